This design comes from an exercise in tuning for small area, a short achievable clock period and few clock cycles per item on the open sky130 flow, not from production work. RTL that was checked went through simulation tests only; none was proved equivalent to the original. The runs stand in the order in which they began. Some may have run side by side, so a run need not build on the results above it, and the first need not be the original design. The series may have gaps, and a smaller design here may also do less where the tests do not look. The RTL of runs 3 and 4 was laid out without a check of its function. No activity file was given, so power comes from the tool's default toggle rates.

==> flow/design.v <==
module hfo_core128 (
    input  wire        clk,
    input  wire        rst,
    input  wire        req,
    input  wire        req_we,
    input  wire [7:0]  req_off,
    input  wire [4:0]  req_size,
    input  wire [63:0] req_wdata,
    output reg         ack,
    output reg         ack_err,
    output reg  [63:0] ack_rdata
);
    localparam [7:0] OP_NOP = 8'h00, OP_ADD = 8'h01, OP_SUB = 8'h02,
                     OP_EQ  = 8'h08, OP_NE  = 8'h09, OP_LTU = 8'h0A,
                     OP_LEU = 8'h0B, OP_GTU = 8'h0C, OP_GEU = 8'h0D,
                     OP_AND = 8'h10, OP_OR  = 8'h11, OP_XOR = 8'h12,
                     OP_NOT = 8'h13, OP_SLL = 8'h14, OP_SRL = 8'h15,
                     OP_SRA = 8'h16, OP_ZEXT64 = 8'h18,
                     OP_MUL = 8'h20, OP_MUL64 = 8'h21,
                     OP_DIVU = 8'h30, OP_REMU = 8'h31, OP_DIVS = 8'h32, OP_REMS = 8'h33,
                     OP_NEG = 8'h40, OP_SEXT64 = 8'h41,
                     OP_LTS = 8'h44, OP_LES = 8'h45, OP_GTS = 8'h46, OP_GES = 8'h47,
                     OP_FXADD64 = 8'h60, OP_FXSUB64 = 8'h61, OP_FXMUL64 = 8'h62,
                     OP_FXDIV64 = 8'h63, OP_FXMOD64 = 8'h64, OP_FXNEG64 = 8'h65,
                     OP_FXFROMINT64 = 8'h66,
                     OP_FXMUL128 = 8'h72, OP_FXDIV128 = 8'h73, OP_FXFROMINT128 = 8'h76;
    localparam [1:0] T_NONE = 2'd0, T64 = 2'd1, T96 = 2'd2, T128 = 2'd3;
    localparam [2:0] S_IDLE = 3'd0, S_ACK = 3'd1, S_MUL = 3'd2, S_DIV = 3'd3, S_FIN = 3'd4;
    localparam [2:0] P_PROD   = 3'd0,   
                     P_FXM128 = 3'd1,   
                     P_FXM64  = 3'd2,   
                     P_QUOT   = 3'd3,   
                     P_REM    = 3'd4,   
                     P_QONLY  = 3'd5,   
                     P_Q64    = 3'd6,   
                     P_R64    = 3'd7;   
    reg [127:0] opa, opb, y, z;
    reg         st_c, st_faulted;
    reg [1:0]   st_tier;
    reg [3:0]   st_cause;
    reg         force128;
    reg [31:0]  faultcmd;
    reg [2:0]   state;
    reg [7:0]   cnt;
    reg [127:0] wa, wb, acc;
    reg [2:0]   post;
    reg         qneg, rneg;
    reg [1:0]   tier_l;
    wire sz4    = (req_size == 5'd4);
    wire sz8    = (req_size == 5'd8);
    wire acc_ok = (sz4 && req_off[1:0] == 2'b00) ||
                  (sz8 && req_off[2:0] == 3'b000 && req_off < 8'h40);
    wire is_cmd  = req_we && sz4 && req_off == 8'h40;
    wire is_ctrl = req_we && sz4 && req_off == 8'h48;
    reg [127:0] rd_reg;
    reg [63:0]  rd_val;
    always @* begin
        case (req_off[5:4])
            2'd0: rd_reg = opa;
            2'd1: rd_reg = opb;
            2'd2: rd_reg = y;
            default: rd_reg = z;
        endcase
        rd_val = 64'd0;
        if (req_off < 8'h40) begin
            if (sz8)
                rd_val = req_off[3] ? rd_reg[127:64] : rd_reg[63:0];
            else
                rd_val = {32'd0, rd_reg[32*req_off[3:2] +: 32]};
        end else begin
            case (req_off)
                8'h44: rd_val = {32'd0, 24'd0, st_cause, st_tier, st_faulted, st_c};
                8'h48: rd_val = {32'd0, 31'd0, force128};
                8'h4C: rd_val = {32'd0, faultcmd};
                default: rd_val = 64'd0;
            endcase
        end
    end
    wire [31:0] cw  = req_wdata[31:0];
    wire [7:0]  opc = cw[7:0];
    reg opc_known;
    always @* begin
        case (opc)
            OP_NOP, OP_ADD, OP_SUB, OP_EQ, OP_NE, OP_LTU, OP_LEU, OP_GTU, OP_GEU,
            OP_AND, OP_OR, OP_XOR, OP_NOT, OP_SLL, OP_SRL, OP_SRA, OP_ZEXT64,
            OP_MUL, OP_MUL64, OP_DIVU, OP_REMU, OP_DIVS, OP_REMS,
            OP_NEG, OP_SEXT64, OP_LTS, OP_LES, OP_GTS, OP_GES,
            OP_FXADD64, OP_FXSUB64, OP_FXMUL64, OP_FXDIV64, OP_FXMOD64, OP_FXNEG64,
            OP_FXFROMINT64, OP_FXMUL128, OP_FXDIV128, OP_FXFROMINT128:
                opc_known = 1'b1;
            default: opc_known = 1'b0;
        endcase
    end
    wire legal = (cw[31:8] == 24'd0) && opc_known;
    wire is_mulop = (opc == OP_MUL) || (opc == OP_MUL64) ||
                    (opc == OP_FXMUL64) || (opc == OP_FXMUL128);
    wire is_divop = (opc == OP_DIVU) || (opc == OP_REMU) || (opc == OP_DIVS) ||
                    (opc == OP_REMS) || (opc == OP_FXDIV64) || (opc == OP_FXMOD64) ||
                    (opc == OP_FXDIV128);
    wire [127:0] A = opa;
    wire [127:0] B = opb;
    wire [6:0]   shamt = B[6:0];
    wire [128:0] add_full = {1'b0, A} + {1'b0, B};
    wire [127:0] sub_res  = A - B;
    wire         a_eq_b   = (A == B);
    wire         a_ltu_b  = (A < B);
    wire         a_lts_b  = ($signed(A) < $signed(B));
    wire         b_ltu_a  = !a_ltu_b && !a_eq_b;
    wire         b_lts_a  = !a_lts_b && !a_eq_b;
    wire [63:0]  fx_add = A[63:0] + B[63:0];
    wire [63:0]  fx_sub = A[63:0] - B[63:0];
    wire [63:0]  fx_neg = 64'd0 - A[63:0];
    wire [63:0]  fx_fi  = {A[51:0], 12'd0};
    reg [127:0] s_y;
    reg         s_c;
    always @* begin
        s_y = y;
        s_c = 1'b0;
        case (opc)
            OP_ADD:  begin s_y = add_full[127:0]; s_c = add_full[128]; end
            OP_SUB:  begin s_y = sub_res; s_c = a_ltu_b; end
            OP_EQ:   s_y = {127'd0, a_eq_b};
            OP_NE:   s_y = {127'd0, !a_eq_b};
            OP_LTU:  s_y = {127'd0, a_ltu_b};
            OP_LEU:  s_y = {127'd0, a_ltu_b || a_eq_b};
            OP_GTU:  s_y = {127'd0, b_ltu_a};
            OP_GEU:  s_y = {127'd0, !a_ltu_b};
            OP_AND:  s_y = A & B;
            OP_OR:   s_y = A | B;
            OP_XOR:  s_y = A ^ B;
            OP_NOT:  s_y = ~A;
            OP_SLL:  s_y = A << shamt;
            OP_SRL:  s_y = A >> shamt;
            OP_SRA:  s_y = $signed(A) >>> shamt;
            OP_ZEXT64: s_y = {64'd0, A[63:0]};
            OP_NEG:  s_y = 128'd0 - A;
            OP_SEXT64: s_y = {{64{A[63]}}, A[63:0]};
            OP_LTS:  s_y = {127'd0, a_lts_b};
            OP_LES:  s_y = {127'd0, a_lts_b || a_eq_b};
            OP_GTS:  s_y = {127'd0, b_lts_a};
            OP_GES:  s_y = {127'd0, !a_lts_b};
            OP_FXADD64: s_y = {{64{fx_add[63]}}, fx_add};
            OP_FXSUB64: s_y = {{64{fx_sub[63]}}, fx_sub};
            OP_FXNEG64: s_y = {{64{fx_neg[63]}}, fx_neg};
            OP_FXFROMINT64: s_y = {{64{fx_fi[63]}}, fx_fi};
            OP_FXFROMINT128: s_y = {A[115:0], 12'd0};
            default: ;
        endcase
    end
    function [127:0] mag;
        input [127:0] v;
        begin
            mag = v[127] ? (128'd0 - v) : v;
        end
    endfunction
    function [1:0] tier_mul;
        input [127:0] a;
        input [127:0] b;
        input         f;
        begin
            if (f) tier_mul = T128;
            else if (a[127:64] == 64'd0 && b[127:64] == 64'd0) tier_mul = T64;
            else tier_mul = T128;
        end
    endfunction
    function [1:0] tier_div;
        input [127:0] a;
        input [127:0] b;
        input         f;
        begin
            if (f) tier_div = T128;
            else if (a[127:64] == 64'd0 && b[127:64] == 64'd0) tier_div = T64;
            else if (b[127:32] == 96'd0) tier_div = T96;
            else tier_div = T128;
        end
    endfunction
    reg [127:0] dv_n, dv_d;
    reg         dv_signed;
    reg [63:0]  a_pre64;
    always @* begin
        a_pre64   = {A[51:0], 12'd0};
        dv_n      = A;
        dv_d      = B;
        dv_signed = 1'b0;
        case (opc)
            OP_DIVS, OP_REMS: dv_signed = 1'b1;
            OP_FXDIV128: begin
                dv_n = {A[115:0], 12'd0};
                dv_signed = 1'b1;
            end
            OP_FXDIV64: begin
                dv_n = {{64{a_pre64[63]}}, a_pre64};
                dv_d = {{64{B[63]}}, B[63:0]};
                dv_signed = 1'b1;
            end
            OP_FXMOD64: begin
                dv_n = {{64{A[63]}}, A[63:0]};
                dv_d = {{64{B[63]}}, B[63:0]};
                dv_signed = 1'b1;
            end
            default: ;
        endcase
    end
    wire [127:0] dv_ma = dv_signed ? mag(dv_n) : dv_n;
    wire [127:0] dv_mb = dv_signed ? mag(dv_d) : dv_d;
    wire         dv_zero = (dv_d == 128'd0);
    reg [1:0] c_tier;
    reg [2:0] c_post;
    always @* begin
        c_tier = T_NONE;
        c_post = P_PROD;
        case (opc)
            OP_MUL:      begin c_tier = tier_mul(A, B, force128); c_post = P_PROD; end
            OP_MUL64:    begin c_tier = T64; c_post = P_PROD; end
            OP_FXMUL128: begin c_tier = tier_mul(mag(A), mag(B), force128); c_post = P_FXM128; end
            OP_FXMUL64:  begin c_tier = T_NONE; c_post = P_FXM64; end
            OP_DIVU, OP_DIVS: begin c_tier = tier_div(dv_ma, dv_mb, force128); c_post = P_QUOT; end
            OP_REMU, OP_REMS: begin c_tier = tier_div(dv_ma, dv_mb, force128); c_post = P_REM; end
            OP_FXDIV128: begin c_tier = tier_div(dv_ma, dv_mb, force128); c_post = P_QONLY; end
            OP_FXDIV64:  begin c_tier = T_NONE; c_post = P_Q64; end
            OP_FXMOD64:  begin c_tier = T_NONE; c_post = P_R64; end
            default: ;
        endcase
    end
    wire         mul_narrow = (opc == OP_MUL64) || (opc == OP_FXMUL64);
    wire [127:0] mu_a = mul_narrow ? {64'd0, A[63:0]} : A;
    wire [127:0] mu_b = mul_narrow ? {64'd0, B[63:0]} : B;
    wire [127:0] mul_next = {acc[126:0], 1'b0} + (wb[127] ? wa : 128'd0);
    wire [128:0] div_sh   = {acc, wa[127]};
    wire [129:0] div_diff = {1'b0, div_sh} - {2'b00, wb};
    wire         div_ge   = !div_diff[129];
    wire [127:0] div_rem  = div_ge ? div_diff[127:0] : div_sh[127:0];
    wire [127:0] q_fin = qneg ? (128'd0 - wa)  : wa;
    wire [127:0] r_fin = rneg ? (128'd0 - acc) : acc;
    wire [127:0] prod_sra = $signed(acc) >>> 12;
    wire [63:0]  prod64_sra = $signed(acc[63:0]) >>> 12;
    always @(posedge clk) begin
        if (rst) begin
            opa <= 128'd0; opb <= 128'd0; y <= 128'd0; z <= 128'd0;
            st_c <= 1'b0; st_faulted <= 1'b0; st_tier <= T_NONE; st_cause <= 4'd0;
            force128 <= 1'b0; faultcmd <= 32'd0;
            state <= S_IDLE;
            ack <= 1'b0; ack_err <= 1'b0; ack_rdata <= 64'd0;
        end else begin
            case (state)
            S_IDLE: begin
                if (req) begin
                    ack_err   <= 1'b0;
                    ack_rdata <= 64'd0;
                    ack       <= 1'b1;
                    state     <= S_ACK;
                    if (!acc_ok) begin
                        ack_err <= 1'b1;
                    end else if (!req_we) begin
                        ack_rdata <= rd_val;
                    end else if (req_off < 8'h20) begin
                        if (sz8) begin
                            if (req_off[4]) opb[64*req_off[3] +: 64] <= req_wdata;
                            else            opa[64*req_off[3] +: 64] <= req_wdata;
                        end else begin
                            if (req_off[4]) opb[32*req_off[3:2] +: 32] <= req_wdata[31:0];
                            else            opa[32*req_off[3:2] +: 32] <= req_wdata[31:0];
                        end
                    end else if (is_ctrl) begin
                        if (req_wdata[1]) begin
                            opa <= 128'd0; opb <= 128'd0; y <= 128'd0; z <= 128'd0;
                            st_c <= 1'b0; st_faulted <= 1'b0; st_tier <= T_NONE;
                            st_cause <= 4'd0; force128 <= 1'b0; faultcmd <= 32'd0;
                        end else begin
                            force128 <= req_wdata[0];
                        end
                    end else if (is_cmd && !st_faulted) begin
                        if (!legal) begin
                            st_faulted <= 1'b1;
                            st_cause   <= 4'd2;
                            faultcmd   <= cw;
                        end else if (is_divop && dv_zero) begin
                            st_faulted <= 1'b1;
                            st_cause   <= 4'd1;
                            faultcmd   <= cw;
                        end else if (is_mulop) begin
                            ack    <= 1'b0;
                            state  <= S_MUL;
                            cnt    <= 8'd0;
                            wa     <= mu_a;
                            wb     <= mu_b;
                            acc    <= 128'd0;
                            post   <= c_post;
                            tier_l <= c_tier;
                        end else if (is_divop) begin
                            ack    <= 1'b0;
                            state  <= S_DIV;
                            cnt    <= 8'd0;
                            wa     <= dv_ma;
                            wb     <= dv_mb;
                            acc    <= 128'd0;
                            post   <= c_post;
                            tier_l <= c_tier;
                            qneg   <= dv_signed && (dv_n[127] ^ dv_d[127]);
                            rneg   <= dv_signed && dv_n[127];
                        end else begin
                            if (opc != OP_NOP) y <= s_y;
                            st_c    <= s_c;
                            st_tier <= T_NONE;
                        end
                    end
                end
            end
            S_ACK: begin
                ack   <= 1'b0;
                state <= S_IDLE;
            end
            S_MUL: begin
                acc <= mul_next;
                wb  <= {wb[126:0], 1'b0};
                cnt <= cnt + 8'd1;
                if (cnt == 8'd127) state <= S_FIN;
            end
            S_DIV: begin
                acc <= div_rem;
                wa  <= {wa[126:0], div_ge};
                cnt <= cnt + 8'd1;
                if (cnt == 8'd127) state <= S_FIN;
            end
            S_FIN: begin
                case (post)
                    P_PROD:   y <= acc;
                    P_FXM128: y <= prod_sra;
                    P_FXM64:  y <= {{64{prod64_sra[63]}}, prod64_sra};
                    P_QUOT:   begin y <= q_fin; z <= r_fin; end
                    P_REM:    y <= r_fin;
                    P_QONLY:  y <= q_fin;
                    P_Q64:    y <= {{64{q_fin[63]}}, q_fin[63:0]};
                    default:  y <= {{64{r_fin[63]}}, r_fin[63:0]};
                endcase
                st_c    <= 1'b0;
                st_tier <= tier_l;
                ack     <= 1'b1;
                ack_err <= 1'b0;
                ack_rdata <= 64'd0;
                state   <= S_ACK;
            end
            default: state <= S_IDLE;
            endcase
        end
    end
endmodule
==> flow/run.sh <==
#!/bin/bash
# synth_recipe.tcl (not shown) runs the flow's synth.tcl, then flattens the netlist and writes it again
# the make line also repeats each setting of config.mk as NAME=value (left out here)
make -C /OpenROAD-flow-scripts/flow DESIGN_CONFIG=/design/flow/config.mk WORK_HOME=/design/flow/orfs CLKGATE_MAP_FILE= SYNTH_SCRIPT=/design/flow/synth_recipe.tcl finish
==> flow/config.mk <==
export PLATFORM = sky130hd
export DESIGN_NAME = hfo_core128
export DESIGN_NICKNAME = hfo_core128
export VERILOG_FILES = /design/flow/design.v
export SDC_FILE = /design/flow/constraint.sdc
export NUM_CORES = 4
export LEC_CHECK = 0
export CAP_MARGIN = 20
export CORE_MARGIN = 2
export CORE_UTILIZATION = 15
export GPL_ROUTABILITY_DRIVEN = 1
export PLACE_DENSITY = 0.25
export SLEW_MARGIN = 20
==> flow/constraint.sdc <==
create_clock -name core_clock -period 10.0 [get_ports {clk}]
set_input_delay 2.0000 -clock core_clock [delete_from_list [all_inputs] [get_ports {clk}]]
set_output_delay 2.0000 -clock core_clock [all_outputs]
set_load 0.01 [all_outputs]
==> results of run 1 <==
-- worst paths after layout --
path | to | cells after the start | startpoint
worst max-delay path | tier_l[1]$_DFFE_PP_ | 16 | opa[1]$_SDFFE_PP0P_
worst min-delay path | faultcmd[27]$_SDFFE_PP0P_ | 2 | faultcmd[27]$_SDFFE_PP0P_
worst max register to register | tier_l[1]$_DFFE_PP_ | 16 | opa[1]$_SDFFE_PP0P_
worst min register to register | faultcmd[27]$_SDFFE_PP0P_ | 2 | faultcmd[27]$_SDFFE_PP0P_
-- cells by family (layout without fill, tap and decap cells) --
group / Yosys count / count (layout) / synth area share [%]
other: 0 / 146 / 0
XOR/XNOR: 995 / 995 / 6.54
adder cells (fa/ha/maj): 657 / 657 / 6.19
buffers and inverters: 2407 / 2109 / 6.83
flip-flops: 1019 / 1019 / 18.3
AND/OR/NAND/NOR: 6360 / 6360 / 21.7
AO/OA/AOI/OAI: 6397 / 6397 / 30.7
multiplexers: 783 / 783 / 9.78
-- per-stage QoR --
stage / utilization (%) / cells
floorplan: - / 18600
global placement: 17.1 / 29800
detailed placement: 17.2 / 29800
CTS: 17.8 / 30100
global route: 17.8 / 30200
finish: 17.8 / 30300
-- routing by layer --
layer	track usage [%]	vias up	part of all wire [%]
met2	39.9	9683	40
met1	39.5	86900	44
met4	15.8	46	6.7
met5	0	-	0.022
met3	6.14	1682	8.8
li1	-	68200	-
-- cell usage after synthesis, types with 76 or more instances --
cell type	n	area, um^2
o21ai_0	1308	6550
mux4_2	406	9140
mux2i_1	283	2830
and2_1	201	1260
a22oi_1	572	4290
o211ai_1	123	923
clkbuf_1	1507	5660
nor3_1	404	2020
o22ai_1	269	1680
nor2_1	2611	9800
a21o_1	235	1760
o21bai_1	177	1330
nor4_1	257	1610
o31ai_1	180	1350
nand2_1	1572	5900
a22o_1	78	683
or3_1	132	826
ha_1	653	8170
a31oi_1	204	1280
o221ai_1	127	1110
or4_1	96	721
a21oi_1	1941	9710
nand3_1	343	1720
dfxtp_1	620	12400
edfxtp_1	399	12000
xnor2_1	729	6380
nand4_1	294	1840
nand2b_1	100	626
xor2_1	266	2330
or2_2	76	475
a221oi_1	200	1750
inv_1	617	2320
mux2_2	94	1060
buf_1	213	800
a211oi_1	222	1670
-- flip-flops by register name, summed over array words and instances (netlist names) --
register / flops
state: 3
st_cause: 2
tier_l: 2
y: 128
ack_rdata: 64
cnt: 8
force128: 1
z: 128
st_c: 1
qneg: 1
wb: 128
ack_err: 1
st_faulted: 1
faultcmd: 32
wa: 128
acc: 128
rneg: 1
post: 3
st_tier: 2
opb: 128
opa: 128
ack: 1
-- power by group through the flow --
stage                     clock (uW)  sequential, uW  combinational, uW
final                           6270            4280                831
after global placement             0            4370                796
after global routing            6500            4280                807
after floorplan                    0            4370                281
after CTS                       6400            4280                795
after detailed placement           0            4370                793
-- final cells by class --
cell class | instances | area, um^2
diodes | 146 | 365
clock buffers | 222 | 4620
clock inverters | 77 | 773
fillers | 101000 | 729000
inverters | 634 | 2410
multi-input cells | 15200 | 101000
flip-flops and latches | 1019 | 24400
well taps | 11800 | 14800
repair buffers | 1176 | 9510
-- worst max-delay path: cells and delay by family (launching register included) --
kind | cells | cell delay (ps)
xor+xnor | 1 | 780
flops | 1 | 320
simple gates | 9 | 3900
buf+inv | 2 | 740
compound gates | 3 | 1730
fa+ha+maj | 1 | 680
-- layout by cell type, fill, tap and decap left out, types with 192 or more instances in the layout --
cell type / instances
nor2_1: 2573
a21oi_1: 1932
nand2_1: 1557
o21ai_0: 1269
buf_4: 988
xnor2_1: 725
ha_1: 653
inv_1: 612
dfxtp_1: 605
a22oi_1: 572
mux4_2: 406
edfxtp_1: 399
nor3_1: 389
nand3_1: 341
nand4_1: 294
mux2i_1: 281
o22ai_1: 266
xor2_1: 265
nor4_1: 239
a21o_1: 235
a211oi_1: 210
a31oi_1: 199
and2_1: 197
a221oi_1: 192
==> results.sh, run 1 <==
export IMPL_outcome="no timing/DRC/antenna violations"
export IMPL_pre_cts_ws_ps=935
export IMPL_vias=167000
export IMPL_slowest_delay_ps=1160
export IMPL_ys_async_sr_fraction_pct=0
export IMPL_synth_distinct_cells=101
export IMPL_relSlewSlack_pct=6.81
export IMPL_final_area_um2=158000
export IMPL_finalPower_uw=11400
export IMPL_cts_resized=0
export IMPL_nNetsFinal=18900
export IMPL_crit_path_end_kind="flip-flop"
export IMPL_crit_path_frequent_cell="nand3_1"
export IMPL_viasPerCell=5.50
export IMPL_wirelength_mm=1340
export IMPL_worst_slew_pin_slew_ps=1390
export IMPL_finClkSkew_ps=143
export IMPL_crit_chain="buf_4 -> inv_1 -> ha_1 -> and3_1 -> nand3_1 -> nor2_1 -> nand3_1 -> xnor2_1 -> nand4_1 -> nor3_1 -> nand3_1 -> nor4_1 -> a31oi_2 -> o41ai_1 -> nand2b_1 -> a2bb2oi_1"
export IMPL_grt_pass1_wl_mm=1690
export IMPL_post_cts_buffers=0
export IMPL_yosysSeqAreaShare_pct=18.3
export IMPL_synth_seq_cells=1019
export IMPL_fp_dieH_um=947
export IMPL_placed_cell_area_um2=152000
export IMPL_power_switching_uw=3400
export IMPL_holdBufCountCts=0
export IMPL_p_clk_share_pct=55.1
export IMPL_grt_max_degree=132
export IMPL_cts_tree="done"
export IMPL_place_congestion=1.01
export IMPL_hold_viol=0
export IMPL_startpoint_type="flip-flop"
export IMPL_syn_avg_cell_area_um2=7.16
export IMPL_p_int_uw=7990
export IMPL_dieArea_um2=896000
export IMPL_grt_usage_pct=28.3
export IMPL_cp_required_ps=10660
export IMPL_dp_hpwl_mm=1080
export IMPL_drtAntennaViolNets=0
export IMPL_drt_first_pass_iters=6
export IMPL_insertion_delay_ps=1040
export IMPL_port_buffers=146
export IMPL_rows=346
export IMPL_die_w_um=947
export IMPL_crit_slowest_cell="o41ai_1"
export IMPL_swShare_pct=29.8
export IMPL_critPathMaxFanout=11
export IMPL_antenna_found_initial=246
export IMPL_path_clk_slew_ps=60
export IMPL_powerDensity_nw_per_um2=72.1
export IMPL_min_period_ps=8590
export IMPL_initial_core_util_pct=15.0
export IMPL_hold_class="flip-flop to flip-flop"
export IMPL_synth_warnings=1
export IMPL_ios=147
export IMPL_area_growth_pct=18.6
export IMPL_ff2ff_setup_slack_ps=1410
export IMPL_final_layout_size_suffix_gt1_share_pct=12.0
export IMPL_worstSetupPathType="flip-flop to flip-flop"
export IMPL_syn_nets=19400
export IMPL_wl_per_cell_um=44.1
export IMPL_slew_viol_final=0
export IMPL_cts_inserted_buffers=165
export IMPL_p_comb_share_pct=7.3
export IMPL_max_freq_mhz=116
export IMPL_cap_violations=0
export IMPL_grt_ovfl_total=0
export IMPL_remaining_drc_errors=0
export IMPL_ys_flop_type="dfxtp_1"
export IMPL_fin_crit_sh_pct=85.9
export IMPL_tns_ps=0
export IMPL_vdd_drop_max_uv=143
export IMPL_drt_iter0_markers=25900
export IMPL_rsz0062_at_grt="no"
export IMPL_setup_violations=0
export IMPL_cts_root_buffer="clkbuf_16"
export IMPL_core_um2=887000
export IMPL_clock_path_buffers=4
export IMPL_leakagePower_uw=0.0558
export IMPL_synth_edf_count=399
export IMPL_syn_area_um2=133000
export IMPL_syn_inst=18600
export IMPL_cts_htree_levels=4
export IMPL_seq_power_share_pct=37.6
export IMPL_whs_ps=452
export IMPL_layout_setup_ws_ps=1410
export IMPL_clock_sinks=1019
export IMPL_worstPathArrival_ps=9250
export IMPL_grt_pass1_vias=153000
Testbench counts, summed over its fixed seeds: cycles 171,842, commands 3,200.
==> inputs of run 2 (changes only) <==
==> flow/design.v (replaced) <==
module hfo_core128 (
    input  wire        clk,
    input  wire        rst,
    input  wire        req,
    input  wire        req_we,
    input  wire [7:0]  req_off,
    input  wire [4:0]  req_size,
    input  wire [63:0] req_wdata,
    output wire        ack,
    output wire        ack_err,
    output wire [63:0] ack_rdata
);
    localparam [7:0] OP_NOP = 8'h00, OP_ADD = 8'h01, OP_SUB = 8'h02,
                     OP_EQ  = 8'h08, OP_NE  = 8'h09, OP_LTU = 8'h0A,
                     OP_LEU = 8'h0B, OP_GTU = 8'h0C, OP_GEU = 8'h0D,
                     OP_AND = 8'h10, OP_OR  = 8'h11, OP_XOR = 8'h12,
                     OP_NOT = 8'h13, OP_SLL = 8'h14, OP_SRL = 8'h15,
                     OP_SRA = 8'h16, OP_ZEXT64 = 8'h18,
                     OP_MUL = 8'h20, OP_MUL64 = 8'h21,
                     OP_DIVU = 8'h30, OP_REMU = 8'h31, OP_DIVS = 8'h32, OP_REMS = 8'h33,
                     OP_NEG = 8'h40, OP_SEXT64 = 8'h41,
                     OP_LTS = 8'h44, OP_LES = 8'h45, OP_GTS = 8'h46, OP_GES = 8'h47,
                     OP_FXADD64 = 8'h60, OP_FXSUB64 = 8'h61, OP_FXMUL64 = 8'h62,
                     OP_FXDIV64 = 8'h63, OP_FXMOD64 = 8'h64, OP_FXNEG64 = 8'h65,
                     OP_FXFROMINT64 = 8'h66,
                     OP_FXMUL128 = 8'h72, OP_FXDIV128 = 8'h73, OP_FXFROMINT128 = 8'h76;
    localparam [1:0] T_NONE = 2'd0, T64 = 2'd1, T96 = 2'd2, T128 = 2'd3;
    localparam [2:0] PH_E1 = 3'd0,   
                     PH_E2 = 3'd1,   
                     PH_ST = 3'd2,   
                     PH_P1 = 3'd3,   
                     PH_P2 = 3'd4;   
    reg [127:0] opa, opb, y, z;
    reg         st_c, st_faulted;
    reg [1:0]   st_tier;
    reg [3:0]   st_cause;
    reg         force128;
    reg [31:0]  faultcmd;
    reg         busy;
    reg         c_pend;      
    reg [2:0]   ph;
    reg [7:0]   opr;         
    reg [7:0]   cnt;
    reg [6:0]   sa;          
    reg [127:0] r;           
    reg         msel;        
    reg         nneg, dneg, szero;
    wire [127:0] A = opa;
    wire [127:0] B = opb;
    wire sz4    = (req_size == 5'd4);
    wire sz8    = (req_size == 5'd8);
    wire acc_ok = (sz4 && req_off[1:0] == 2'b00) ||
                  (sz8 && req_off[2:0] == 3'b000 && req_off[7:6] == 2'b00);
    wire rd_status = !req_we && sz4 && (req_off == 8'h44);
    assign ack     = req && (!busy || rd_status);
    assign ack_err = !acc_ok;
    wire fire   = req && (!busy || rd_status);
    wire wr_ok  = fire && req_we && acc_ok;
    wire is_cmd = wr_ok && sz4 && (req_off == 8'h40);
    wire is_ctl = wr_ok && sz4 && (req_off == 8'h48);
    wire is_opw = wr_ok && (req_off[7:5] == 3'b000);
    wire c_alu;
    wire c_now = c_pend ? c_alu : st_c;
    reg [127:0] rd_reg;
    reg [63:0]  rd_val;
    always @* begin
        case (req_off[5:4])
            2'd0: rd_reg = opa;
            2'd1: rd_reg = opb;
            2'd2: rd_reg = y;
            default: rd_reg = z;
        endcase
        rd_val = 64'd0;
        if (req_off[7:6] == 2'b00) begin
            if (sz8)
                rd_val = req_off[3] ? rd_reg[127:64] : rd_reg[63:0];
            else
                rd_val = {32'd0, rd_reg[32*req_off[3:2] +: 32]};
        end else begin
            case (req_off)
                8'h44: rd_val = {32'd0, 24'd0, st_cause, st_tier, st_faulted, c_now};
                8'h48: rd_val = {32'd0, 31'd0, force128};
                8'h4C: rd_val = {32'd0, faultcmd};
                default: rd_val = 64'd0;
            endcase
        end
    end
    assign ack_rdata = rd_val;
    wire [31:0] cw  = req_wdata[31:0];
    wire [7:0]  opc = cw[7:0];
    reg opc_known;
    always @* begin
        case (opc)
            OP_NOP, OP_ADD, OP_SUB, OP_EQ, OP_NE, OP_LTU, OP_LEU, OP_GTU, OP_GEU,
            OP_AND, OP_OR, OP_XOR, OP_NOT, OP_SLL, OP_SRL, OP_SRA, OP_ZEXT64,
            OP_MUL, OP_MUL64, OP_DIVU, OP_REMU, OP_DIVS, OP_REMS,
            OP_NEG, OP_SEXT64, OP_LTS, OP_LES, OP_GTS, OP_GES,
            OP_FXADD64, OP_FXSUB64, OP_FXMUL64, OP_FXDIV64, OP_FXMOD64, OP_FXNEG64,
            OP_FXFROMINT64, OP_FXMUL128, OP_FXDIV128, OP_FXFROMINT128:
                opc_known = 1'b1;
            default: opc_known = 1'b0;
        endcase
    end
    wire legal = (cw[31:8] == 24'd0) && opc_known;
    wire b_zero   = (B == 128'd0);
    wire b_lo0    = (B[63:0] == 64'd0);
    wire divzero  = ((opc == OP_DIVU || opc == OP_REMU || opc == OP_DIVS ||
                      opc == OP_REMS || opc == OP_FXDIV128) && b_zero) ||
                    ((opc == OP_FXDIV64 || opc == OP_FXMOD64) && b_lo0);
    wire a_hi0   = (A[127:64] == 64'd0);
    wire b_hi0   = (B[127:64] == 64'd0);
    wire a_m64   = a_hi0 || (A[127:64] == {64{1'b1}} && A[63:0] != 64'd0);
    wire b_m64   = b_hi0 || (B[127:64] == {64{1'b1}} && !b_lo0);
    wire b_u32   = (B[127:32] == 96'd0);
    wire b_m32   = b_u32 || (B[127:32] == {96{1'b1}} && B[31:0] != 32'd0);
    wire n_m64   = (A[115:52] == 64'd0) ||
                   (A[115:52] == {64{1'b1}} && A[51:0] != 52'd0);
    reg [1:0] c_tier;
    always @* begin
        c_tier = T_NONE;
        case (opc)
            OP_MUL:      c_tier = (a_hi0 && b_hi0) ? T64 : T128;
            OP_MUL64:    c_tier = T64;
            OP_FXMUL128: c_tier = (a_m64 && b_m64) ? T64 : T128;
            OP_DIVU, OP_REMU:
                         c_tier = (a_hi0 && b_hi0) ? T64 : b_u32 ? T96 : T128;
            OP_DIVS, OP_REMS:
                         c_tier = (a_m64 && b_m64) ? T64 : b_m32 ? T96 : T128;
            OP_FXDIV128: c_tier = (n_m64 && b_m64) ? T64 : b_m32 ? T96 : T128;
            default:     c_tier = T_NONE;
        endcase
        if (force128 && (opc == OP_MUL || opc == OP_FXMUL128 || opc == OP_DIVU ||
                         opc == OP_REMU || opc == OP_DIVS || opc == OP_REMS ||
                         opc == OP_FXDIV128))
            c_tier = T128;
    end
    wire o_add   = (opr == OP_ADD);
    wire o_sub   = (opr == OP_SUB);
    wire o_neg   = (opr == OP_NEG);
    wire o_fxadd = (opr == OP_FXADD64);
    wire o_fxsub = (opr == OP_FXSUB64);
    wire o_fxneg = (opr == OP_FXNEG64);
    wire o_ucmp  = (opr[7:3] == 5'b00001);             
    wire o_scmp  = (opr[7:2] == 6'b010001);            
    wire o_cmp   = o_ucmp || o_scmp;
    wire o_and   = (opr == OP_AND);
    wire o_or    = (opr == OP_OR);
    wire o_xor   = (opr == OP_XOR);
    wire o_not   = (opr == OP_NOT);
    wire o_zext  = (opr == OP_ZEXT64);
    wire o_sext  = (opr == OP_SEXT64);
    wire o_sll   = (opr == OP_SLL);
    wire o_srl   = (opr == OP_SRL);
    wire o_sra   = (opr == OP_SRA);
    wire o_fi64  = (opr == OP_FXFROMINT64);
    wire o_fi128 = (opr == OP_FXFROMINT128);
    wire o_mul64 = (opr == OP_MUL64);
    wire o_fxm64 = (opr == OP_FXMUL64);
    wire o_fxm128= (opr == OP_FXMUL128);
    wire o_divu  = (opr == OP_DIVU);
    wire o_divs  = (opr == OP_DIVS);
    wire o_fxd64 = (opr == OP_FXDIV64);
    wire o_fxmod = (opr == OP_FXMOD64);
    wire o_fxd128= (opr == OP_FXDIV128);
    wire is_mul  = (opr == OP_MUL) || o_mul64 || o_fxm64 || o_fxm128;
    wire is_div  = (opr[7:2] == 6'b001100) || o_fxd64 || o_fxmod || o_fxd128;
    wire dsgn    = o_divs || (opr == OP_REMS) || o_fxd64 || o_fxmod || o_fxd128;
    wire q_only  = o_fxd64 || o_fxd128;             
    wire negop   = o_neg || o_fxneg;
    wire addop   = o_add || o_fxadd;
    wire sumop   = o_add || o_sub || o_neg || o_fxadd || o_fxsub || o_fxneg;
    wire logop   = o_and || o_or || o_xor || o_not || o_zext || o_sext;
    wire shlop   = o_sll || o_fi64 || o_fi128;
    wire shrop   = o_srl || o_sra;
    wire e1 = busy && (ph == PH_E1);
    wire e2 = busy && (ph == PH_E2);
    wire st = busy && (ph == PH_ST);
    wire p1 = busy && (ph == PH_P1);
    wire p2 = busy && (ph == PH_P2);
    wire a_m12 = o_fxd128;              
    wire a_fxn = o_fxd64;               
    wire a_sx  = o_fxmod;               
    wire a_zx  = o_mul64 || o_fxm64;    
    wire b_sx  = o_fxd64 || o_fxmod;
    wire b_zx  = a_zx;
    wire [127:0] a_l12 = {A[115:0], 12'd0};
    wire [63:0]  aop_lo = (a_m12 || a_fxn) ? a_l12[63:0] : A[63:0];
    wire [63:0]  aop_hi = a_m12 ? a_l12[127:64] :
                          a_fxn ? {64{A[51]}} :
                          a_sx  ? {64{A[63]}} :
                          a_zx  ? 64'd0 : A[127:64];
    wire [127:0] aop = {aop_hi, aop_lo};
    wire [127:0] bop = {b_sx ? {64{B[63]}} : (b_zx ? 64'd0 : B[127:64]), B[63:0]};
    wire nneg_c = dsgn && aop[127];
    wire dneg_c = dsgn && bop[127];
    wire xs_a  = e1 && !negop && !is_div;
    wire xs_y2 = st && is_mul;
    wire xs_r2 = st && is_div;
    wire [127:0] ax = ({128{xs_a}}  & A) |
                      ({128{xs_y2}} & {y[126:0], 1'b0}) |
                      ({128{xs_r2}} & {r[126:0], y[127]});
    wire ys_b = (e1 && !negop && !is_div) || (st && is_div) || (st && is_mul && msel && r[127]);
    wire ys_a = (e1 && (negop || is_div)) || (st && is_mul && !msel && r[127]);
    wire post_r = !q_only && !(p2 && is_div);
    wire ys_y = (p1 || p2) && is_div && !post_r;
    wire ys_r = (p1 || p2) && is_div && post_r;
    wire [127:0] ay = ({128{ys_b}} & bop) | ({128{ys_a}} & aop) |
                      ({128{ys_y}} & y)   | ({128{ys_r}} & r);
    reg inv;
    always @* begin
        inv = 1'b0;
        if (e1) inv = is_div ? nneg_c : !addop;
        else if (st) inv = is_div && !dneg;
        else if (p1 || p2) inv = post_r ? nneg : (nneg ^ dneg);
    end
    wire [128:0] sum_full = {1'b0, ax} + {1'b0, ay ^ {128{inv}}} + {128'd0, inv};
    wire [127:0] sum  = sum_full[127:0];
    wire         cout = sum_full[128];
    assign c_alu = o_add ? cout : !cout;
    wire eq   = (sum == 128'd0);
    wire ltu  = !cout;
    wire lts  = (A[127] ^ B[127]) ? A[127] : ltu;
    wire lt   = o_scmp ? lts : ltu;
    reg  cmpbit;
    always @* begin
        case ({o_scmp, opr[2:0]})
            4'b0000: cmpbit = eq;             
            4'b0001: cmpbit = !eq;            
            4'b0010: cmpbit = lt;             
            4'b0011: cmpbit = lt || eq;       
            4'b0100: cmpbit = !(lt || eq);    
            4'b0101: cmpbit = !lt;            
            4'b1100: cmpbit = lt;             
            4'b1101: cmpbit = lt || eq;       
            4'b1110: cmpbit = !(lt || eq);    
            4'b1111: cmpbit = !lt;            
            default: cmpbit = 1'b0;
        endcase
    end
    wire dge = r[127] || cout;
    wire [127:0] lg = ({128{o_and}} & (A & B)) |
                      ({128{o_or}}  & (A | B)) |
                      ({128{o_xor}} & (A ^ B)) |
                      ({128{o_not}} & ~A) |
                      ({128{o_zext || o_sext}} & A);
    wire rs_y = (e2 && is_div) || ((p1 || p2) && is_mul);
    wire rs_b = e2 && is_mul && !msel;
    wire [127:0] rin = rs_y ? y : (rs_b ? bop : aop);
    reg [127:0] rot;
    always @* begin
        rot = rin;
        if (sa[0]) rot = {rot[126:0], rot[127]};
        if (sa[1]) rot = {rot[125:0], rot[127:126]};
        if (sa[2]) rot = {rot[123:0], rot[127:124]};
        if (sa[3]) rot = {rot[119:0], rot[127:120]};
        if (sa[4]) rot = {rot[111:0], rot[127:112]};
        if (sa[5]) rot = {rot[95:0],  rot[127:96]};
        if (sa[6]) rot = {rot[63:0],  rot[127:64]};
    end
    wire [127:0] gem;    
    genvar gi;
    generate
        for (gi = 0; gi < 128; gi = gi + 1) begin : g_ge
            assign gem[gi] = (gi >= sa);
        end
    endgenerate
    wire sh_left = (e1 && shlop) || e2 || (p1 && is_mul);
    wire kill    = e2 && is_div && szero;
    wire sa0     = (sa == 7'd0);
    wire [127:0] keep = sh_left ? (gem & {128{!kill}}) : (~gem | {128{sa0}});
    wire fill = ((e1 && o_sra) || (p2 && is_mul)) && rin[127];
    wire [127:0] shy = (rot & keep) | ({128{fill}} & ~keep);
    function [7:0] f_lzc;
        input [127:0] x;
        reg [127:0] zf, zn;
        reg [895:0] cf, cn;
        integer l, j;
        begin
            zf = ~x;
            cf = 896'd0;
            for (l = 1; l <= 7; l = l + 1) begin
                zn = 128'd0;
                cn = 896'd0;
                for (j = 0; j < (128 >> l); j = j + 1) begin
                    zn[j] = zf[2*j+1] & zf[2*j];
                    cn[j*7 +: 7] = zf[2*j+1] ? (cf[(2*j)*7 +: 7] | (7'd1 << (l-1)))
                                             : cf[(2*j+1)*7 +: 7];
                end
                zf = zn;
                cf = cn;
            end
            f_lzc = zf[0] ? 8'd128 : {1'b0, cf[6:0]};
        end
    endfunction
    wire [7:0] lz_a = f_lzc(aop ^ {128{nneg_c}});
    wire [7:0] lz_b = f_lzc(bop ^ {128{dneg_c}});
    wire [9:0] s_raw = {2'b00, lz_b} - {2'b00, lz_a} + {9'd0, nneg_c} + 10'd1;
    wire [7:0] s_div = s_raw[9] ? 8'd0 : (s_raw[8:0] > 9'd128) ? 8'd128 : s_raw[7:0];
    wire       a_fewer = (lz_a >= lz_b);
    wire [7:0] lz_max  = a_fewer ? lz_a : lz_b;
    wire ysel_sum = (e1 && (sumop || is_div)) || (st && is_mul) ||
                    ((p1 || p2) && is_div);
    wire ysel_log = e1 && logop;
    wire ysel_sh  = (e1 && (shlop || shrop)) || (e2 && is_div) || ((p1 || p2) && is_mul);
    wire ysel_cmp = e1 && o_cmp;
    wire ysel_dq  = st && is_div;
    wire [127:0] v = ({128{ysel_sum}} & sum) |
                     ({128{ysel_log}} & lg) |
                     ({128{ysel_sh}}  & shy) |
                     ({128{ysel_dq}}  & {y[126:0], dge}) |
                     {127'd0, ysel_cmp && cmpbit};
    wire hx_s = (e1 && (o_fxadd || o_fxsub || o_fxneg || o_sext || o_fi64)) ||
                ((p1 || p2) && (o_fxd64 || o_fxmod));
    wire hx_z = e1 && o_zext;
    wire [127:0] y_nx = {hx_s ? {64{v[63]}} : (hx_z ? 64'd0 : v[127:64]), v[63:0]};
    always @(posedge clk) begin
        if (rst) begin
            opa <= 128'd0; opb <= 128'd0; y <= 128'd0; z <= 128'd0;
            st_c <= 1'b0; st_faulted <= 1'b0; st_tier <= T_NONE; st_cause <= 4'd0;
            force128 <= 1'b0; faultcmd <= 32'd0;
            busy <= 1'b0; c_pend <= 1'b0;
        end else if (!busy) begin
            if (is_opw) begin
                if (sz8) begin
                    if (req_off[4]) opb[64*req_off[3] +: 64] <= req_wdata;
                    else            opa[64*req_off[3] +: 64] <= req_wdata;
                end else begin
                    if (req_off[4]) opb[32*req_off[3:2] +: 32] <= req_wdata[31:0];
                    else            opa[32*req_off[3:2] +: 32] <= req_wdata[31:0];
                end
            end
            if (is_ctl) begin
                if (req_wdata[1]) begin
                    opa <= 128'd0; opb <= 128'd0; y <= 128'd0; z <= 128'd0;
                    st_c <= 1'b0; st_faulted <= 1'b0; st_tier <= T_NONE;
                    st_cause <= 4'd0; force128 <= 1'b0; faultcmd <= 32'd0;
                end else begin
                    force128 <= req_wdata[0];
                end
            end
            if (is_cmd && !st_faulted) begin
                if (!legal) begin
                    st_faulted <= 1'b1;
                    st_cause   <= 4'd2;
                    faultcmd   <= cw;
                end else if (divzero) begin
                    st_faulted <= 1'b1;
                    st_cause   <= 4'd1;
                    faultcmd   <= cw;
                end else begin
                    st_c    <= 1'b0;
                    st_tier <= c_tier;
                    if (opc != OP_NOP) begin
                        busy   <= 1'b1;
                        ph     <= PH_E1;
                        opr    <= opc;
                        c_pend <= (opc == OP_ADD) || (opc == OP_SUB);
                        sa     <= (opc == OP_SLL) ? B[6:0] :
                                  (opc == OP_SRL || opc == OP_SRA) ? (7'd0 - B[6:0]) : 7'd12;
                    end
                end
            end
        end else begin
            if (ph != PH_P1 || !(o_divu || o_divs))
                y <= y_nx;
            case (ph)
            PH_E1: begin
                c_pend <= 1'b0;
                if (o_add || o_sub) st_c <= c_alu;
                nneg <= nneg_c;
                dneg <= dneg_c;
                if (is_div) begin
                    cnt   <= s_div;
                    sa    <= 7'd0 - s_div[6:0];
                    szero <= (s_div == 8'd0);
                    ph    <= PH_E2;
                end else if (is_mul) begin
                    msel <= a_fewer;
                    cnt  <= 8'd128 - lz_max;
                    sa   <= lz_max[6:0];
                    ph   <= PH_E2;
                end else begin
                    busy <= 1'b0;
                end
            end
            PH_E2: begin
                if (is_div) begin
                    r  <= rot & ~keep;
                    ph <= (cnt == 8'd0) ? PH_P1 : PH_ST;
                end else begin
                    r  <= shy;
                    sa <= o_fxm64 ? 7'd64 : 7'd116;
                    if (cnt == 8'd0) busy <= 1'b0;
                    else ph <= PH_ST;
                end
            end
            PH_ST: begin
                cnt <= cnt - 8'd1;
                if (is_div) begin
                    r <= dge ? sum : ax;
                    if (cnt == 8'd1) ph <= PH_P1;
                end else begin
                    r <= {r[126:0], 1'b0};
                    if (cnt == 8'd1) begin
                        if (o_fxm64)       ph <= PH_P1;
                        else if (o_fxm128) ph <= PH_P2;
                        else               busy <= 1'b0;
                    end
                end
            end
            PH_P1: begin
                if (is_div) begin
                    if (o_divu || o_divs) z <= sum;
                    if (o_divs) ph <= PH_P2;
                    else busy <= 1'b0;
                end else begin
                    sa <= 7'd52;
                    ph <= PH_P2;
                end
            end
            default: begin
                busy <= 1'b0;
            end
            endcase
        end
    end
endmodule
==> run 2 against run 1 <==
- now fails the layout checks on negative setup slack
- global-route usage is 1.9 points higher
- via count is 29% lower
- design area is 25% lower
==> results.sh, run 2 <==
export IMPL_cts_htree_levels=3
export IMPL_syn_area_um2=90200
export IMPL_final_layout_size_suffix_gt1_share_pct=21.1
export IMPL_grt_max_degree=109
export IMPL_max_freq_mhz=99.9
export IMPL_ff2ff_setup_slack_ps=130
export IMPL_path_clk_slew_ps=60
export IMPL_regArea_um2=15900
export IMPL_yosysTopAreaCellShare_pct=12.3
export IMPL_layout_common_cells="buf_4, nand2_1, nor2_1, a21oi_1, o21ai_0"
export IMPL_fp_dieH_um=780
export IMPL_fin_cells=21700
export IMPL_worstSetupPathType="flip-flop to primary output"
export IMPL_fin_crit_sh_pct=100
export IMPL_slew_viol_final=0
export IMPL_cap_violations=0
export IMPL_worstPathArrival_ps=8010
export IMPL_dp_cells=21300
export IMPL_multi_input_area_um2=69600
export IMPL_wl_per_cell_um=44.3
export IMPL_crit_path_end_kind="primary output"
export IMPL_viasPerCell=5.46
export IMPL_initial_core_util_pct=15.1
export IMPL_vias=118000
export IMPL_wirelength_mm=961
export IMPL_synth_warnings=1
export IMPL_syn_inst=12600
export IMPL_worst_slew_pin_slew_ps=1340
export IMPL_synth_top_area_cell="dfxtp_1"
export IMPL_grt_ovfl_total=0
export IMPL_rows=284
export IMPL_remaining_drc_errors=0
export IMPL_grt_usage_pct=30.2
export IMPL_nNetsFinal=14000
export IMPL_finClkSkew_ps=121
export IMPL_ys_async_sr_fraction_pct=0
export IMPL_synth_distinct_cells=114
export IMPL_yosysSeqAreaShare_pct=17.6
export IMPL_clock_path_buffers=4
export IMPL_min_period_ps=10010
export IMPL_insertion_delay_ps=950
export IMPL_port_buffers=146
export IMPL_startpoint_type="flip-flop"
export IMPL_cp_required_ps=8000
export IMPL_drt_first_pass_iters=10
export IMPL_hold_viol=0
export IMPL_ios=147
export IMPL_dp_hpwl_mm=792
export IMPL_die_w_um=780
export IMPL_core_um2=599000
export IMPL_num_fill_cells=67800
export IMPL_synthTopCellsByCount="nand2_1, nor2_1, a21oi_1"
export IMPL_area_growth_pct=32.1
export IMPL_layout_commonest_cell="buf_4"
export IMPL_slowest_delay_ps=560
export IMPL_rsz0062_at_grt="yes"
export IMPL_grt_pass1_wl_mm=1210
export IMPL_drtAntennaViolNets=0
export IMPL_crit_slowest_cell="or4b_4"
export IMPL_outcome="complete, but fails checks"
export IMPL_relSlewSlack_pct=9.52
export IMPL_yosysMostFrequentCell="nand2_1"
export IMPL_grt_pass1_vias=107000
export IMPL_place_congestion=1.00
export IMPL_hold_class="flip-flop to flip-flop"
export IMPL_cts_inserted_buffers=110
export IMPL_synth_area_top_cells="dfxtp_1, mux2i_1, a21oi_1, nand2_1, o21ai_0"
export IMPL_cts_root_buffer="clkbuf_16"
export IMPL_violatedChecks="negative setup slack"
export IMPL_drt_iter0_markers=19300
export IMPL_clock_sinks=713
export IMPL_syn_avg_cell_area_um2=7.17
export IMPL_syn_nets=13100
export IMPL_ys_flop_type="dfxtp_1"
export IMPL_critPathMaxFanout=15
export IMPL_synth_edf_count=158
export IMPL_setup_violations=1
export IMPL_antenna_found_initial=128
export IMPL_layout_setup_ws_ps=-5.53
export IMPL_dieArea_um2=608000
export IMPL_cts_tree="done"
export IMPL_synth_seq_cells=713
[run 2: cell count changes in the layout (fill, tap and decap cells not counted), moves of 258 or more]
cell	change
inv_1	-258
mux2i_1	+407
buf_4	+900
nor2_1	-1368
o21ai_0	-324
xnor2_1	-498
a21oi_1	-770
[run 2: worst max-delay path, delay by kind of cell (launching register included)]
| family | cells | cell delay (ps) |
|---|---|---|
| compound gates | 9 | 1520 |
| xor+xnor | 2 | 440 |
| fa+ha+maj | 1 | 330 |
| buf+inv | 7 | 1340 |
| flops | 1 | 470 |
| simple gates | 10 | 2880 |
[run 2: stage by stage]
step | worst slack, ps | hold WS, ps | util [%] | area, um^2 | TNS (ps)
floorplan | 407 | 431 | - | 90200 | 0
detailed placement | -724 | 459 | 18.9 | 113000 | -1430
global route | -81.7 | 485 | 19.9 | 119000 | -81.7
finish | -5.53 | 467 | 19.9 | 119000 | -5.53
global placement | -1950 | 455 | 18.9 | 113000 | -2720
CTS | -85.6 | 469 | 19.7 | 118000 | -85.6
[run 2: timing repair]
| action | in CTS | in global routing |
|---|---|---|
| pin swaps | 54 | 78 |
| cloned | 9 | 4 |
| resized for setup | 135 | 122 |
| hold buffers | 0 | 0 |
| endpoints found under the hold margin | 0 | 0 |
| setup buffers | 58 | 53 |
| setup endpoints to repair | 2 | 2 |
[run 2: final timing paths]
path	start	end	cells past startpoint
hold / removal	z[78]$_SDFFE_PP0P_	z[78]$_SDFFE_PP0P_	2
setup reg to reg	ph[0]$_SDFFCE_PN0P_	y[0]$_SDFFE_PP0P_	39
setup / recovery	opr[3]$_DFFE_PP_	ack_rdata[0]	29
hold reg to reg	z[78]$_SDFFE_PP0P_	z[78]$_SDFFE_PP0P_	2
[run 2: final cells by class]
cell class | instances | share of cell area, %
flip-flops and latches | 713 | 13.3
inverters | 365 | 1.18
well taps | 8008 | 8.41
diodes | 74 | 0.155
repair buffers | 2185 | 15.5
clock buffers | 162 | 2.68
multi-input cells | 10200 | 58.5
clock inverters | 32 | 0.266
[run 2: layer usage]
metal	global-route usage, %	part of all wire, %	vias up	wire length [um]
li1	-	-	49300	-
met1	42.2	44	61200	427000
met3	7.18	9.4	1028	90000
met4	17.3	7.1	18	68200
met5	0	0.013	-	123
met2	41.7	39	6880	375000
[run 2: cell families after synthesis]
kind of cell	count (synthesis)	share of synthesized area, %
AOI/OAI and AO/OA	4609	33.4
and+or+nand+nor	3838	19.0
buffers and inverters	1712	7.18
muxes	1003	14.3
DFF	713	17.6
adders and majority gates	408	5.68
xor gates and xnor gates	299	2.90
Testbench counts for the RTL of run 2, summed over its fixed seeds: cycles 55,264, commands 3,200.
Power of run 2 is not shown: the default activity estimate is doubtful for this run.
==> inputs of run 3 (changes only) <==
==> flow/design.v (replaced) <==
module hfo_core128 (
    input  wire        clk,
    input  wire        rst,
    input  wire        req,
    input  wire        req_we,
    input  wire [7:0]  req_off,
    input  wire [4:0]  req_size,
    input  wire [63:0] req_wdata,
    output wire        ack,
    output wire        ack_err,
    output wire [63:0] ack_rdata
);
    localparam [7:0] OP_NOP = 8'h00, OP_ADD = 8'h01, OP_SUB = 8'h02,
                     OP_EQ  = 8'h08, OP_NE  = 8'h09, OP_LTU = 8'h0A,
                     OP_LEU = 8'h0B, OP_GTU = 8'h0C, OP_GEU = 8'h0D,
                     OP_AND = 8'h10, OP_OR  = 8'h11, OP_XOR = 8'h12,
                     OP_NOT = 8'h13, OP_SLL = 8'h14, OP_SRL = 8'h15,
                     OP_SRA = 8'h16, OP_ZEXT64 = 8'h18,
                     OP_MUL = 8'h20, OP_MUL64 = 8'h21,
                     OP_DIVU = 8'h30, OP_REMU = 8'h31, OP_DIVS = 8'h32, OP_REMS = 8'h33,
                     OP_NEG = 8'h40, OP_SEXT64 = 8'h41,
                     OP_LTS = 8'h44, OP_LES = 8'h45, OP_GTS = 8'h46, OP_GES = 8'h47,
                     OP_FXADD64 = 8'h60, OP_FXSUB64 = 8'h61, OP_FXMUL64 = 8'h62,
                     OP_FXDIV64 = 8'h63, OP_FXMOD64 = 8'h64, OP_FXNEG64 = 8'h65,
                     OP_FXFROMINT64 = 8'h66,
                     OP_FXMUL128 = 8'h72, OP_FXDIV128 = 8'h73, OP_FXFROMINT128 = 8'h76;
    localparam [1:0] T_NONE = 2'd0, T64 = 2'd1, T96 = 2'd2, T128 = 2'd3;
    reg [127:0] opa, opb, y, z;
    reg         st_c, st_faulted;
    reg [1:0]   st_tier;
    reg [3:0]   st_cause;
    reg         force128;
    reg [31:0]  faultcmd;
    reg [7:0]   pa;
    reg [4:0]   ps;
    reg [63:0]  rdq;
    reg         rv;          
    reg         busy;
    reg         ph_e1, ph_e2, ph_st, ph_p1, ph_p2;
    reg [7:0]   opr;
    reg [7:0]   cnt;
    reg [6:0]   sa;
    reg [127:0] r;
    reg         msel;        
    reg         nneg, dneg;
    reg c_xa, c_xcs, c_xr2;                  
    reg c_yb, c_ya, c_yy, c_yr, c_ycs;       
    reg c_inv;                               
    reg c_ysum, c_ylog, c_ysh, c_ycmp, c_ydq, c_hxs, c_hxz, c_ywe, c_zwe;
    reg c_land, c_lor, c_lxor, c_lnot, c_lpass;
    reg c_cs, c_ceq, c_clt, c_cinv;          
    reg c_ry, c_rb, c_left, c_kill, c_fill;  
    reg c_re2d, c_re2m, c_rmul, c_rdiv;      
    reg c_addc, c_subc;                      
    reg am_m12, am_fxn, am_sx, am_zx, bm_sx, bm_zx, dsgn;
    wire [127:0] A = opa;
    wire [127:0] B = opb;
    wire sz4    = (req_size == 5'd4);
    wire sz8    = (req_size == 5'd8);
    wire acc_ok = (sz4 && req_off[1:0] == 2'b00) ||
                  (sz8 && req_off[2:0] == 3'b000 && req_off[7:6] == 2'b00);
    wire pa_st  = (pa == 8'h44) && (ps == 5'd4);    
    wire pa_y0  = (pa == 8'h20) && (ps == 5'd8);    
    wire pa_dir = pa_st || pa_y0;
    wire amatch = (req_off == pa) && (req_size == ps);
    wire hit    = amatch && (pa_dir || rv);
    wire rd_go  = hit && (!busy || (pa_st && !c_addc && !c_subc));
    assign ack     = req && (req_we ? !busy : rd_go);
    assign ack_err = !acc_ok;
    wire wr_ok  = req && req_we && !busy && acc_ok;
    wire is_cmd = wr_ok && sz4 && (req_off == 8'h40);
    wire is_ctl = wr_ok && sz4 && (req_off == 8'h48);
    wire is_opw = wr_ok && (req_off[7:5] == 3'b000);
    assign ack_rdata = pa_st ? {56'd0, st_cause, st_tier, st_faulted, st_c} :
                       pa_y0 ? y[63:0] : rdq;
    reg [7:0] pn;
    reg [4:0] pns;
    always @* begin
        pn = pa; pns = ps;
        if (pa_st)                          begin pn = 8'h20; pns = 5'd8; end
        else if (ps == 5'd8 && pa == 8'h20) pn = 8'h28;
        else if (ps == 5'd8 && pa == 8'h28) pn = 8'h30;
        else if (ps == 5'd8 && pa == 8'h30) pn = 8'h38;
    end
    wire       t_nx = pa_dir || rv;
    wire [7:0] ta   = t_nx ? pn : pa;
    wire       t8   = t_nx ? (pns == 5'd8) : (ps == 5'd8);
    wire       rd_hitnow = req && !req_we && rd_go;
    wire       rdq_ld = !busy && (t_nx ? rd_hitnow : 1'b1);
    wire [31:0] cw  = req_wdata[31:0];
    wire [7:0]  opc = cw[7:0];
    reg opc_known;
    always @* begin
        case (opc)
            OP_NOP, OP_ADD, OP_SUB, OP_EQ, OP_NE, OP_LTU, OP_LEU, OP_GTU, OP_GEU,
            OP_AND, OP_OR, OP_XOR, OP_NOT, OP_SLL, OP_SRL, OP_SRA, OP_ZEXT64,
            OP_MUL, OP_MUL64, OP_DIVU, OP_REMU, OP_DIVS, OP_REMS,
            OP_NEG, OP_SEXT64, OP_LTS, OP_LES, OP_GTS, OP_GES,
            OP_FXADD64, OP_FXSUB64, OP_FXMUL64, OP_FXDIV64, OP_FXMOD64, OP_FXNEG64,
            OP_FXFROMINT64, OP_FXMUL128, OP_FXDIV128, OP_FXFROMINT128:
                opc_known = 1'b1;
            default: opc_known = 1'b0;
        endcase
    end
    wire legal = (cw[31:8] == 24'd0) && opc_known;
    wire b_zero   = (B == 128'd0);
    wire b_lo0    = (B[63:0] == 64'd0);
    wire divzero  = ((opc == OP_DIVU || opc == OP_REMU || opc == OP_DIVS ||
                      opc == OP_REMS || opc == OP_FXDIV128) && b_zero) ||
                    ((opc == OP_FXDIV64 || opc == OP_FXMOD64) && b_lo0);
    wire a_hi0   = (A[127:64] == 64'd0);
    wire b_hi0   = (B[127:64] == 64'd0);
    wire a_m64   = a_hi0 || (A[127:64] == {64{1'b1}} && A[63:0] != 64'd0);
    wire b_m64   = b_hi0 || (B[127:64] == {64{1'b1}} && !b_lo0);
    wire b_u32   = (B[127:32] == 96'd0);
    wire b_m32   = b_u32 || (B[127:32] == {96{1'b1}} && B[31:0] != 32'd0);
    wire n_m64   = (A[115:52] == 64'd0) ||
                   (A[115:52] == {64{1'b1}} && A[51:0] != 52'd0);
    reg [1:0] c_tier;
    always @* begin
        c_tier = T_NONE;
        case (opc)
            OP_MUL:      c_tier = (a_hi0 && b_hi0) ? T64 : T128;
            OP_MUL64:    c_tier = T64;
            OP_FXMUL128: c_tier = (a_m64 && b_m64) ? T64 : T128;
            OP_DIVU, OP_REMU:
                         c_tier = (a_hi0 && b_hi0) ? T64 : b_u32 ? T96 : T128;
            OP_DIVS, OP_REMS:
                         c_tier = (a_m64 && b_m64) ? T64 : b_m32 ? T96 : T128;
            OP_FXDIV128: c_tier = (n_m64 && b_m64) ? T64 : b_m32 ? T96 : T128;
            default:     c_tier = T_NONE;
        endcase
        if (force128 && (opc == OP_MUL || opc == OP_FXMUL128 || opc == OP_DIVU ||
                         opc == OP_REMU || opc == OP_DIVS || opc == OP_REMS ||
                         opc == OP_FXDIV128))
            c_tier = T128;
    end
    wire start = is_cmd && !st_faulted && legal && !divzero && (opc != OP_NOP);
    wire s_dsgn = (opc == OP_DIVS) || (opc == OP_REMS) || (opc == OP_FXDIV64) ||
                  (opc == OP_FXMOD64) || (opc == OP_FXDIV128);
    wire s_fx64 = (opc == OP_FXDIV64) || (opc == OP_FXMOD64);
    wire s_nneg = s_dsgn && ((opc == OP_FXDIV128) ? A[115] :
                             (opc == OP_FXDIV64)  ? A[51]  :
                             (opc == OP_FXMOD64)  ? A[63]  : A[127]);
    wire s_dneg = s_dsgn && (s_fx64 ? B[63] : B[127]);
    wire [127:0] a_l12 = {A[115:0], 12'd0};
    wire [63:0]  aop_lo = (am_m12 || am_fxn) ? a_l12[63:0] : A[63:0];
    wire [63:0]  aop_hi = am_m12 ? a_l12[127:64] :
                          am_fxn ? {64{A[51]}} :
                          am_sx  ? {64{A[63]}} :
                          am_zx  ? 64'd0 : A[127:64];
    wire [127:0] aop = {aop_hi, aop_lo};
    wire [127:0] bop = {bm_sx ? {64{B[63]}} : (bm_zx ? 64'd0 : B[127:64]), B[63:0]};
    wire [127:0] mcand = {bm_zx ? 64'd0 : (msel ? B[127:64] : A[127:64]),
                          msel ? B[63:0] : A[63:0]};
    wire [127:0] cs_a  = {y[125:0], 2'b00};
    wire [127:0] cs_b  = {mcand[126:0], 1'b0} & {128{r[127]}};
    wire [127:0] cs_c  = mcand & {128{r[126]}};
    wire [127:0] cs_s  = cs_a ^ cs_b ^ cs_c;
    wire [127:0] cs_k  = (cs_a & cs_b) | (cs_a & cs_c) | (cs_b & cs_c);
    wire [127:0] ax = ({128{c_xa}}  & A) |
                      ({128{c_xcs}} & cs_s) |
                      ({128{c_xr2}} & {r[126:0], y[127]});
    wire [127:0] ay = ({128{c_yb}} & bop) | ({128{c_ya}} & aop) |
                      ({128{c_yy}} & y)   | ({128{c_yr}} & r) |
                      ({128{c_ycs}} & {cs_k[126:0], 1'b0});
    wire inv = c_inv;
    wire [128:0] sum_full = {1'b0, ax} + {1'b0, ay ^ {128{inv}}} + {128'd0, inv};
    wire [127:0] sum  = sum_full[127:0];
    wire         cout = sum_full[128];
    wire eq  = (ax == ay);
    wire ltu = !cout;
    wire lts = (A[127] ^ B[127]) ? A[127] : ltu;
    wire lt  = c_cs ? lts : ltu;
    wire cmpbit = c_cinv ^ ((c_clt && lt) || (c_ceq && eq));
    wire dge = r[127] || cout;
    wire [127:0] lg = ({128{c_land}}  & (A & B)) |
                      ({128{c_lor}}   & (A | B)) |
                      ({128{c_lxor}}  & (A ^ B)) |
                      ({128{c_lnot}}  & ~A) |
                      ({128{c_lpass}} & A);
    wire ri_y = busy ? c_ry : (ta[5:4] == 2'd2);
    wire ri_z = !busy && (ta[5:4] == 2'd3);
    wire ri_b = busy ? c_rb : (ta[5:4] == 2'd1);
    wire [127:0] rin = ri_y ? y : ri_z ? z : (ri_b ? bop : aop);
    wire [6:0] ramt = busy ? sa : {2'd0 - ta[3:2], 5'd0};
    reg [127:0] rot;
    always @* begin
        rot = rin;
        if (ramt[0]) rot = {rot[126:0], rot[127]};
        if (ramt[1]) rot = {rot[125:0], rot[127:126]};
        if (ramt[2]) rot = {rot[123:0], rot[127:124]};
        if (ramt[3]) rot = {rot[119:0], rot[127:120]};
        if (ramt[4]) rot = {rot[111:0], rot[127:112]};
        if (ramt[5]) rot = {rot[95:0],  rot[127:96]};
        if (ramt[6]) rot = {rot[63:0],  rot[127:64]};
    end
    wire [127:0] gem = {128{1'b1}} << sa;    
    wire sa0 = (sa == 7'd0);
    wire [127:0] keep = c_left ? (gem & {128{!c_kill}}) : (~gem | {128{sa0}});
    wire fill = c_fill && rin[127];
    wire [127:0] shy = (rot & keep) | ({128{fill}} & ~keep);
    function [7:0] f_lzc;
        input [127:0] x;
        reg [127:0] zf, zn;
        reg [895:0] cf, cn;
        integer l, j;
        begin
            zf = ~x;
            cf = 896'd0;
            for (l = 1; l <= 7; l = l + 1) begin
                zn = 128'd0;
                cn = 896'd0;
                for (j = 0; j < (128 >> l); j = j + 1) begin
                    zn[j] = zf[2*j+1] & zf[2*j];
                    cn[j*7 +: 7] = zf[2*j+1] ? (cf[(2*j)*7 +: 7] | (7'd1 << (l-1)))
                                             : cf[(2*j+1)*7 +: 7];
                end
                zf = zn;
                cf = cn;
            end
            f_lzc = zf[0] ? 8'd128 : {1'b0, cf[6:0]};
        end
    endfunction
    wire [7:0] lz_a = f_lzc(aop ^ {128{nneg}});
    wire [7:0] lz_b = f_lzc(bop ^ {128{dneg}});
    wire [9:0] s_raw = {2'b00, lz_b} - {2'b00, lz_a} + {9'd0, nneg} + 10'd1;
    wire [9:0] t_raw = {2'b00, lz_a} - {2'b00, lz_b} - {9'd0, nneg} - 10'd1;    
    wire       s_le0 = s_raw[9] || (s_raw == 10'd0);
    wire       s_big = !s_raw[9] && (s_raw[8:7] != 2'b00);
    wire [7:0] s_div = s_raw[9] ? 8'd0 : s_big ? 8'd128 : s_raw[7:0];
    wire [6:0] sa_div = (s_big || s_le0) ? 7'd0 : t_raw[6:0];
    wire       a_fewer = (lz_a >= lz_b);
    wire [7:0] lz_max  = a_fewer ? lz_a : lz_b;
    wire [127:0] v = ({128{c_ysum}} & sum) |
                     ({128{c_ylog}} & lg) |
                     ({128{c_ysh}}  & shy) |
                     ({128{c_ydq}}  & {y[126:0], dge}) |
                     {127'd0, c_ycmp && cmpbit};
    wire [127:0] y_nx = {c_hxs ? {64{v[63]}} : (c_hxz ? 64'd0 : v[127:64]), v[63:0]};
    wire [7:0] op = busy ? opr : opc;
    wire d_add   = (op == OP_ADD);
    wire d_sub   = (op == OP_SUB);
    wire d_neg   = (op == OP_NEG);
    wire d_fxadd = (op == OP_FXADD64);
    wire d_fxsub = (op == OP_FXSUB64);
    wire d_fxneg = (op == OP_FXNEG64);
    wire d_ucmp  = (op[7:3] == 5'b00001);
    wire d_scmp  = (op[7:2] == 6'b010001);
    wire d_and   = (op == OP_AND);
    wire d_or    = (op == OP_OR);
    wire d_xor   = (op == OP_XOR);
    wire d_not   = (op == OP_NOT);
    wire d_zext  = (op == OP_ZEXT64);
    wire d_sext  = (op == OP_SEXT64);
    wire d_sll   = (op == OP_SLL);
    wire d_srl   = (op == OP_SRL);
    wire d_sra   = (op == OP_SRA);
    wire d_fi64  = (op == OP_FXFROMINT64);
    wire d_fi128 = (op == OP_FXFROMINT128);
    wire d_mul64 = (op == OP_MUL64);
    wire d_fxm64 = (op == OP_FXMUL64);
    wire d_fxm128= (op == OP_FXMUL128);
    wire d_divu  = (op == OP_DIVU);
    wire d_divs  = (op == OP_DIVS);
    wire d_fxd64 = (op == OP_FXDIV64);
    wire d_fxmod = (op == OP_FXMOD64);
    wire d_fxd128= (op == OP_FXDIV128);
    wire d_mul   = (op == OP_MUL) || d_mul64 || d_fxm64 || d_fxm128;
    wire d_div   = (op[7:2] == 6'b001100) || d_fxd64 || d_fxmod || d_fxd128;
    wire d_dsgn  = d_divs || (op == OP_REMS) || d_fxd64 || d_fxmod || d_fxd128;
    wire d_qonly = d_fxd64 || d_fxd128;
    wire d_cmp   = d_ucmp || d_scmp;
    wire [2:0] d_cl = op[2:0];
    reg n_e1, n_e2, n_st, n_p1, n_p2;
    always @* begin
        n_e1 = 1'b0; n_e2 = 1'b0; n_st = 1'b0; n_p1 = 1'b0; n_p2 = 1'b0;
        if (start) begin
            n_e1 = 1'b1;
        end else if (busy && !rst) begin
            if (ph_e1) begin
                n_e2 = d_mul || d_div;
            end else if (ph_e2) begin
                if (cnt != 8'd0) n_st = 1'b1;
                else n_p1 = d_div;
            end else if (ph_st) begin
                if (cnt != 8'd1) n_st = 1'b1;
                else begin
                    n_p1 = d_div || d_fxm64;
                    n_p2 = d_fxm128;
                end
            end else if (ph_p1) begin
                n_p2 = d_divs || d_fxm64;
            end
        end
    end
    wire n_busy = n_e1 || n_e2 || n_st || n_p1 || n_p2;
    wire e2_kill = ph_e1 && s_le0;
    wire e2_rb   = ph_e1 && !a_fewer;
    wire st_dneg = dneg;
    wire p_r     = !d_qonly;      
    always @(posedge clk) begin
        c_xa   <= n_e1 && (d_add || d_sub || d_cmp || d_fxadd || d_fxsub);
        c_yb   <= (n_e1 && (d_add || d_sub || d_cmp || d_fxadd || d_fxsub)) ||
                  (n_st && d_div);
        c_ya   <= n_e1 && (d_neg || d_fxneg || d_div);
        c_inv  <= (n_e1 && (d_sub || d_cmp || d_fxsub || d_neg || d_fxneg || (d_div && s_nneg))) ||
                  (n_st && d_div && !st_dneg) ||
                  (n_p1 && d_div && (p_r ? nneg : (nneg ^ dneg))) ||
                  (n_p2 && d_div && (nneg ^ dneg));
        c_ysum <= (n_e1 && (d_add || d_sub || d_neg || d_fxadd || d_fxsub || d_fxneg || d_div)) ||
                  (n_st && d_mul) || ((n_p1 || n_p2) && d_div);
        c_ylog <= n_e1 && (d_and || d_or || d_xor || d_not || d_zext || d_sext);
        c_land <= n_e1 && d_and;
        c_lor  <= n_e1 && d_or;
        c_lxor <= n_e1 && d_xor;
        c_lnot <= n_e1 && d_not;
        c_lpass <= n_e1 && (d_zext || d_sext);
        c_ycmp <= n_e1 && d_cmp;
        c_cs   <= d_scmp;
        c_ceq  <= d_ucmp ? (d_cl == 3'd0 || d_cl == 3'd1 || d_cl == 3'd3 || d_cl == 3'd4)
                         : (d_cl[0] ^ d_cl[1]);
        c_clt  <= d_ucmp ? (d_cl >= 3'd2) : 1'b1;
        c_cinv <= d_ucmp ? (d_cl == 3'd1 || d_cl == 3'd4 || d_cl == 3'd5)
                         : d_cl[1];
        c_ysh  <= (n_e1 && (d_sll || d_srl || d_sra || d_fi64 || d_fi128)) ||
                  (n_e2 && d_div) || ((n_p1 || n_p2) && d_mul);
        c_left <= (n_e1 && (d_sll || d_fi64 || d_fi128)) || n_e2 || (n_p1 && d_mul);
        c_fill <= (n_e1 && d_sra) || (n_p2 && d_mul);
        c_hxs  <= (n_e1 && (d_fxadd || d_fxsub || d_fxneg || d_sext || d_fi64)) ||
                  ((n_p1 || n_p2) && (d_fxd64 || d_fxmod));
        c_hxz  <= n_e1 && d_zext;
        c_ywe  <= n_busy && !(n_p1 && (d_divu || d_divs));
        c_zwe  <= n_p1 && (d_divu || d_divs);
        c_addc <= n_e1 && d_add;
        c_subc <= n_e1 && d_sub;
        c_ry   <= (n_e2 && d_div) || ((n_p1 || n_p2) && d_mul);
        c_rb   <= n_e2 && d_mul && e2_rb;
        c_kill <= n_e2 && d_div && e2_kill;
        c_re2d <= n_e2 && d_div;
        c_re2m <= n_e2 && d_mul;
        c_xr2  <= n_st && d_div;
        c_xcs  <= n_st && d_mul;
        c_ycs  <= n_st && d_mul;
        c_ydq  <= n_st && d_div;
        c_rdiv <= n_st && d_div;
        c_rmul <= n_st && d_mul;
        c_yy   <= (n_p1 && d_div && !p_r) || (n_p2 && d_div);
        c_yr   <= n_p1 && d_div && p_r;
    end
    always @(posedge clk) begin
        if (start) begin
            opr    <= opc;
            am_m12 <= (opc == OP_FXDIV128);
            am_fxn <= (opc == OP_FXDIV64);
            am_sx  <= (opc == OP_FXMOD64);
            am_zx  <= (opc == OP_MUL64) || (opc == OP_FXMUL64);
            bm_sx  <= (opc == OP_FXDIV64) || (opc == OP_FXMOD64);
            bm_zx  <= (opc == OP_MUL64) || (opc == OP_FXMUL64);
            dsgn   <= s_dsgn;
            nneg   <= s_nneg;
            dneg   <= s_dneg;
            sa     <= (opc == OP_SLL) ? B[6:0] :
                      (opc == OP_SRL || opc == OP_SRA) ? (7'd0 - B[6:0]) : 7'd12;
        end else if (!n_busy) begin
            am_m12 <= 1'b0; am_fxn <= 1'b0; am_sx <= 1'b0; am_zx <= 1'b0;
            bm_sx  <= 1'b0; bm_zx  <= 1'b0; dsgn <= 1'b0;
        end
        if (rdq_ld) begin
            if (ta[7:6] == 2'b00) rdq <= {t8 ? rot[63:32] : 32'd0, rot[31:0]};
            else if (ta == 8'h48) rdq <= {63'd0, force128};
            else if (ta == 8'h4C) rdq <= {32'd0, faultcmd};
            else                  rdq <= 64'd0;
        end
        if (ph_e1) begin
            msel <= a_fewer;
            if (d_div) begin
                cnt <= s_div;
                sa  <= sa_div;
            end else begin
                cnt <= 8'd64 - {1'b0, lz_max[7:1]};
                sa  <= {lz_max[6:1], 1'b0};
            end
        end
        if (ph_e2) sa <= d_fxm64 ? 7'd64 : 7'd116;
        if (ph_p1) sa <= 7'd52;
        if (ph_st) cnt <= cnt - 8'd1;
        if (c_re2d)      r <= rot & ~keep;
        else if (c_re2m) r <= shy;
        else if (c_rmul) r <= {r[125:0], 2'b00};
        else if (c_rdiv) r <= dge ? sum : ax;
    end
    always @(posedge clk) begin
        if (rst) begin
            opa <= 128'd0; opb <= 128'd0; y <= 128'd0; z <= 128'd0;
            st_c <= 1'b0; st_faulted <= 1'b0; st_tier <= T_NONE; st_cause <= 4'd0;
            force128 <= 1'b0; faultcmd <= 32'd0;
            busy <= 1'b0;
            ph_e1 <= 1'b0; ph_e2 <= 1'b0; ph_st <= 1'b0; ph_p1 <= 1'b0; ph_p2 <= 1'b0;
            pa <= 8'h44; ps <= 5'd4; rv <= 1'b0;
        end else begin
            if (req && !req_we && !amatch) rv <= 1'b0;
            else if (wr_ok)             rv <= 1'b0;
            else if (rdq_ld)            rv <= 1'b1;
            busy  <= n_busy;
            ph_e1 <= n_e1; ph_e2 <= n_e2; ph_st <= n_st; ph_p1 <= n_p1; ph_p2 <= n_p2;
            if (req && !req_we && !amatch) begin
                pa <= req_off;
                ps <= req_size;
            end else if (rd_hitnow) begin
                pa <= pn;
                ps <= pns;
            end else if (is_cmd) begin
                pa <= 8'h44;
                ps <= 5'd4;
            end
            if (c_ywe) y <= y_nx;
            if (c_zwe) z <= sum;
            if (c_addc) st_c <= cout;
            if (c_subc) st_c <= !cout;
            if (is_opw) begin
                if (sz8) begin
                    if (req_off[4]) opb[64*req_off[3] +: 64] <= req_wdata;
                    else            opa[64*req_off[3] +: 64] <= req_wdata;
                end else begin
                    if (req_off[4]) opb[32*req_off[3:2] +: 32] <= req_wdata[31:0];
                    else            opa[32*req_off[3:2] +: 32] <= req_wdata[31:0];
                end
            end
            if (is_ctl) begin
                if (req_wdata[1]) begin
                    opa <= 128'd0; opb <= 128'd0; y <= 128'd0; z <= 128'd0;
                    st_c <= 1'b0; st_faulted <= 1'b0; st_tier <= T_NONE;
                    st_cause <= 4'd0; force128 <= 1'b0; faultcmd <= 32'd0;
                end else begin
                    force128 <= req_wdata[0];
                end
            end
            if (is_cmd && !st_faulted) begin
                if (!legal) begin
                    st_faulted <= 1'b1;
                    st_cause   <= 4'd2;
                    faultcmd   <= cw;
                end else if (divzero) begin
                    st_faulted <= 1'b1;
                    st_cause   <= 4'd1;
                    faultcmd   <= cw;
                end else begin
                    st_c    <= 1'b0;
                    st_tier <= c_tier;
                end
            end
        end
    end
endmodule
--- a/flow/config.mk
+++ b/flow/config.mk
@@ -9,5 +9,6 @@
 export CORE_MARGIN = 2
-export CORE_UTILIZATION = 15
+export CORE_UTILIZATION = 45
 export GPL_ROUTABILITY_DRIVEN = 1
-export PLACE_DENSITY = 0.25
+export PLACE_DENSITY = 0.6
+export SETUP_SLACK_MARGIN = 4.5
 export SLEW_MARGIN = 20
==> run 3 against run 2 <==
- the run now fails in global routing (5_1_grt)
- synthesized cell count is 18% higher
- area after synthesis is 17% higher
==> results.sh, run 3 <==
export IMPL_rows=177
export IMPL_syn_inst=14900
export IMPL_ios=147
export IMPL_clock_sinks=829
export IMPL_outcome="aborted with a tool error"
export IMPL_yosysMostFrequentCell="nand2_1"
export IMPL_ys_flop_type="dfxtp_1"
export IMPL_cts_root_buffer="clkbuf_16"
export IMPL_post_synth_and_or_nand_nor_area_fraction_pct=20.9
export IMPL_port_buffers=146
export IMPL_synth_top_area_cell="dfxtp_1"
export IMPL_die_w_um=488
export IMPL_syn_avg_cell_area_um2=7.09
export IMPL_synthAdderAreaFrac_pct=7.42
export IMPL_synth_edf_count=216
export IMPL_grt_ovfl_total=252
export IMPL_initial_core_util_pct=45.3
export IMPL_cts_inserted_buffers=108
export IMPL_grt_pass1_wl_mm=1410
export IMPL_synth_comb_area_leader="compound AO/OA/AOI/OAI gates"
export IMPL_yosysTopAreaCellShare_pct=11.6
export IMPL_grt_pass1_vias=154000
export IMPL_lastStage="global routing (5_1_grt)"
export IMPL_grt_usage_pct=83.2
export IMPL_synth_area_top_cells="dfxtp_1, nand2_1, edfxtp_1, o21ai_0, a21oi_1"
export IMPL_synth_distinct_cells=117
export IMPL_synth_warnings=1
export IMPL_grt_max_degree=161
export IMPL_error_line="[ERROR GRT-0116] Global routing finished with congestion. Check the congestion regions in the DRC Viewer."
export IMPL_synthTopCellsByCount="nand2_1, o21ai_0, a21oi_1"
export IMPL_synth_xor_xnor_area_share_pct=3.65
export IMPL_yosysSeqAreaShare_pct=17.8
export IMPL_synth_compound_area_share_pct=34.7
export IMPL_dp_hpwl_mm=703
export IMPL_ys_async_sr_fraction_pct=0
export IMPL_synth_seq_cells=829
export IMPL_place_congestion=1.43
export IMPL_holdBufCountCts=0
export IMPL_cts_htree_levels=3
export IMPL_muxShareOfSynthArea_pct=8.52
export IMPL_fp_dieH_um=488
export IMPL_dp_cells=17500
export IMPL_clock_path_buffers=3
export IMPL_syn_nets=15500
export IMPL_syn_area_um2=105000
[run 3: changes by cell type after synthesis, sizes merged, moves of 126 or more]
cell / previous run / this run
nand2: 1405 / 2258
o21ai: 1054 / 1284
a22oi: 459 / 246
mux2i: 715 / 516
xor2: 54 / 213
inv: 362 / 511
mux4: 219 / 74
o22ai: 61 / 197
fa: 2 / 128
[run 3: power groups by stage]
stage	clock network [uW]	registers [uW]	logic (uW)
CTS	4470	3530	2560
detailed placement	0	3590	2340
global placement	0	3590	2320
floorplan	0	3590	990
[run 3: kinds of logic after synthesis]
family,count (synthesis)
buffers and inverters,1905
AND/OR/NAND/NOR,4920
XOR/XNOR,439
multiplexers,781
AO/OA/AOI/OAI,5448
adder cells (fa/ha/maj),549
flip-flops,829
[run 3: worst min path at each step]
stage                             end  slack, ps                   start  depth (start not counted)
2_1_floorplan  st_cause[2]$_SDFF_PP0_        420  st_cause[2]$_SDFF_PP0_                          2
4_1_cts        st_cause[3]$_SDFF_PP0_        440  st_cause[3]$_SDFF_PP0_                          2
3_5_place_dp   st_cause[3]$_SDFF_PP0_        440  st_cause[3]$_SDFF_PP0_                          2
3_3_place_gp   st_cause[2]$_SDFF_PP0_        420  st_cause[2]$_SDFF_PP0_                          2
[run 3: per-stage QoR]
stage	worst slack, ps	util, %	instance area (um^2)	hold WS [ps]
floorplan	3660	-	107000	417
global placement	702	48.7	113000	423
detailed placement	829	48.8	113000	436
CTS	2910	56.8	132000	445
[run 3: repair_timing]
action	CTS
endpoints found under the setup margin	859
gates resized for setup	1863
setup buffers	559
pin swaps	432
gates cloned	68
[run 3: metal layers]
| layer | overflow | global-route usage (%) |
|---|---|---|
| met2 | 128 | 91.8 |
| met1 | 15 | 85.6 |
| met5 | 1 | 57.4 |
| met4 | 93 | 77.3 |
| met3 | 15 | 75.2 |
==> inputs of run 4 (changes only) <==
--- a/flow/design.v
+++ b/flow/design.v
@@ -37,2 +37,6 @@
     reg         rv;          
+    reg         o_st, o_y0;  
+    reg         rgo;         
+    reg [7:0]   ta;          
+    reg         t8;
     reg         busy;
@@ -45,12 +49,15 @@
     reg         nneg, dneg;
-    reg c_xa, c_xcs, c_xr2;                  
-    reg c_yb, c_ya, c_yy, c_yr, c_ycs;       
-    reg c_inv;                               
+    reg c_xa, c_xcs, c_xr2;                             
+    reg c_ya, c_ya12, c_yafn, c_yasx, c_yb, c_ybsx;     
+    reg c_yy, c_yr, c_ycs;                              
+    reg c_inv;
     reg c_ysum, c_ylog, c_ysh, c_ycmp, c_ydq, c_hxs, c_hxz, c_ywe, c_zwe;
     reg c_land, c_lor, c_lxor, c_lnot, c_lpass;
-    reg c_cs, c_ceq, c_clt, c_cinv;          
-    reg c_ry, c_rb, c_left, c_kill, c_fill;  
-    reg c_re2d, c_re2m, c_rmul, c_rdiv;      
-    reg c_addc, c_subc;                      
-    reg am_m12, am_fxn, am_sx, am_zx, bm_sx, bm_zx, dsgn;
+    reg c_cs, c_ceq, c_clt, c_cinv;
+    reg c_ri_y, c_ri_z, c_ri_a, c_ri_az, c_ri_b, c_ri_bz;  
+    reg c_left, c_kill, c_fill;
+    reg c_re2d, c_re2m, c_rmul, c_rdiv;
+    reg c_addc, c_subc;
+    reg l_ap, l_a12, l_afn, l_asx, l_azx, l_bp, l_bsx, l_bzx;   
+    reg m_zx;                                           
     wire [127:0] A = opa;
@@ -61,30 +68,26 @@
                   (sz8 && req_off[2:0] == 3'b000 && req_off[7:6] == 2'b00);
-    wire pa_st  = (pa == 8'h44) && (ps == 5'd4);    
-    wire pa_y0  = (pa == 8'h20) && (ps == 5'd8);    
-    wire pa_dir = pa_st || pa_y0;
     wire amatch = (req_off == pa) && (req_size == ps);
-    wire hit    = amatch && (pa_dir || rv);
-    wire rd_go  = hit && (!busy || (pa_st && !c_addc && !c_subc));
-    assign ack     = req && (req_we ? !busy : rd_go);
+    assign ack     = req && (req_we ? !busy : (amatch && rgo));
     assign ack_err = !acc_ok;
-    wire wr_ok  = req && req_we && !busy && acc_ok;
-    wire is_cmd = wr_ok && sz4 && (req_off == 8'h40);
-    wire is_ctl = wr_ok && sz4 && (req_off == 8'h48);
-    wire is_opw = wr_ok && (req_off[7:5] == 3'b000);
-    assign ack_rdata = pa_st ? {56'd0, st_cause, st_tier, st_faulted, st_c} :
-                       pa_y0 ? y[63:0] : rdq;
-    reg [7:0] pn;
-    reg [4:0] pns;
-    always @* begin
-        pn = pa; pns = ps;
-        if (pa_st)                          begin pn = 8'h20; pns = 5'd8; end
-        else if (ps == 5'd8 && pa == 8'h20) pn = 8'h28;
-        else if (ps == 5'd8 && pa == 8'h28) pn = 8'h30;
-        else if (ps == 5'd8 && pa == 8'h30) pn = 8'h38;
-    end
-    wire       t_nx = pa_dir || rv;
-    wire [7:0] ta   = t_nx ? pn : pa;
-    wire       t8   = t_nx ? (pns == 5'd8) : (ps == 5'd8);
-    wire       rd_hitnow = req && !req_we && rd_go;
-    wire       rdq_ld = !busy && (t_nx ? rd_hitnow : 1'b1);
+    assign ack_rdata = o_st ? {56'd0, st_cause, st_tier, st_faulted, st_c} :
+                       o_y0 ? y[63:0] : rdq;
+    wire wr_ok     = req && req_we && !busy && acc_ok;
+    wire is_cmd    = wr_ok && sz4 && (req_off == 8'h40);
+    wire is_ctl    = wr_ok && sz4 && (req_off == 8'h48);
+    wire is_opw    = wr_ok && (req_off[7:5] == 3'b000);
+    wire rd_miss   = req && !req_we && !amatch;
+    wire rd_hitnow = req && !req_we && amatch && rgo;
+    wire pa_dir    = o_st || o_y0;
+    wire rdq_ld    = !busy && ((pa_dir || rv) ? rd_hitnow : 1'b1);
+    function [12:0] f_succ;
+        input [7:0] a;
+        input [4:0] s;
+        begin
+            f_succ = {a, s};
+            if (a == 8'h44 && s == 5'd4)      f_succ = {8'h20, 5'd8};
+            else if (s == 5'd8 && a == 8'h20) f_succ = {8'h28, 5'd8};
+            else if (s == 5'd8 && a == 8'h28) f_succ = {8'h30, 5'd8};
+            else if (s == 5'd8 && a == 8'h30) f_succ = {8'h38, 5'd8};
+        end
+    endfunction
     wire [31:0] cw  = req_wdata[31:0];
@@ -146,10 +149,8 @@
     wire [127:0] a_l12 = {A[115:0], 12'd0};
-    wire [63:0]  aop_lo = (am_m12 || am_fxn) ? a_l12[63:0] : A[63:0];
-    wire [63:0]  aop_hi = am_m12 ? a_l12[127:64] :
-                          am_fxn ? {64{A[51]}} :
-                          am_sx  ? {64{A[63]}} :
-                          am_zx  ? 64'd0 : A[127:64];
-    wire [127:0] aop = {aop_hi, aop_lo};
-    wire [127:0] bop = {bm_sx ? {64{B[63]}} : (bm_zx ? 64'd0 : B[127:64]), B[63:0]};
-    wire [127:0] mcand = {bm_zx ? 64'd0 : (msel ? B[127:64] : A[127:64]),
+    wire [127:0] a_fn  = {{64{A[51]}}, A[51:0], 12'd0};    
+    wire [127:0] a_sx  = {{64{A[63]}}, A[63:0]};           
+    wire [127:0] a_zx  = {64'd0, A[63:0]};
+    wire [127:0] b_sx  = {{64{B[63]}}, B[63:0]};
+    wire [127:0] b_zx  = {64'd0, B[63:0]};
+    wire [127:0] mcand = {m_zx ? 64'd0 : (msel ? B[127:64] : A[127:64]),
                           msel ? B[63:0] : A[63:0]};
@@ -163,10 +164,11 @@
                       ({128{c_xr2}} & {r[126:0], y[127]});
-    wire [127:0] ay = ({128{c_yb}} & bop) | ({128{c_ya}} & aop) |
-                      ({128{c_yy}} & y)   | ({128{c_yr}} & r) |
-                      ({128{c_ycs}} & {cs_k[126:0], 1'b0});
-    wire inv = c_inv;
-    wire [128:0] sum_full = {1'b0, ax} + {1'b0, ay ^ {128{inv}}} + {128'd0, inv};
+    wire [127:0] ay = ({128{c_ya}}   & A)     | ({128{c_ya12}} & a_l12) |
+                      ({128{c_yafn}} & a_fn)  | ({128{c_yasx}} & a_sx)  |
+                      ({128{c_yb}}   & B)     | ({128{c_ybsx}} & b_sx)  |
+                      ({128{c_yy}}   & y)     | ({128{c_yr}}   & r) |
+                      ({128{c_ycs}}  & {cs_k[126:0], 1'b0});
+    wire [128:0] sum_full = {1'b0, ax} + {1'b0, ay ^ {128{c_inv}}} + {128'd0, c_inv};
     wire [127:0] sum  = sum_full[127:0];
     wire         cout = sum_full[128];
-    wire eq  = (ax == ay);
+    wire eq  = (A == B);
     wire ltu = !cout;
@@ -181,7 +183,5 @@
                       ({128{c_lpass}} & A);
-    wire ri_y = busy ? c_ry : (ta[5:4] == 2'd2);
-    wire ri_z = !busy && (ta[5:4] == 2'd3);
-    wire ri_b = busy ? c_rb : (ta[5:4] == 2'd1);
-    wire [127:0] rin = ri_y ? y : ri_z ? z : (ri_b ? bop : aop);
-    wire [6:0] ramt = busy ? sa : {2'd0 - ta[3:2], 5'd0};
+    wire [127:0] rin = ({128{c_ri_y}}  & y)    | ({128{c_ri_z}}  & z) |
+                       ({128{c_ri_a}}  & A)    | ({128{c_ri_az}} & a_zx) |
+                       ({128{c_ri_b}}  & B)    | ({128{c_ri_bz}} & b_zx);
     reg [127:0] rot;
@@ -189,9 +189,9 @@
         rot = rin;
-        if (ramt[0]) rot = {rot[126:0], rot[127]};
-        if (ramt[1]) rot = {rot[125:0], rot[127:126]};
-        if (ramt[2]) rot = {rot[123:0], rot[127:124]};
-        if (ramt[3]) rot = {rot[119:0], rot[127:120]};
-        if (ramt[4]) rot = {rot[111:0], rot[127:112]};
-        if (ramt[5]) rot = {rot[95:0],  rot[127:96]};
-        if (ramt[6]) rot = {rot[63:0],  rot[127:64]};
+        if (sa[0]) rot = {rot[126:0], rot[127]};
+        if (sa[1]) rot = {rot[125:0], rot[127:126]};
+        if (sa[2]) rot = {rot[123:0], rot[127:124]};
+        if (sa[3]) rot = {rot[119:0], rot[127:120]};
+        if (sa[4]) rot = {rot[111:0], rot[127:112]};
+        if (sa[5]) rot = {rot[95:0],  rot[127:96]};
+        if (sa[6]) rot = {rot[63:0],  rot[127:64]};
     end
@@ -224,4 +224,9 @@
     endfunction
-    wire [7:0] lz_a = f_lzc(aop ^ {128{nneg}});
-    wire [7:0] lz_b = f_lzc(bop ^ {128{dneg}});
+    wire [127:0] lza_in = ({128{l_ap}}  & A)    | ({128{l_a12}} & a_l12) |
+                          ({128{l_afn}} & a_fn) | ({128{l_asx}} & a_sx) |
+                          ({128{l_azx}} & a_zx);
+    wire [127:0] lzb_in = ({128{l_bp}}  & B)    | ({128{l_bsx}} & b_sx) |
+                          ({128{l_bzx}} & b_zx);
+    wire [7:0] lz_a = f_lzc(lza_in ^ {128{nneg}});
+    wire [7:0] lz_b = f_lzc(lzb_in ^ {128{dneg}});
     wire [9:0] s_raw = {2'b00, lz_b} - {2'b00, lz_a} + {9'd0, nneg} + 10'd1;
@@ -270,3 +275,4 @@
     wire d_div   = (op[7:2] == 6'b001100) || d_fxd64 || d_fxmod || d_fxd128;
-    wire d_dsgn  = d_divs || (op == OP_REMS) || d_fxd64 || d_fxmod || d_fxd128;
+    wire d_m64   = d_mul64 || d_fxm64;
+    wire d_d64   = d_fxd64 || d_fxmod;
     wire d_qonly = d_fxd64 || d_fxd128;
@@ -297,13 +303,53 @@
     wire n_busy = n_e1 || n_e2 || n_st || n_p1 || n_p2;
-    wire e2_kill = ph_e1 && s_le0;
-    wire e2_rb   = ph_e1 && !a_fewer;
-    wire st_dneg = dneg;
-    wire p_r     = !d_qonly;      
+    wire p_r = !d_qonly;      
+    wire        pdir_n;
+    reg  [7:0]  pa_n;
+    reg  [4:0]  ps_n;
+    reg         rv_n;
+    always @* begin
+        pa_n = pa; ps_n = ps;
+        if (rst) begin
+            pa_n = 8'h44; ps_n = 5'd4;
+        end else if (rd_miss) begin
+            pa_n = req_off; ps_n = req_size;
+        end else if (rd_hitnow) begin
+            {pa_n, ps_n} = f_succ(pa, ps);
+        end else if (is_cmd) begin
+            pa_n = 8'h44; ps_n = 5'd4;
+        end
+        if (rst || rd_miss || wr_ok) rv_n = 1'b0;
+        else if (rdq_ld)             rv_n = 1'b1;
+        else                         rv_n = rv;
+    end
+    wire st_n = (pa_n == 8'h44) && (ps_n == 5'd4);
+    wire y0_n = (pa_n == 8'h20) && (ps_n == 5'd8);
+    assign pdir_n = st_n || y0_n;
+    wire [12:0] succ_n = f_succ(pa_n, ps_n);
+    wire [7:0]  ta_n = (pdir_n || rv_n) ? succ_n[12:5] : pa_n;
+    wire        t8_n = (pdir_n || rv_n) ? (succ_n[4:0] == 5'd8) : (ps_n == 5'd8);
+    wire        cpend_n = n_e1 && (d_add || d_sub);
     always @(posedge clk) begin
+        pa   <= pa_n;
+        ps   <= ps_n;
+        rv   <= rv_n;
+        o_st <= st_n;
+        o_y0 <= y0_n;
+        rgo  <= (pdir_n || rv_n) && (!n_busy || (st_n && !cpend_n));
+        ta   <= ta_n;
+        t8   <= t8_n;
         c_xa   <= n_e1 && (d_add || d_sub || d_cmp || d_fxadd || d_fxsub);
+        c_xcs  <= n_st && d_mul;
+        c_xr2  <= n_st && d_div;
+        c_ya   <= n_e1 && (d_neg || d_fxneg || (d_div && !d_fxd128 && !d_d64));
+        c_ya12 <= n_e1 && d_fxd128;
+        c_yafn <= n_e1 && d_fxd64;
+        c_yasx <= n_e1 && d_fxmod;
         c_yb   <= (n_e1 && (d_add || d_sub || d_cmp || d_fxadd || d_fxsub)) ||
-                  (n_st && d_div);
-        c_ya   <= n_e1 && (d_neg || d_fxneg || d_div);
+                  (n_st && d_div && !d_d64);
+        c_ybsx <= n_st && d_div && d_d64;
+        c_yy   <= (n_p1 && d_div && !p_r) || (n_p2 && d_div);
+        c_yr   <= n_p1 && d_div && p_r;
+        c_ycs  <= n_st && d_mul;
         c_inv  <= (n_e1 && (d_sub || d_cmp || d_fxsub || d_neg || d_fxneg || (d_div && s_nneg))) ||
-                  (n_st && d_div && !st_dneg) ||
+                  (n_st && d_div && !dneg) ||
                   (n_p1 && d_div && (p_r ? nneg : (nneg ^ dneg))) ||
@@ -327,6 +373,5 @@
                   (n_e2 && d_div) || ((n_p1 || n_p2) && d_mul);
-        c_left <= (n_e1 && (d_sll || d_fi64 || d_fi128)) || n_e2 || (n_p1 && d_mul);
-        c_fill <= (n_e1 && d_sra) || (n_p2 && d_mul);
+        c_ydq  <= n_st && d_div;
         c_hxs  <= (n_e1 && (d_fxadd || d_fxsub || d_fxneg || d_sext || d_fi64)) ||
-                  ((n_p1 || n_p2) && (d_fxd64 || d_fxmod));
+                  ((n_p1 || n_p2) && d_d64);
         c_hxz  <= n_e1 && d_zext;
@@ -336,15 +381,35 @@
         c_subc <= n_e1 && d_sub;
-        c_ry   <= (n_e2 && d_div) || ((n_p1 || n_p2) && d_mul);
-        c_rb   <= n_e2 && d_mul && e2_rb;
-        c_kill <= n_e2 && d_div && e2_kill;
+        if (n_busy) begin
+            c_ri_y  <= (n_e2 && d_div) || ((n_p1 || n_p2) && d_mul);
+            c_ri_z  <= 1'b0;
+            c_ri_a  <= (n_e1 && (d_sll || d_srl || d_sra || d_fi64 || d_fi128)) ||
+                       (n_e2 && d_mul && !d_m64 && a_fewer);
+            c_ri_az <= n_e2 && d_mul && d_m64 && a_fewer;
+            c_ri_b  <= n_e2 && d_mul && !d_m64 && !a_fewer;
+            c_ri_bz <= n_e2 && d_mul && d_m64 && !a_fewer;
+        end else begin
+            c_ri_y  <= (ta_n[5:4] == 2'd2);
+            c_ri_z  <= (ta_n[5:4] == 2'd3);
+            c_ri_a  <= (ta_n[5:4] == 2'd0);
+            c_ri_az <= 1'b0;
+            c_ri_b  <= (ta_n[5:4] == 2'd1);
+            c_ri_bz <= 1'b0;
+        end
+        c_left <= (n_e1 && (d_sll || d_fi64 || d_fi128)) || n_e2 || (n_p1 && d_mul);
+        c_kill <= n_e2 && d_div && s_le0;
+        c_fill <= (n_e1 && d_sra) || (n_p2 && d_mul);
         c_re2d <= n_e2 && d_div;
         c_re2m <= n_e2 && d_mul;
-        c_xr2  <= n_st && d_div;
-        c_xcs  <= n_st && d_mul;
-        c_ycs  <= n_st && d_mul;
-        c_ydq  <= n_st && d_div;
-        c_rdiv <= n_st && d_div;
         c_rmul <= n_st && d_mul;
-        c_yy   <= (n_p1 && d_div && !p_r) || (n_p2 && d_div);
-        c_yr   <= n_p1 && d_div && p_r;
+        c_rdiv <= n_st && d_div;
+        if (n_e1)
+            sa <= d_sll ? B[6:0] : (d_srl || d_sra) ? (7'd0 - B[6:0]) : 7'd12;
+        else if (n_e2)
+            sa <= d_div ? sa_div : {lz_max[6:1], 1'b0};
+        else if (n_p1)
+            sa <= 7'd64;
+        else if (n_p2)
+            sa <= d_fxm128 ? 7'd116 : 7'd52;
+        else if (!n_busy)
+            sa <= {2'd0 - ta_n[3:2], 5'd0};
     end
@@ -352,23 +417,17 @@
         if (start) begin
-            opr    <= opc;
-            am_m12 <= (opc == OP_FXDIV128);
-            am_fxn <= (opc == OP_FXDIV64);
-            am_sx  <= (opc == OP_FXMOD64);
-            am_zx  <= (opc == OP_MUL64) || (opc == OP_FXMUL64);
-            bm_sx  <= (opc == OP_FXDIV64) || (opc == OP_FXMOD64);
-            bm_zx  <= (opc == OP_MUL64) || (opc == OP_FXMUL64);
-            dsgn   <= s_dsgn;
-            nneg   <= s_nneg;
-            dneg   <= s_dneg;
-            sa     <= (opc == OP_SLL) ? B[6:0] :
-                      (opc == OP_SRL || opc == OP_SRA) ? (7'd0 - B[6:0]) : 7'd12;
-        end else if (!n_busy) begin
-            am_m12 <= 1'b0; am_fxn <= 1'b0; am_sx <= 1'b0; am_zx <= 1'b0;
-            bm_sx  <= 1'b0; bm_zx  <= 1'b0; dsgn <= 1'b0;
-        end
-        if (rdq_ld) begin
-            if (ta[7:6] == 2'b00) rdq <= {t8 ? rot[63:32] : 32'd0, rot[31:0]};
-            else if (ta == 8'h48) rdq <= {63'd0, force128};
-            else if (ta == 8'h4C) rdq <= {32'd0, faultcmd};
-            else                  rdq <= 64'd0;
+            opr   <= opc;
+            nneg  <= s_nneg;
+            dneg  <= s_dneg;
+            l_ap  <= (opc == OP_MUL) || (opc == OP_FXMUL128) || (opc == OP_DIVU) ||
+                     (opc == OP_REMU) || (opc == OP_DIVS) || (opc == OP_REMS);
+            l_a12 <= (opc == OP_FXDIV128);
+            l_afn <= (opc == OP_FXDIV64);
+            l_asx <= (opc == OP_FXMOD64);
+            l_azx <= (opc == OP_MUL64) || (opc == OP_FXMUL64);
+            l_bp  <= (opc == OP_MUL) || (opc == OP_FXMUL128) || (opc == OP_DIVU) ||
+                     (opc == OP_REMU) || (opc == OP_DIVS) || (opc == OP_REMS) ||
+                     (opc == OP_FXDIV128);
+            l_bsx <= s_fx64;
+            l_bzx <= (opc == OP_MUL64) || (opc == OP_FXMUL64);
+            m_zx  <= (opc == OP_MUL64) || (opc == OP_FXMUL64);
         end
@@ -376,12 +435,5 @@
             msel <= a_fewer;
-            if (d_div) begin
-                cnt <= s_div;
-                sa  <= sa_div;
-            end else begin
-                cnt <= 8'd64 - {1'b0, lz_max[7:1]};
-                sa  <= {lz_max[6:1], 1'b0};
-            end
+            if (d_div) cnt <= s_div;
+            else       cnt <= 8'd64 - {1'b0, lz_max[7:1]};    
         end
-        if (ph_e2) sa <= d_fxm64 ? 7'd64 : 7'd116;
-        if (ph_p1) sa <= 7'd52;
         if (ph_st) cnt <= cnt - 8'd1;
@@ -391,2 +443,8 @@
         else if (c_rdiv) r <= dge ? sum : ax;
+        if (rdq_ld) begin
+            if (ta[7:6] == 2'b00) rdq <= {t8 ? rot[63:32] : 32'd0, rot[31:0]};
+            else if (ta == 8'h48) rdq <= {63'd0, force128};
+            else if (ta == 8'h4C) rdq <= {32'd0, faultcmd};
+            else                  rdq <= 64'd0;
+        end
     end
@@ -399,19 +457,5 @@
             ph_e1 <= 1'b0; ph_e2 <= 1'b0; ph_st <= 1'b0; ph_p1 <= 1'b0; ph_p2 <= 1'b0;
-            pa <= 8'h44; ps <= 5'd4; rv <= 1'b0;
         end else begin
-            if (req && !req_we && !amatch) rv <= 1'b0;
-            else if (wr_ok)             rv <= 1'b0;
-            else if (rdq_ld)            rv <= 1'b1;
             busy  <= n_busy;
             ph_e1 <= n_e1; ph_e2 <= n_e2; ph_st <= n_st; ph_p1 <= n_p1; ph_p2 <= n_p2;
-            if (req && !req_we && !amatch) begin
-                pa <= req_off;
-                ps <= req_size;
-            end else if (rd_hitnow) begin
-                pa <= pn;
-                ps <= pns;
-            end else if (is_cmd) begin
-                pa <= 8'h44;
-                ps <= 5'd4;
-            end
             if (c_ywe) y <= y_nx;
==> run 4 against run 3 <==
- the flow again stops in global routing (5_1_grt)
- synthesized cell count down 4.8%
- area after synthesis fell by 1.4%
==> results.sh, run 4 <==
export IMPL_placed_cell_area_um2=109000
export IMPL_clock_path_buffers=3
export IMPL_holdBufCountCts=0
export IMPL_synth_edf_count=225
export IMPL_yosysTopAreaCellShare_pct=12.1
export IMPL_pre_cts_ws_ps=1290
export IMPL_synth_area_top_cells="dfxtp_1, nand2_1, edfxtp_1, o21ai_0, mux2i_1"
export IMPL_rows=176
export IMPL_synth_distinct_cells=100
export IMPL_synth_warnings=1
export IMPL_syn_nets=14800
export IMPL_synth_comb_area_leader="compound AO/OA/AOI/OAI gates"
export IMPL_cts_root_buffer="clkbuf_16"
export IMPL_synthTopCellsByCount="nand2_1, o21ai_0, clkbuf_1"
export IMPL_synth_top_area_cell="dfxtp_1"
export IMPL_synth_xor_xnor_area_share_pct=2.49
export IMPL_ys_flop_type="dfxtp_1"
export IMPL_dp_hpwl_mm=597
export IMPL_die_w_um=485
export IMPL_synth_compound_area_share_pct=33.9
export IMPL_ys_async_sr_fraction_pct=0
export IMPL_initial_core_util_pct=45.2
export IMPL_cts_inserted_buffers=111
export IMPL_muxShareOfSynthArea_pct=12.3
export IMPL_syn_inst=14200
export IMPL_lastStage="global routing (5_1_grt)"
export IMPL_cts_htree_levels=3
export IMPL_outcome="aborted with a tool error"
export IMPL_port_buffers=146
export IMPL_yosysSeqAreaShare_pct=18.6
export IMPL_synthAdderAreaFrac_pct=7.51
export IMPL_yosysMostFrequentCell="nand2_1"
export IMPL_grt_max_degree=148
export IMPL_error_line="[ERROR GRT-0232] Routing congestion too high. Check the congestion heatmap in the GUI."
export IMPL_ios=147
export IMPL_grt_ovfl_total=3
export IMPL_fp_dieH_um=485
export IMPL_post_synth_and_or_nand_nor_area_fraction_pct=17.6
export IMPL_syn_area_um2=104000
export IMPL_clock_sinks=851
export IMPL_syn_avg_cell_area_um2=7.34
export IMPL_place_congestion=1.26
export IMPL_synth_seq_cells=851
export IMPL_grt_usage_pct=68.5
run 4: cell count changes after synthesis, moves of 104 or more:
| cell | delta |
|---|---|
| a211oi_1 | -104 |
| nor2_1 | -165 |
| mux2i_1 | +107 |
| nand2_1 | -334 |
| nor3_1 | -110 |
| mux4_2 | +135 |
| a22oi_1 | +191 |
run 4: how the worst max path moves through the flow:
stage               slack (ps)        startpoint  cells after the start               end
floorplan                 4500   l_azx$_DFFE_PP_                     31   sa[1]$_DFFE_PP_
global placement          1270    msel$_DFFE_PP_                     20   r[68]$_DFFE_PP_
detailed placement        1290  r[127]$_DFFE_PP_                     22  r[108]$_DFFE_PP_
CTS                       3990    msel$_DFFE_PP_                     22  r[114]$_DFFE_PP_
run 4: repair_timing:
item,CTS
gates resized for setup,958
gates cloned,47
endpoints found under the setup margin,587
setup buffers,265
pin swaps,200
run 4: power groups by stage:
stage | clock (uW) | sequential (uW) | combinational (uW)
after floorplan | 0 | 3680 | 994
after global placement | 0 | 3710 | 2070
after detailed placement | 0 | 3710 | 2090
after CTS | 4370 | 3640 | 2130
run 4: cell families after synthesis:
group           after synthesis
flops                       851
simple gates               4156
mux                         991
compound gates             5296
buf+inv                    2027
xor+xnor                    295
fa+ha+maj                   547
run 4: layer usage:
metal	global-route usage, %	overflow
met1	71.9	0
met2	81.6	0
met3	52.8	2
met4	64.6	1
met5	34.1	0
run 4: per-stage QoR:
step                      instances  hold slack (ps)
after floorplan               14200              425
after global placement        16500              441
after detailed placement      16500              447
after CTS                     17000              452
==> inputs of run 5 (changes only) <==
--- a/flow/design.v
+++ b/flow/design.v
@@ -42,3 +42,3 @@
     reg         busy;
-    reg         ph_e1, ph_e2, ph_st, ph_p1, ph_p2;
+    reg         ph_e1, ph_e2, ph_st, ph_pc, ph_p1, ph_p2;
     reg [7:0]   opr;
@@ -47,2 +47,3 @@
     reg [127:0] r;
+    reg         r_s;         
     reg         msel;        
@@ -52,3 +53,6 @@
     reg c_yy, c_yr, c_ycs;                              
-    reg c_inv;
+    reg c_ybg, c_ybsxg;                                 
+    reg c_xr;                                           
+    reg c_sgb, c_sgb63;                                 
+    reg c_inv, c_invx;                                  
     reg c_ysum, c_ylog, c_ysh, c_ycmp, c_ydq, c_hxs, c_hxz, c_ywe, c_zwe;
@@ -58,5 +62,5 @@
     reg c_left, c_kill, c_fill;
-    reg c_re2d, c_re2m, c_rmul, c_rdiv;
+    reg c_re2d, c_re2m, c_rmul, c_rdiv, c_rpc;
     reg c_addc, c_subc;
-    reg l_ap, l_a12, l_afn, l_asx, l_azx, l_bp, l_bsx, l_bzx;   
+    reg [7:0] lz_a, lz_b;                               
     reg m_zx;                                           
@@ -154,7 +158,11 @@
     wire [127:0] b_zx  = {64'd0, B[63:0]};
-    wire [127:0] mcand = {m_zx ? 64'd0 : (msel ? B[127:64] : A[127:64]),
-                          msel ? B[63:0] : A[63:0]};
+    wire gb1 = msel && r[127], ga1 = !msel && r[127];
+    wire gb0 = msel && r[126], ga0 = !msel && r[126];
+    wire gb1h = gb1 && !m_zx, ga1h = ga1 && !m_zx;
+    wire gb0h = gb0 && !m_zx, ga0h = ga0 && !m_zx;
     wire [127:0] cs_a  = {y[125:0], 2'b00};
-    wire [127:0] cs_b  = {mcand[126:0], 1'b0} & {128{r[127]}};
-    wire [127:0] cs_c  = mcand & {128{r[126]}};
+    wire [127:0] cs_b  = {({63{gb1h}} & B[126:64]) | ({63{ga1h}} & A[126:64]),
+                          ({64{gb1}}  & B[63:0])   | ({64{ga1}}  & A[63:0]), 1'b0};
+    wire [127:0] cs_c  = {({64{gb0h}} & B[127:64]) | ({64{ga0h}} & A[127:64]),
+                          ({64{gb0}}  & B[63:0])   | ({64{ga0}}  & A[63:0])};
     wire [127:0] cs_s  = cs_a ^ cs_b ^ cs_c;
@@ -163,2 +171,3 @@
                       ({128{c_xcs}} & cs_s) |
+                      ({128{c_xr}}  & r) |
                       ({128{c_xr2}} & {r[126:0], y[127]});
@@ -168,8 +177,12 @@
                       ({128{c_yy}}   & y)     | ({128{c_yr}}   & r) |
-                      ({128{c_ycs}}  & {cs_k[126:0], 1'b0});
-    wire [128:0] sum_full = {1'b0, ax} + {1'b0, ay ^ {128{c_inv}}} + {128'd0, c_inv};
+                      ({128{c_ycs}}  & {cs_k[126:0], 1'b0}) |
+                      ({128{c_ybg && r_s}} & B) | ({128{c_ybsxg && r_s}} & b_sx);
+    wire ax128 = c_xr2 && r[127];
+    wire ay128 = (c_sgb && B[127]) || (c_sgb63 && B[63]);
+    wire inv   = c_inv ^ (c_invx && r_s);
+    wire [128:0] sum_full = {ax128, ax} + ({ay128, ay} ^ {129{inv}}) + {128'd0, inv};
     wire [127:0] sum  = sum_full[127:0];
-    wire         cout = sum_full[128];
+    wire         s128 = sum_full[128];    
     wire eq  = (A == B);
-    wire ltu = !cout;
+    wire ltu = s128;
     wire lts = (A[127] ^ B[127]) ? A[127] : ltu;
@@ -177,3 +190,3 @@
     wire cmpbit = c_cinv ^ ((c_clt && lt) || (c_ceq && eq));
-    wire dge = r[127] || cout;
+    wire dge = !s128;
     wire [127:0] lg = ({128{c_land}}  & (A & B)) |
@@ -224,2 +237,11 @@
     endfunction
+    wire l_ap  = (opc == OP_MUL) || (opc == OP_FXMUL128) || (opc == OP_DIVU) ||
+                 (opc == OP_REMU) || (opc == OP_DIVS) || (opc == OP_REMS);
+    wire l_a12 = (opc == OP_FXDIV128);
+    wire l_afn = (opc == OP_FXDIV64);
+    wire l_asx = (opc == OP_FXMOD64);
+    wire l_azx = (opc == OP_MUL64) || (opc == OP_FXMUL64);
+    wire l_bp  = l_ap || l_a12;
+    wire l_bsx = s_fx64;
+    wire l_bzx = l_azx;
     wire [127:0] lza_in = ({128{l_ap}}  & A)    | ({128{l_a12}} & a_l12) |
@@ -229,4 +251,4 @@
                           ({128{l_bzx}} & b_zx);
-    wire [7:0] lz_a = f_lzc(lza_in ^ {128{nneg}});
-    wire [7:0] lz_b = f_lzc(lzb_in ^ {128{dneg}});
+    wire [7:0] lz_a_c = f_lzc(lza_in ^ {128{s_nneg}});
+    wire [7:0] lz_b_c = f_lzc(lzb_in ^ {128{s_dneg}});
     wire [9:0] s_raw = {2'b00, lz_b} - {2'b00, lz_a} + {9'd0, nneg} + 10'd1;
@@ -270,2 +292,5 @@
     wire d_divs  = (op == OP_DIVS);
+    wire d_remu  = (op == OP_REMU);
+    wire d_rems  = (op == OP_REMS);
+    wire d_dsgn  = d_divs || d_rems || d_fxd64 || d_fxmod || d_fxd128;
     wire d_fxd64 = (op == OP_FXDIV64);
@@ -280,5 +305,5 @@
     wire [2:0] d_cl = op[2:0];
-    reg n_e1, n_e2, n_st, n_p1, n_p2;
+    reg n_e1, n_e2, n_st, n_pc, n_p1, n_p2;
     always @* begin
-        n_e1 = 1'b0; n_e2 = 1'b0; n_st = 1'b0; n_p1 = 1'b0; n_p2 = 1'b0;
+        n_e1 = 1'b0; n_e2 = 1'b0; n_st = 1'b0; n_pc = 1'b0; n_p1 = 1'b0; n_p2 = 1'b0;
         if (start) begin
@@ -290,3 +315,6 @@
                 if (cnt != 8'd0) n_st = 1'b1;
-                else n_p1 = d_div;
+                else begin
+                    n_pc = d_div && !d_qonly;
+                    n_p1 = d_div && d_qonly;
+                end
             end else if (ph_st) begin
@@ -294,5 +322,8 @@
                 else begin
-                    n_p1 = d_div || d_fxm64;
+                    n_pc = d_div && !d_qonly;
+                    n_p1 = (d_div && d_qonly) || d_fxm64;
                     n_p2 = d_fxm128;
                 end
+            end else if (ph_pc) begin
+                n_p1 = d_divs || d_rems || d_fxmod;
             end else if (ph_p1) begin
@@ -302,3 +333,3 @@
     end
-    wire n_busy = n_e1 || n_e2 || n_st || n_p1 || n_p2;
+    wire n_busy = n_e1 || n_e2 || n_st || n_pc || n_p1 || n_p2;
     wire p_r = !d_qonly;      
@@ -342,2 +373,8 @@
         c_xr2  <= n_st && d_div;
+        c_xr   <= n_pc;
+        c_ybg  <= n_pc && !d_d64;
+        c_ybsxg <= n_pc && d_d64;
+        c_sgb  <= n_st && d_div && d_dsgn && !d_d64;
+        c_sgb63 <= n_st && d_div && d_d64;
+        c_invx <= (n_st && d_div) || (n_pc && dneg);
         c_ya   <= n_e1 && (d_neg || d_fxneg || (d_div && !d_fxd128 && !d_d64));
@@ -357,3 +394,3 @@
         c_ysum <= (n_e1 && (d_add || d_sub || d_neg || d_fxadd || d_fxsub || d_fxneg || d_div)) ||
-                  (n_st && d_mul) || ((n_p1 || n_p2) && d_div);
+                  (n_st && d_mul) || ((n_pc || n_p1 || n_p2) && d_div);
         c_ylog <= n_e1 && (d_and || d_or || d_xor || d_not || d_zext || d_sext);
@@ -377,4 +414,4 @@
         c_hxz  <= n_e1 && d_zext;
-        c_ywe  <= n_busy && !(n_p1 && (d_divu || d_divs));
-        c_zwe  <= n_p1 && (d_divu || d_divs);
+        c_ywe  <= n_busy && !(n_pc && !d_remu) && !(n_p1 && d_divs);
+        c_zwe  <= (n_pc && d_divu) || (n_p1 && d_divs);
         c_addc <= n_e1 && d_add;
@@ -404,2 +441,3 @@
         c_rdiv <= n_st && d_div;
+        c_rpc  <= n_pc && (d_divs || d_rems || d_fxmod);
         if (n_e1)
@@ -420,13 +458,4 @@
             dneg  <= s_dneg;
-            l_ap  <= (opc == OP_MUL) || (opc == OP_FXMUL128) || (opc == OP_DIVU) ||
-                     (opc == OP_REMU) || (opc == OP_DIVS) || (opc == OP_REMS);
-            l_a12 <= (opc == OP_FXDIV128);
-            l_afn <= (opc == OP_FXDIV64);
-            l_asx <= (opc == OP_FXMOD64);
-            l_azx <= (opc == OP_MUL64) || (opc == OP_FXMUL64);
-            l_bp  <= (opc == OP_MUL) || (opc == OP_FXMUL128) || (opc == OP_DIVU) ||
-                     (opc == OP_REMU) || (opc == OP_DIVS) || (opc == OP_REMS) ||
-                     (opc == OP_FXDIV128);
-            l_bsx <= s_fx64;
-            l_bzx <= (opc == OP_MUL64) || (opc == OP_FXMUL64);
+            lz_a  <= lz_a_c;
+            lz_b  <= lz_b_c;
             m_zx  <= (opc == OP_MUL64) || (opc == OP_FXMUL64);
@@ -442,3 +471,5 @@
         else if (c_rmul) r <= {r[125:0], 2'b00};
-        else if (c_rdiv) r <= dge ? sum : ax;
+        else if (c_rdiv || c_rpc) r <= sum;
+        if (c_re2d)      r_s <= 1'b0;
+        else if (c_rdiv) r_s <= s128;
         if (rdq_ld) begin
@@ -456,10 +487,9 @@
             busy <= 1'b0;
-            ph_e1 <= 1'b0; ph_e2 <= 1'b0; ph_st <= 1'b0; ph_p1 <= 1'b0; ph_p2 <= 1'b0;
+            ph_e1 <= 1'b0; ph_e2 <= 1'b0; ph_st <= 1'b0; ph_pc <= 1'b0; ph_p1 <= 1'b0; ph_p2 <= 1'b0;
         end else begin
             busy  <= n_busy;
-            ph_e1 <= n_e1; ph_e2 <= n_e2; ph_st <= n_st; ph_p1 <= n_p1; ph_p2 <= n_p2;
+            ph_e1 <= n_e1; ph_e2 <= n_e2; ph_st <= n_st; ph_pc <= n_pc; ph_p1 <= n_p1; ph_p2 <= n_p2;
             if (c_ywe) y <= y_nx;
             if (c_zwe) z <= sum;
-            if (c_addc) st_c <= cout;
-            if (c_subc) st_c <= !cout;
+            if (c_addc || c_subc) st_c <= s128;
             if (is_opw) begin
--- a/flow/config.mk
+++ b/flow/config.mk
@@ -9,5 +9,5 @@
 export CORE_MARGIN = 2
-export CORE_UTILIZATION = 45
+export CORE_UTILIZATION = 55
 export GPL_ROUTABILITY_DRIVEN = 1
-export PLACE_DENSITY = 0.6
+export PLACE_DENSITY = 0.7
 export SETUP_SLACK_MARGIN = 4.5
==> run 5 against run 4 <==
- the flow again stops in global routing (5_1_grt)
- area after synthesis shrank 2.8%
- synthesized cell count shrank 5.2%
==> results.sh, run 5 <==
export IMPL_outcome="aborted with a tool error"
export IMPL_lastStage="global routing (5_1_grt)"
export IMPL_error_line="[ERROR GRT-0232] Routing congestion too high. Check the congestion heatmap in the GUI."
export IMPL_ios=147
export IMPL_holdBufCountCts=0
export IMPL_yosysMostFrequentCell="nand2_1"
export IMPL_pre_cts_ws_ps=1840
export IMPL_grt_usage_pct=76.6
export IMPL_synth_warnings=1
export IMPL_grt_ovfl_total=5
export IMPL_die_w_um=433
export IMPL_ys_async_sr_fraction_pct=0
export IMPL_yosysTopAreaCellShare_pct=12.6
export IMPL_ys_flop_type="dfxtp_1"
export IMPL_synth_edf_count=235
export IMPL_cts_root_buffer="clkbuf_16"
export IMPL_fp_dieH_um=433
export IMPL_cts_inserted_buffers=106
export IMPL_rows=157
export IMPL_place_congestion=1.29
export IMPL_synth_seq_cells=869
export IMPL_synth_top_area_cell="dfxtp_1"
export IMPL_cts_htree_levels=3
export IMPL_synthTopCellsByCount="nand2_1, a21oi_1, o21ai_0"
export IMPL_syn_inst=13400
export IMPL_syn_area_um2=101000
export IMPL_syn_avg_cell_area_um2=7.53
export IMPL_synth_area_top_cells="dfxtp_1, edfxtp_1, mux2i_1, a21oi_1, nand2_1"
export IMPL_dp_hpwl_mm=512
export IMPL_port_buffers=146
export IMPL_clock_sinks=869
export IMPL_synth_distinct_cells=103
export IMPL_yosysSeqAreaShare_pct=19.5
export IMPL_syn_nets=14100
export IMPL_grt_max_degree=134
export IMPL_initial_core_util_pct=55.3
export IMPL_clock_path_buffers=3
==> run 5: cell count changes after synthesis, sizes merged, moves of 65 or more <==
cell / previous run / this run
nand2: 1923 / 1600
o211ai: 334 / 148
a221oi: 317 / 159
o21ai: 1314 / 1163
a22oi: 437 / 575
a22o: 149 / 286
nor2b: 44 / 158
inv: 540 / 451
xnor2: 166 / 235
nand3: 298 / 231
xor2: 129 / 64
==> run 5: power groups by stage <==
stage,Sequential [uW],Combinational (uW),Clock (uW)
after detailed placement,3780,1610,0
after CTS,3710,1660,4160
after global placement,3780,1590,0
after floorplan,3750,846,0
==> run 5: worst max-delay path by stage <==
| stage | from | endpoint | slack (ps) | cells after the start |
|---|---|---|---|---|
| floorplan | req_wdata[0] | sa[5]$_DFFE_PP_ | 4500 | 16 |
| global placement | req_wdata[3] | lz_b[1]$_SDFFCE_PP0P_ | 1900 | 14 |
| detailed placement | msel$_DFFE_PP_ | r[109]$_DFFE_PP_ | 1840 | 19 |
| CTS | msel$_DFFE_PP_ | r[113]$_DFFE_PP_ | 4190 | 24 |
==> run 5: logic make-up after synthesis <==
kind of cell	after synthesis	synth area share (%)
mux	998	12.8
flops	869	19.5
buf+inv	1876	7.18
compound gates	5089	33.6
fa+ha+maj	547	7.72
xor+xnor	299	2.59
simple gates	3755	16.6
==> run 5: through the flow <==
step	hold slack (ps)	power (uW)	utilization (%)	instance area [um^2]	cells
after CTS	465	9530	62.2	114000	15600
after detailed placement	452	5400	57.2	105000	15100
after global placement	449	5370	57.2	105000	15100
after floorplan	428	4600	-	101000	13400
==> run 5: per-layer routing <==
metal,global-route usage (%),overflow
met3,65.7,4
met1,79.1,0
met5,47.3,0
met2,87.9,1
met4,69.7,0
==> run 5: repair_timing <==
| item | in CTS |
|---|---|
| resized for setup | 839 |
| endpoints found under the setup margin | 662 |
| cloned | 24 |
| setup buffers | 197 |
| pin swaps | 174 |
Testbench counts for the RTL of run 5, summed over its fixed seeds: cycles 49,257, commands 3,200.
==> inputs of run 6 (changes only) <==
--- a/flow/design.v
+++ b/flow/design.v
@@ -57,4 +57,4 @@
     reg c_inv, c_invx;                                  
-    reg c_ysum, c_ylog, c_ysh, c_ycmp, c_ydq, c_hxs, c_hxz, c_ywe, c_zwe;
-    reg c_land, c_lor, c_lxor, c_lnot, c_lpass;
+    reg c_ysum, c_ysh, c_ycmp, c_ydq, c_hxs, c_hxz, c_ywe, c_zwe;
+    reg [3:0] c_lt;                                     
     reg c_cs, c_ceq, c_clt, c_cinv;
@@ -182,5 +182,24 @@
     wire inv   = c_inv ^ (c_invx && r_s);
-    wire [128:0] sum_full = {ax128, ax} + ({ay128, ay} ^ {129{inv}}) + {128'd0, inv};
-    wire [127:0] sum  = sum_full[127:0];
-    wire         s128 = sum_full[128];    
+    wire [127:0] ayi = ay ^ {128{inv}};
+    reg  [127:0] pg_g, pg_p, pg_gn, pg_pn;
+    integer pi, pl;
+    always @* begin
+        pg_g = ax & ayi;
+        pg_p = ax ^ ayi;
+        pg_g[0] = pg_g[0] | (pg_p[0] & inv);
+        for (pl = 0; pl < 7; pl = pl + 1) begin
+            pg_gn = pg_g;
+            pg_pn = pg_p;
+            for (pi = 0; pi < 128; pi = pi + 1) begin
+                if (((pi >> pl) & 1) == 1) begin
+                    pg_gn[pi] = pg_g[pi] | (pg_p[pi] & pg_g[((pi >> pl) << pl) - 1]);
+                    pg_pn[pi] = pg_p[pi] & pg_p[((pi >> pl) << pl) - 1];
+                end
+            end
+            pg_g = pg_gn;
+            pg_p = pg_pn;
+        end
+    end
+    wire [127:0] sum  = ax ^ ayi ^ {pg_g[126:0], inv};
+    wire         s128 = ax128 ^ ay128 ^ inv ^ pg_g[127];
     wire eq  = (A == B);
@@ -191,7 +210,8 @@
     wire dge = !s128;
-    wire [127:0] lg = ({128{c_land}}  & (A & B)) |
-                      ({128{c_lor}}   & (A | B)) |
-                      ({128{c_lxor}}  & (A ^ B)) |
-                      ({128{c_lnot}}  & ~A) |
-                      ({128{c_lpass}} & A);
+    reg [127:0] lg;
+    integer li;
+    always @* begin
+        for (li = 0; li < 128; li = li + 1)
+            lg[li] = c_lt[{A[li], B[li]}];
+    end
     wire [127:0] rin = ({128{c_ri_y}}  & y)    | ({128{c_ri_z}}  & z) |
@@ -262,3 +282,3 @@
     wire [127:0] v = ({128{c_ysum}} & sum) |
-                     ({128{c_ylog}} & lg) |
+                     lg |
                      ({128{c_ysh}}  & shy) |
@@ -395,8 +415,6 @@
                   (n_st && d_mul) || ((n_pc || n_p1 || n_p2) && d_div);
-        c_ylog <= n_e1 && (d_and || d_or || d_xor || d_not || d_zext || d_sext);
-        c_land <= n_e1 && d_and;
-        c_lor  <= n_e1 && d_or;
-        c_lxor <= n_e1 && d_xor;
-        c_lnot <= n_e1 && d_not;
-        c_lpass <= n_e1 && (d_zext || d_sext);
+        c_lt[3] <= n_e1 && (d_and || d_or || d_zext || d_sext);
+        c_lt[2] <= n_e1 && (d_or || d_xor || d_zext || d_sext);
+        c_lt[1] <= n_e1 && (d_or || d_xor || d_not);
+        c_lt[0] <= n_e1 && d_not;
         c_ycmp <= n_e1 && d_cmp;
--- a/flow/config.mk
+++ b/flow/config.mk
@@ -9,5 +9,5 @@
 export CORE_MARGIN = 2
-export CORE_UTILIZATION = 55
+export CORE_UTILIZATION = 35
 export GPL_ROUTABILITY_DRIVEN = 1
-export PLACE_DENSITY = 0.7
+export PLACE_DENSITY = 0.5
 export SETUP_SLACK_MARGIN = 4.5
==> run 6 against run 5 <==
- now clean on timing, DRC and antenna
- area after synthesis fell by 7.0%
- synthesized cell count fell by 9.8%
==> results.sh, run 6 <==
export IMPL_outcome="no timing/DRC/antenna violations"
export IMPL_grt_ovfl_total=0
export IMPL_max_freq_mhz=155
export IMPL_worstPathArrival_ps=7280
export IMPL_finClkSkew_ps=91.9
export IMPL_hold_viol=0
export IMPL_cts_htree_levels=3
export IMPL_nNetsFinal=12400
export IMPL_critPathMaxFanout=6
export IMPL_syn_nets=12500
export IMPL_ios=147
export IMPL_grt_pass1_wl_mm=998
export IMPL_syn_avg_cell_area_um2=7.76
export IMPL_seq_power_share_pct=34.4
export IMPL_synth_area_top_cells="dfxtp_1, edfxtp_1, mux4_2, mux2i_1, nand2_1"
export IMPL_synth_warnings=1
export IMPL_cts_tree="done"
export IMPL_dp_hpwl_mm=550
export IMPL_cp_required_ps=10830
export IMPL_antenna_found_initial=84
export IMPL_die_w_um=522
export IMPL_synth_edf_count=235
export IMPL_cts_inserted_buffers=122
export IMPL_place_congestion=1.06
export IMPL_insertion_delay_ps=960
export IMPL_dp_cells=15100
export IMPL_syn_inst=12100
export IMPL_path_clk_slew_ps=60
export IMPL_area_growth_pct=20.0
export IMPL_holdBufCountCts=0
export IMPL_synth_distinct_cells=108
export IMPL_startpoint_type="flip-flop"
export IMPL_grt_max_degree=137
export IMPL_relSlewSlack_pct=7.53
export IMPL_powerDensity_nw_per_um2=95.0
export IMPL_cap_violations=0
export IMPL_layout_commonest_cell="nand2_1"
export IMPL_wirelength_mm=762
export IMPL_rows=190
export IMPL_synthTopCellsByCount="nand2_1, o21ai_0, clkbuf_1"
export IMPL_hold_depth=2
export IMPL_setup_violations=0
export IMPL_ff2ff_path_depth=24
export IMPL_p_comb_share_pct=21.2
export IMPL_drt_first_pass_iters=17
export IMPL_slew_viol_final=0
export IMPL_ys_flop_type="dfxtp_1"
export IMPL_drtAntennaViolNets=0
export IMPL_synth_seq_cells=867
export IMPL_fin_crit_sh_pct=64.5
export IMPL_tns_ps=0
export IMPL_r2r_end="y[0]$_SDFF_PP0_"
export IMPL_hold_path_end="z[125]$_SDFF_PP0_"
export IMPL_worstSetupPathType="flip-flop to flip-flop"
export IMPL_r2r_start="opa[25]$_SDFF_PP0_"
export IMPL_p_int_uw=6890
export IMPL_drt_iter0_markers=22800
export IMPL_remaining_drc_errors=0
export IMPL_whs_ps=472
export IMPL_rsz0062_at_grt="yes"
export IMPL_final_layout_size_suffix_gt1_share_pct=19.5
export IMPL_finalPower_uw=10700
export IMPL_swShare_pct=35.7
export IMPL_pre_cts_ws_ps=1920
export IMPL_layout_common_cells="nand2_1, o21ai_0, nor2_1, a21oi_1, buf_4"
export IMPL_p_clk_share_pct=44.4
export IMPL_worst_slew_pin_slew_ps=1380
export IMPL_dieArea_um2=273000
export IMPL_leakagePower_uw=0.0415
export IMPL_grt_pass1_vias=107000
export IMPL_ys_async_sr_fraction_pct=0
export IMPL_clock_sinks=867
export IMPL_crit_path_end_kind="flip-flop"
export IMPL_layout_setup_ws_ps=3550
export IMPL_hold_class="flip-flop to flip-flop"
export IMPL_grt_usage_pct=53.5
export IMPL_clock_path_buffers=4
export IMPL_syn_area_um2=94000
export IMPL_wl_per_cell_um=48.5
export IMPL_cts_root_buffer="clkbuf_16"
export IMPL_synth_top_area_cell="dfxtp_1"
export IMPL_fp_dieH_um=522
export IMPL_fin_cells=15700
export IMPL_core_um2=267000
export IMPL_ff2ff_setup_slack_ps=3550
export IMPL_viasPerCell=7.52
export IMPL_min_period_ps=6450
export IMPL_yosysMostFrequentCell="nand2_1"
export IMPL_initial_core_util_pct=35.1
export IMPL_hp_start="z[125]$_SDFF_PP0_"
export IMPL_power_switching_uw=3830
export IMPL_yosysTopAreaCellShare_pct=13.5
export IMPL_yosysSeqAreaShare_pct=21.0
export IMPL_num_fill_cells=27200
export IMPL_vias=118000
export IMPL_vdd_drop_max_uv=159
export IMPL_port_buffers=146
run 6: cell types whose count changed after synthesis, moves of 52 or more:
cell      before   now
o22ai_1      165   108
mux4_2       221   299
a21oi_1     1226   981
a221oi_1     157    74
nand4_1      174   101
a211oi_1     145   205
nand2_1     1599  1450
o21ai_0     1142  1001
o211ai_1     148    96
clkbuf_1    1137   991
ha_1         419   162
inv_1        445   219
run 6: routing by layer:
metal	wire [um]	global-route usage [%]
met5	1780	2.74
met2	291000	71.1
met4	84700	47.6
met3	118000	25.9
met1	267000	62.6
run 6: worst max-delay path by stage:
| stage | cells past startpoint | slack, ps | endpoint | start |
|---|---|---|---|---|
| 4_1_cts | 24 | 4030 | y[0]$_SDFF_PP0_ | msel$_DFFE_PP_ |
| 3_5_place_dp | 23 | 1920 | y[0]$_SDFF_PP0_ | c_ya12$_DFF_P_ |
| 3_3_place_gp | 21 | 490 | y[0]$_SDFF_PP0_ | r[127]$_DFFE_PP_ |
| 6_report | 24 | 3550 | y[0]$_SDFF_PP0_ | opa[25]$_SDFF_PP0_ |
| 2_1_floorplan | 13 | 4530 | sa[6]$_DFFE_PP_ | req_off[3] |
| 5_1_grt | 32 | 3580 | y[125]$_SDFF_PP0_ | msel$_DFFE_PP_ |
run 6: what timing repair did:
| action | 4_1_cts | 5_1_grt |
|---|---|---|
| pin swaps | 190 | 169 |
| endpoints found under the setup margin | 594 | 343 |
| resized for setup | 709 | 367 |
| cloned | 29 | 3 |
| setup buffers | 188 | 115 |
| endpoints found under the hold margin | 0 | 0 |
run 6: cell families after synthesis:
family	Yosys count	share of synthesized area (%)
AND/OR/NAND/NOR	3494	16.5
AO/OA/AOI/OAI	4416	31.7
adder cells (fa/ha/maj)	296	5.01
XOR/XNOR	380	3.54
flip-flops	867	21.0
multiplexers	1083	15.7
buffers and inverters	1576	6.59
run 6: final cells by class:
| type | instances | area, um^2 | share of cell area, % |
|---|---|---|---|
| Tap cell | 3552 | 4440 | 3.94 |
| Antenna cell | 70 | 175 | 0.155 |
| Multi-Input combinational cell | 9673 | 72700 | 64.5 |
| Sequential cell | 867 | 19800 | 17.6 |
| Clock inverter | 48 | 548 | 0.486 |
| Timing Repair Buffer | 1112 | 10600 | 9.41 |
| Clock buffer | 175 | 3560 | 3.16 |
| Inverter | 232 | 957 | 0.849 |
run 6: metrics by stage:
stage | utilization [%] | cell area (um^2)
finish | 42.2 | 113000
global route | 42.1 | 113000
CTS | 41.1 | 110000
detailed placement | 37.4 | 100000
global placement | 37.3 | 99900
floorplan | - | 94000
run 6: critical path, cell delays in order, from the launching register on:
cell,delay (ps)
dfxtp_1,780
buf_4,450
mux2i_2,150
nor2b_1,200
fa_1,450
a22oi_1,210
nand2_1,80
ha_1,350
a21oi_2,70
o21ai_1,160
o21ai_2,80
buf_6,130
a31oi_4,400
o2111ai_4,300
buf_6,220
a211oi_4,190
buf_6,170
a21boi_4,70
buf_12,150
o211ai_1,840
xnor2_2,240
a31oi_1,200
o21ai_1,110
xnor2_1,200
o21ai_1,80
run 6: power groups by stage:
stage	logic [uW]	registers, uW	clock network (uW)
6_report	2270	3690	4760
5_1_grt	2230	3690	4830
4_1_cts	2090	3690	4710
3_5_place_dp	2020	3760	0
3_3_place_gp	2000	3760	0
2_1_floorplan	907	3750	0
Testbench counts for the RTL of run 6, summed over its fixed seeds: cycles 49,257, commands 3,200.

-- re-timing with driven ports --
No port has a modelled driver above. Below, the same layouts with a new extraction and two added sets of constraints.
Step 1: set_driving_cell puts a clkbuf_16 on clk and a buf_2 on each other input, an assumption about the parent block.
Step 2 moves the port delays by t, midway between the first and last clock arrival at a register: inputs arrive t later, outputs are due t later. That takes back most of the time a late clock gives input paths.
Slacks: ideal / step 1 / step 2; pairs: ideal / step 1.
run	t, ns	setup WS [ns]	clock arrival spread, ns	worst register clock-pin slew, ns
run 1	1.098	1.410 / 1.410 / 0.747	0.144 / 0.143	0.07 / 0.07
run 2	1.006	-0.006 / -0.124 / 0.127	0.121 / 0.121	0.08 / 0.08
run 6	1.036	3.549 / 3.549 / 3.458	0.092 / 0.092	0.08 / 0.08
The setup slack of run 1, which loses most, moves by 0.000 ns with the drivers and by -0.663 ns with both steps.
